Context: an optimization exercise on an open-source flow, tuned for small area, a short achievable clock period and few clock cycles. The choices shown serve that exercise and are no tape-out recipe. At most, simulation tests tie the RTL to the original design; equivalence was not proved. Order is by start time. A run may have started before the one above it ended, and the first run may already hold edits. Some runs may be left out. An edit can pass the tests and still lose a function that they never use. Function not checked in runs 2, 3 and 5: the RTL went through the layout flow alone.

===== design/flow/config.mk =====
export PLATFORM = sky130hd
export DESIGN_NAME = asdk_txf
export DESIGN_NICKNAME = asdk_txf
export VERILOG_FILES = /design/flow/design.v
export SDC_FILE = /design/flow/constraint.sdc
export NUM_CORES = 4
export LEC_CHECK = 0
export CAP_MARGIN = 20
export CORE_MARGIN = 2
export CORE_UTILIZATION = 40
export SLEW_MARGIN = 20

===== design/flow/constraint.sdc =====
create_clock -name core_clock -period 10.0 [get_ports {clk}]
set_input_delay 2.0000 -clock core_clock [delete_from_list [all_inputs] [get_ports {clk}]]
set_output_delay 2.0000 -clock core_clock [all_outputs]
set_load 0.01 [all_outputs]

===== design/flow/design.v =====
module asdk_txf (
    input  wire        clk,
    input  wire        rst,           
    input  wire        cmd_valid,
    output wire        cmd_ready,
    input  wire [15:0] cmd,
    input  wire [7:0]  txq_free,
    output reg         tx_valid,
    output reg  [7:0]  tx_data,
    output reg         cmd_status,    
    output reg  [1:0]  tx_status,     
    output reg  [7:0]  tx_len,        
    output reg  [15:0] seq,
    output reg  [7:0]  tx_flen,       
    output reg  [31:0] tx_good,
    output reg  [31:0] tx_nobuf,
    output reg  [31:0] tx_oversize
);
    localparam [7:0] MAX_MSG = 8'd128;
    localparam [7:0] OP_NOP   = 8'h00;
    localparam [7:0] OP_BEGIN = 8'h40;
    localparam [7:0] OP_PUSH  = 8'h41;
    localparam [7:0] OP_SEND  = 8'h42;
    localparam [2:0] S_IDLE = 3'd0,
                     S_CRC  = 3'd1,
                     S_BLK  = 3'd2,
                     S_ZRUN = 3'd3,
                     S_NRUN = 3'd4,
                     S_ZCHK = 3'd5,
                     S_LIT  = 3'd6;
    reg [2:0]  state;
    reg [7:0]  pay [0:127];
    reg [15:0] cur_seq;    
    reg [15:0] crc;
    reg [7:0]  free_q;     
    reg        dry;        
    reg [7:0]  i;          
    reg [7:0]  j;          
    reg [7:0]  k;          
    reg [7:0]  nn;         
    reg [7:0]  adv;        
    reg [7:0]  rem;        
    reg [7:0]  cnt;        
    wire [7:0] op  = cmd[15:8];
    wire [7:0] imm = cmd[7:0];
    assign cmd_ready = (state == S_IDLE);
    wire [7:0] ylen = tx_len + 8'd5;
    function [7:0] ybyte(input [7:0] p);
        reg [7:0] d;
        begin
            d = p - tx_len;
            if (p < tx_len)
                ybyte = pay[p[6:0]];
            else case (d)
                8'd0:    ybyte = cur_seq[7:0];
                8'd1:    ybyte = cur_seq[15:8];
                8'd2:    ybyte = crc[7:0];
                8'd3:    ybyte = crc[15:8];
                default: ybyte = 8'h00;
            endcase
        end
    endfunction
    function [15:0] crc_step(input [15:0] c_in, input [7:0] b);
        reg [15:0] c;
        integer t;
        begin
            c = c_in ^ {b, 8'h00};
            for (t = 0; t < 8; t = t + 1)
                c = c[15] ? ((c << 1) ^ 16'h1021) : (c << 1);
            crc_step = c;
        end
    endfunction
    reg  [7:0] ra;
    always @(*) begin
        case (state)
            S_CRC, S_BLK: ra = i;
            S_LIT:        ra = j;
            default:      ra = j;
        endcase
    end
    wire [7:0] yb = ybyte(ra);
    function [7:0] zcode(input [7:0] z);
        begin
            if (z >= 8'd3)      zcode = 8'hD0 + z;
            else if (z == 8'd2) zcode = 8'hE0;
            else                zcode = 8'h01;
        end
    endfunction
    wire       z2      = (j < ylen) && (yb == 8'h00);
    wire       use_z2  = z2 && (nn <= 8'd31);
    wire [7:0] lit_code = use_z2 ? (8'hE0 + nn) : (nn + 8'd1);
    always @(posedge clk) begin
        if (rst) begin
            state       <= S_IDLE;
            tx_valid    <= 1'b0;
            tx_data     <= 8'h00;
            cmd_status  <= 1'b0;
            tx_status   <= 2'd0;
            tx_len      <= 8'd0;
            seq         <= 16'd0;
            tx_flen     <= 8'd0;
            tx_good     <= 32'd0;
            tx_nobuf    <= 32'd0;
            tx_oversize <= 32'd0;
            cur_seq     <= 16'd0;
            crc         <= 16'hFFFF;
            free_q      <= 8'd0;
            dry         <= 1'b1;
            i           <= 8'd0;
            j           <= 8'd0;
            k           <= 8'd0;
            nn          <= 8'd0;
            adv         <= 8'd0;
            rem         <= 8'd0;
            cnt         <= 8'd0;
        end else begin
            tx_valid <= 1'b0;
            case (state)
                S_IDLE: begin
                    if (cmd_valid) begin
                        cmd_status <= 1'b0;
                        case (op)
                            OP_NOP: ;
                            OP_BEGIN: tx_len <= 8'd0;
                            OP_PUSH: begin
                                if (tx_len < MAX_MSG) begin
                                    pay[tx_len[6:0]] <= imm;
                                    tx_len <= tx_len + 8'd1;
                                end else if (tx_len == MAX_MSG) begin
                                    tx_len <= MAX_MSG + 8'd1;
                                end
                            end
                            OP_SEND: begin
                                if (tx_len > MAX_MSG) begin
                                    tx_oversize <= tx_oversize + 32'd1;
                                    tx_status   <= 2'd1;
                                end else begin
                                    cur_seq <= seq;
                                    seq     <= seq + 16'd1;
                                    free_q  <= txq_free;
                                    crc     <= 16'hFFFF;
                                    i       <= 8'd0;
                                    state   <= S_CRC;
                                end
                            end
                            default: cmd_status <= 1'b1;
                        endcase
                    end
                end
                S_CRC: begin
                    crc <= crc_step(crc, yb);
                    if (i == tx_len + 8'd1) begin
                        i     <= 8'd0;
                        cnt   <= 8'd0;
                        dry   <= 1'b1;
                        state <= S_BLK;
                    end else begin
                        i <= i + 8'd1;
                    end
                end
                S_BLK: begin
                    if (i == ylen) begin
                        if (dry) begin
                            tx_flen <= cnt + 8'd1;
                            if (free_q < cnt + 8'd1) begin
                                tx_nobuf  <= tx_nobuf + 32'd1;
                                tx_status <= 2'd2;
                                state     <= S_IDLE;
                            end else begin
                                dry <= 1'b0;
                                i   <= 8'd0;
                            end
                        end else begin
                            tx_valid  <= 1'b1;
                            tx_data   <= 8'h00;     
                            tx_good   <= tx_good + 32'd1;
                            tx_status <= 2'd0;
                            state     <= S_IDLE;
                        end
                    end else if (yb == 8'h00) begin
                        j     <= i + 8'd1;
                        k     <= 8'd1;
                        state <= S_ZRUN;
                    end else begin
                        j     <= i + 8'd1;
                        nn    <= 8'd1;
                        state <= S_NRUN;
                    end
                end
                S_ZRUN: begin
                    if ((j < ylen) && (yb == 8'h00) && (k < 8'd15)) begin
                        k <= k + 8'd1;
                        j <= j + 8'd1;
                    end else begin
                        if (dry) begin
                            cnt <= cnt + 8'd1;
                        end else begin
                            tx_valid <= 1'b1;
                            tx_data  <= zcode(k);
                        end
                        i     <= i + k;
                        state <= S_BLK;
                    end
                end
                S_NRUN: begin
                    if (yb != 8'h00) begin
                        nn <= nn + 8'd1;
                        j  <= j + 8'd1;
                    end else begin
                        j     <= j + 8'd1;
                        state <= S_ZCHK;
                    end
                end
                S_ZCHK: begin
                    if (dry) begin
                        cnt   <= cnt + 8'd1 + nn;
                        i     <= i + nn + (use_z2 ? 8'd2 : 8'd1);
                        state <= S_BLK;
                    end else begin
                        tx_valid <= 1'b1;
                        tx_data  <= lit_code;
                        adv      <= nn + (use_z2 ? 8'd2 : 8'd1);
                        j        <= i;
                        rem      <= nn;
                        state    <= S_LIT;
                    end
                end
                S_LIT: begin
                    tx_valid <= 1'b1;
                    tx_data  <= yb;
                    j        <= j + 8'd1;
                    rem      <= rem - 8'd1;
                    if (rem == 8'd1) begin
                        i     <= i + adv;
                        state <= S_BLK;
                    end
                end
                default: state <= S_IDLE;
            endcase
        end
    end
endmodule

===== design/flow/run.sh =====
#!/bin/bash
# synth_recipe.tcl (not shown) runs the flow's synth.tcl, then flattens the netlist and writes it again
# the make line also repeats each setting of config.mk as NAME=value (left out here)
make -C /OpenROAD-flow-scripts/flow DESIGN_CONFIG=/design/flow/config.mk WORK_HOME=/design/flow/orfs CLKGATE_MAP_FILE= SYNTH_SCRIPT=/design/flow/synth_recipe.tcl finish

==> results of run 1 <==
==> critical path, delay by kind of cell (launching register included) <==
family | cells | cell delay [ns]
adder cells (fa/ha/maj) | 5 | 1.77
AND/OR/NAND/NOR | 6 | 2.42
buffers and inverters | 3 | 0.30
XOR/XNOR | 2 | 0.37
flip-flops | 1 | 0.45
AO/OA/AOI/OAI | 14 | 3.25
==> metal layers <==
layer / track usage (%) / vias up
met1: 33.0 / 20500
met4: 9.00 / 4
met5: 0 / -
li1: - / 17500
met3: 5.58 / 395
met2: 37.8 / 2221
==> sequential cells by signal (all words and copies together), names as in the netlist, 16 cells and up <==
register and count:
crc 16, cur_seq 16, pay 1024, seq 16, tx_good 32, tx_nobuf 32, tx_oversize 32
==> synthesized netlist by cell type (25+ instances only) <==
cell type / n / area share, %
xnor2_1: 97 / 1.4
inv_1: 78 / 0.49
ha_1: 69 / 1.4
a211oi_1: 36 / 0.45
a22oi_1: 43 / 0.54
a221oi_1: 54 / 0.79
nand2_1: 330 / 2.1
a21oi_1: 227 / 1.9
nor3_1: 56 / 0.47
nor2b_1: 25 / 0.26
buf_2: 91 / 0.76
or3_1: 50 / 0.52
and3_1: 32 / 0.33
o22ai_1: 78 / 0.82
nand3_1: 103 / 0.86
mux2i_1: 232 / 3.9
clkbuf_1: 180 / 1.1
mux4_2: 293 / 11
o21ai_0: 124 / 1.0
dfxtp_1: 240 / 8.0
nor2_1: 371 / 2.3
xor2_1: 84 / 1.2
edfxtp_1: 1024 / 51
a22o_1: 51 / 0.75
o221ai_1: 62 / 0.91
==> stage by stage <==
stage / instances / utilization, % / worst slack [ns] / hold WS (ns)
6_report: 6555 / 46.1 / 1.19 / 0.451
5_1_grt: 6555 / 46.1 / 0.623 / 0.481
4_1_cts: 6548 / 46.0 / 1.36 / 0.456
3_5_place_dp: 6291 / 42.9 / 1.41 / 0.448
3_3_place_gp: 6289 / 42.9 / 1.48 / 0.442
2_1_floorplan: 4398 / - / 2.85 / 0.432
==> cell families after synthesis <==
group | share of synthesized area [%]
compound gates | 10.1
xor+xnor | 2.68
fa+ha+maj | 1.71
buf+inv | 2.64
flops | 59.5
mux | 15.3
simple gates | 8.09
==> layout make-up <==
class	instances	area (sq um)	area share, %
clock buffer	172	3680	5.40
clock inverter	85	916	1.34
inverter	82	308	0.451
multi-input combinational	2753	22800	33.4
sequential	1264	35600	52.1
tap	1930	2410	3.54
timing repair buffer	269	2530	3.71
==> worst paths after layout <==
check | from | end | cells after the start
setup / recovery | state[1] | i[7] | 30
hold / removal | adv[2] | adv[2] | 2
setup reg to reg | state[1] | i[7] | 30
hold reg to reg | adv[2] | adv[2] | 2
==> summary.md, run 1 <==
| Metric | Value |
|---|---|
| FMAX | 113 MHz |
| Die footprint | 0.153 sq mm |
| Final ANT Viol Nets | 0 |
| Initial Util | around two fifths |
| WP data arrival | 9.46 ns |
| CTS root buf | clkbuf_16 |
| Flops & latches, synth | 1264 |
| Status | no timing/DRC/antenna violations |
| Placer Congestion | 0.952 |
| CTS resizes | 0 |
| Gr usage total | 24.2% |
| Area Growth Syn to Fin | 14.2% |
| Crit Path Class | flip-flop to flip-flop |
| Clk slew on worst S/H paths | 0.06 ns |
| Post-synthesis sequential area ratio | 59.5% |
| Post-synth EDFFs | 1024 |
| Worst path slowest cell | o21ai_4 |
| Avg Cell Area, Syn | 13.6 sq um |
| Longest Clk Path Bufs | 3 |
| Post-DP Area | ~0.064 sq mm |
| CP Max Fanout | between 60 and 70 |
| H-tree depth | 4 |
| Syn Inst Count | 4398 |
| Vias post-DR | around 40000 |
| Clock tree from TritonCTS | done |
| Main synth FF type | edfxtp_1 |
| Post-DR wirelength/cell | around 29 um |
| Wire length on met2 | 85.9 mm |
| Synthesized cell area | 0.0598 sq mm |
| Top Metal Used | met5 |
| Dpl hpwl | 122 mm |
| Residual DRC | 0 |
| Metal-1 WL | 76.1 mm |
| CTS buffer count | 140 |
| Detailed Route Iter0 Violations | just over 5000 |
| Data required, critical path | 10.65 ns |
| Hold Fails Final Rpt | 0 |
| Setup crit start kind | flip-flop |
| First-pass GRT wire length | 272 mm |
| Final setup fails | 0 |
| CP Capture Type | flip-flop |
| Clock sinks | 1264 |
| Met3 WL | ~18 mm |
| Layout Nets | 4613 |
| Slew margin rel. | 19.7% |
| Detailed Route WL | 187 mm |
| Setup TNS | 0 ns |
| # port buffers | approximately 170 |
| Core area | ~0.15 sq mm |
| Rows | approximately 140 |
| Share of layout cells above drive strength 1 | 14.8% |
| Antenna Cells | 0 |
| Final critical-path required period | just under 9 ns |
| CTS hold repair buffers | 0 |
| Clock latency (worst-skew pair) | about 0.8 ns |
| Max stage delay on crit path | 0.65 ns |
| Initial antenna violation count | 3 |
| Warnings from Yosys | 1 |
| Unique cell type count in the Yosys netlist | 91 |
| Vias per cell | 6.20 |
| FF-to-FF setup slack | 1.19 ns |
| Die Y | 391 um |
| Post-synth ARST share | 0% |
| Grt ovf | 0 |
| Die X | ~400 um |
| Syn_nets | 4501 |
| Post-route clock period utilization | 88.1% |
| IO Pins | about 170 |
| RSZ-0062 raised after global routing | false |
| HP Class | flip-flop to flip-flop |
| Slew Limit Fails | 0 |
| Skew final | roughly 0.039 ns |
| Setup Buffers After CTS | 0 |
| Final instance area | 0.0682 sq mm |
| Commonest non-fill, non-tap cell in the layout | edfxtp_1 |
| Vias in the first global route | between 30000 and 40000 |
| Worst slew pin tran | 1.20 ns |
| CP dominant cell by count | a21o_1 |
| Fill cell count | 13000 |
| Largest net degree at the start of global routing | 97 |
| Max Cap Viol | 0 |
| Pre-Repair DR Iteration Count | 6 |
| Most frequent cells in the layout | 1024 x edfxtp_1, 357 x nor2_1, 327 x nand2_1 |
Testbench counts, summed over its fixed seeds: cycles 122,459.
Power of run 1 is not shown: the default activity estimate is doubtful for this run.
==> run 2: changes to the inputs <==
==> design/flow/design.v (replaced) <==
module asdk_txf (
    input  wire        clk,
    input  wire        rst,           
    input  wire        cmd_valid,
    output wire        cmd_ready,
    input  wire [15:0] cmd,
    input  wire [7:0]  txq_free,
    output reg         tx_valid,
    output reg  [7:0]  tx_data,
    output reg         cmd_status,    
    output reg  [1:0]  tx_status,     
    output reg  [7:0]  tx_len,        
    output reg  [15:0] seq,
    output reg  [7:0]  tx_flen,       
    output reg  [31:0] tx_good,
    output reg  [31:0] tx_nobuf,
    output reg  [31:0] tx_oversize
);
    localparam [7:0] OP_NOP   = 8'h00;
    localparam [7:0] OP_BEGIN = 8'h40;
    localparam [7:0] OP_PUSH  = 8'h41;
    localparam [7:0] OP_SEND  = 8'h42;
    localparam [1:0] M_START = 2'd0,    
                     M_NZ    = 2'd1,    
                     M_NZ1   = 2'd2,    
                     M_Z     = 2'd3;    
    localparam [1:0] E_BUF  = 2'd0,
                     E_TAIL = 2'd1,
                     E_DLM  = 2'd2;
    wire [7:0] op  = cmd[15:8];
    wire [7:0] imm = cmd[7:0];
    reg [7:0]  mem [0:128];    
    reg [1:0]  mode;
    reg [7:0]  cnt;            
    reg [7:0]  cs;             
    reg [7:0]  wptr;           
    reg [15:0] crc_p;          
    reg        pend_v;         
    reg [7:0]  pend_a;
    reg [7:0]  pend_d;
    reg        send_pend;      
    reg [7:0]  free_q;
    reg        em_act;
    reg [1:0]  em_ph;
    reg [7:0]  rptr;
    reg [7:0]  em_last;        
    reg [7:0]  em_end;         
    reg        em_open;
    reg [7:0]  em_cs;
    reg [7:0]  em_code;
    reg [2:0]  tptr;
    reg [2:0]  em_tlast;
    reg [47:0] em_t;
    function [15:0] crc_step(input [15:0] c_in, input [7:0] b);
        reg [15:0] c;
        integer t;
        begin
            c = c_in ^ {b, 8'h00};
            for (t = 0; t < 8; t = t + 1)
                c = c[15] ? ((c << 1) ^ 16'h1021) : (c << 1);
            crc_step = c;
        end
    endfunction
    function [7:0] zcode(input [3:0] z);
        begin
            if (z >= 4'd3)      zcode = 8'hD0 + {4'd0, z};
            else if (z == 4'd2) zcode = 8'hE0;
            else                zcode = 8'h01;
        end
    endfunction
    function [58:0] tail_eval(input [1:0] m_in, input [7:0] c_in, input [31:0] tb);
        reg [1:0]  m;
        reg [7:0]  c;
        reg [3:0]  w;
        reg [3:0]  s;
        reg        sinit;
        reg [71:0] t;
        reg [7:0]  pc;
        reg [7:0]  b;
        reg [7:0]  code;
        integer q;
        begin
            m = m_in; c = c_in; w = 4'd0; s = 4'd0; sinit = 1'b1; t = 72'd0; pc = 8'd0;
            for (q = 0; q < 5; q = q + 1) begin
                b = (q < 4) ? tb[q*8 +: 8] : 8'h00;
                case (m)
                    M_START: begin
                        if (b != 8'h00) begin
                            t[(w+4'd1)*8 +: 8] = b;
                            s = w; sinit = 1'b0; w = w + 4'd2; c = 8'd1; m = M_NZ;
                        end else begin
                            c = 8'd1; m = M_Z;
                        end
                    end
                    M_NZ: begin
                        if (b != 8'h00) begin
                            t[w*8 +: 8] = b; w = w + 4'd1; c = c + 8'd1;
                        end else
                            m = M_NZ1;
                    end
                    M_NZ1: begin
                        code = ((b == 8'h00) && (c <= 8'd31)) ? (8'hE0 + c) : (c + 8'd1);
                        if (sinit) pc = code; else t[s*8 +: 8] = code;
                        if (b == 8'h00) begin
                            if (c <= 8'd31) m = M_START;
                            else begin m = M_Z; c = 8'd1; end
                        end else begin
                            t[(w+4'd1)*8 +: 8] = b;
                            s = w; sinit = 1'b0; w = w + 4'd2; c = 8'd1; m = M_NZ;
                        end
                    end
                    default: begin  
                        if (b == 8'h00) begin
                            if (c == 8'd14) begin
                                t[w*8 +: 8] = 8'hDF; w = w + 4'd1; m = M_START;
                            end else
                                c = c + 8'd1;
                        end else begin
                            t[w*8 +: 8] = zcode(c[3:0]);
                            t[(w+4'd2)*8 +: 8] = b;
                            s = w + 4'd1; sinit = 1'b0; w = w + 4'd3; c = 8'd1; m = M_NZ;
                        end
                    end
                endcase
            end
            if (m == M_NZ1) begin
                code = c + 8'd1;
                if (sinit) pc = code; else t[s*8 +: 8] = code;
            end else if (m == M_Z) begin
                t[w*8 +: 8] = zcode(c[3:0]); w = w + 4'd1;
            end
            tail_eval = {t[47:0], w[2:0], pc};
        end
    endfunction
    reg [1:0] wreach;
    always @(*) begin
        case (mode)
            M_START: wreach = 2'd1;
            M_NZ:    wreach = 2'd0;
            M_NZ1:   wreach = 2'd1;
            default: wreach = 2'd2;
        endcase
    end
    wire [8:0] wmax   = {1'b0, wptr} + {7'd0, wreach};
    wire hazard = em_act && (em_ph == E_BUF) && (wptr < em_end) && (wmax > {1'b0, rptr});
    assign cmd_ready = !send_pend && !hazard;
    wire take = cmd_valid && cmd_ready;
    wire push_ok = take && (op == OP_PUSH) && !tx_len[7];
    wire [15:0] crc_f = crc_step(crc_step(crc_p, seq[7:0]), seq[15:8]);
    wire [58:0] tail  = tail_eval(mode, cnt, {crc_f, seq});
    wire [2:0]  tcnt  = tail[10:8];
    wire [7:0]  flen  = wptr + {5'd0, tcnt} + 8'd1;
    wire resolve = send_pend && (!em_act || (em_ph == E_DLM));
    wire fits    = !(free_q < flen);
    wire       bz = (imm == 8'h00);
    reg        lit_we;
    reg [7:0]  lit_a;
    reg        code_we;     
    reg        code_pq;     
    reg [7:0]  code_a;
    reg [7:0]  code_d;
    reg [1:0]  mode_n;
    reg [7:0]  cnt_n;
    reg [7:0]  cs_n;
    reg [7:0]  wptr_n;
    always @(*) begin
        lit_we = 1'b0; lit_a = wptr;
        code_we = 1'b0; code_pq = 1'b0; code_a = cs; code_d = cnt + 8'd1;
        mode_n = mode; cnt_n = cnt; cs_n = cs; wptr_n = wptr;
        case (mode)
            M_START: begin
                if (!bz) begin
                    lit_we = 1'b1; lit_a = wptr + 8'd1;
                    cs_n = wptr; wptr_n = wptr + 8'd2; cnt_n = 8'd1; mode_n = M_NZ;
                end else begin
                    cnt_n = 8'd1; mode_n = M_Z;
                end
            end
            M_NZ: begin
                if (!bz) begin
                    lit_we = 1'b1; lit_a = wptr;
                    wptr_n = wptr + 8'd1; cnt_n = cnt + 8'd1;
                end else
                    mode_n = M_NZ1;
            end
            M_NZ1: begin
                code_a = cs;
                if (bz) begin
                    code_we = 1'b1;
                    if (cnt <= 8'd31) begin
                        code_d = 8'hE0 + cnt; mode_n = M_START;
                    end else begin
                        code_d = cnt + 8'd1; mode_n = M_Z; cnt_n = 8'd1;
                    end
                end else begin
                    code_pq = 1'b1; code_d = cnt + 8'd1;
                    lit_we = 1'b1; lit_a = wptr + 8'd1;
                    cs_n = wptr; wptr_n = wptr + 8'd2; cnt_n = 8'd1; mode_n = M_NZ;
                end
            end
            default: begin  
                code_a = wptr;
                if (bz) begin
                    if (cnt == 8'd14) begin
                        code_we = 1'b1; code_d = 8'hDF;
                        wptr_n = wptr + 8'd1; mode_n = M_START;
                    end else
                        cnt_n = cnt + 8'd1;
                end else begin
                    code_pq = 1'b1; code_d = zcode(cnt[3:0]);
                    lit_we = 1'b1; lit_a = wptr + 8'd2;
                    cs_n = wptr + 8'd1; wptr_n = wptr + 8'd3; cnt_n = 8'd1; mode_n = M_NZ;
                end
            end
        endcase
    end
    wire do_lit  = push_ok && lit_we;
    wire do_code = push_ok && code_we;
    wire       we = do_lit || do_code || pend_v;
    wire [7:0] wa = do_lit ? lit_a : (do_code ? code_a : pend_a);
    wire [7:0] wd = do_lit ? imm   : (do_code ? code_d : pend_d);
    always @(posedge clk) begin
        if (we)
            mem[wa] <= wd;
    end
    always @(posedge clk) begin
        if (rst) begin
            tx_valid    <= 1'b0;
            tx_data     <= 8'h00;
            cmd_status  <= 1'b0;
            tx_status   <= 2'd0;
            tx_len      <= 8'd0;
            seq         <= 16'd0;
            tx_flen     <= 8'd0;
            tx_good     <= 32'd0;
            tx_nobuf    <= 32'd0;
            tx_oversize <= 32'd0;
            mode        <= M_START;
            cnt         <= 8'd0;
            cs          <= 8'd0;
            wptr        <= 8'd0;
            crc_p       <= 16'hFFFF;
            pend_v      <= 1'b0;
            pend_a      <= 8'd0;
            pend_d      <= 8'd0;
            send_pend   <= 1'b0;
            free_q      <= 8'd0;
            em_act      <= 1'b0;
            em_ph       <= E_BUF;
            rptr        <= 8'd0;
            em_last     <= 8'd0;
            em_end      <= 8'd0;
            em_open     <= 1'b0;
            em_cs       <= 8'd0;
            em_code     <= 8'd0;
            tptr        <= 3'd0;
            em_tlast    <= 3'd0;
            em_t        <= 48'd0;
        end else begin
            if (push_ok && code_pq) begin
                pend_v <= 1'b1;
                pend_a <= code_a;
                pend_d <= code_d;
            end else if (!do_lit && !do_code)
                pend_v <= 1'b0;
            if (take) begin
                cmd_status <= 1'b0;
                case (op)
                    OP_NOP: ;
                    OP_BEGIN: begin
                        tx_len <= 8'd0;
                        mode   <= M_START;
                        cnt    <= 8'd0;
                        wptr   <= 8'd0;
                        crc_p  <= 16'hFFFF;
                    end
                    OP_PUSH: begin
                        if (!tx_len[7]) begin
                            tx_len <= tx_len + 8'd1;
                            mode   <= mode_n;
                            cnt    <= cnt_n;
                            cs     <= cs_n;
                            wptr   <= wptr_n;
                            crc_p  <= crc_step(crc_p, imm);
                        end else if (tx_len == 8'd128)
                            tx_len <= 8'd129;
                    end
                    OP_SEND: begin
                        if (tx_len > 8'd128) begin
                            tx_oversize <= tx_oversize + 32'd1;
                            tx_status   <= 2'd1;
                        end else begin
                            send_pend <= 1'b1;
                            free_q    <= txq_free;
                        end
                    end
                    default: cmd_status <= 1'b1;
                endcase
            end
            tx_valid <= 1'b0;
            if (em_act) begin
                tx_valid <= 1'b1;
                case (em_ph)
                    E_BUF: begin
                        tx_data <= (em_open && (rptr == em_cs)) ? em_code : mem[rptr];
                        rptr    <= rptr + 8'd1;
                        if (rptr == em_last) em_ph <= E_TAIL;
                    end
                    E_TAIL: begin
                        tx_data <= em_t[tptr*8 +: 8];
                        tptr    <= tptr + 3'd1;
                        if (tptr == em_tlast) em_ph <= E_DLM;
                    end
                    default: begin
                        tx_data <= 8'h00;
                        em_act  <= 1'b0;
                    end
                endcase
            end
            if (resolve) begin
                send_pend <= 1'b0;
                seq       <= seq + 16'd1;
                tx_flen   <= flen;
                if (!fits) begin
                    tx_nobuf  <= tx_nobuf + 32'd1;
                    tx_status <= 2'd2;
                end else begin
                    tx_good   <= tx_good + 32'd1;
                    tx_status <= 2'd0;
                    em_act    <= 1'b1;
                    em_ph     <= (wptr == 8'd0) ? E_TAIL : E_BUF;
                    rptr      <= 8'd0;
                    em_last   <= wptr - 8'd1;
                    em_end    <= wptr;
                    em_open   <= (mode == M_NZ) || (mode == M_NZ1);
                    em_cs     <= cs;
                    em_code   <= tail[7:0];
                    tptr      <= 3'd0;
                    em_tlast  <= tcnt - 3'd1;
                    em_t      <= tail[58:11];
                end
            end
        end
    end
endmodule
==> summary.md, run 2 <==
| Metric | Value |
|---|---|
| Status | no timing/DRC/antenna violations (unchanged) |
| Initial Util | 40.3% (was 40.4%) |
| Multi-input gate area | 0.0359 sq mm (was 0.0228 sq mm) |
| WP data arrival | 10.34 ns (was 9.46 ns) |
| Clock latency (worst-skew pair) | 0.78 ns (was 0.80 ns) |
| Layout Nets | 7342 (was 4613) |
| Final setup fails | 0 (unchanged) |
| Post-synthesis sequential area ratio | 49.7% (was 59.5%) |
| Initial antenna violation count | 4 (was 3) |
| CTS root buf | clkbuf_16 (unchanged) |
| Final critical-path required period | 9.66 ns (was 8.81 ns) |
| Syn_nets | 6906 (was 4501) |
| Leading area contributor after synthesis | edfxtp_1 (unchanged) |
| WP buf/inv | 11 (was 3) |
| Avg Cell Area, Syn | 11.1 sq um (was 13.6 sq um) |
| First-pass GRT wire length | 432 mm (was 272 mm) |
| Dpl hpwl | 218 mm (was 122 mm) |
| Longest Clk Path Bufs | 3 (unchanged) |
| IO Pins | 168 (unchanged) |
| Detailed Route Iter0 Violations | 7856 (was 5038) |
| CTS hold repair buffers | 0 (unchanged) |
| Fill cell count | 17000 (was 13000) |
| Post-DR wirelength/cell | 30.9 um (was 28.6 um) |
| Final setup margin | 0.335 ns (was 1.19 ns) |
| Vias post-DR | 62000 (was 40600) |
| Grt ovf | 0 (unchanged) |
| Worst path slowest cell | or3b_4 (was o21ai_4) |
| Largest delay contributor family on the critical path | simple AND/OR/NAND/NOR gates (was compound AO/OA/AOI/OAI gates) |
| CTS buffer count | 138 (was 140) |
| # port buffers | 167 (unchanged) |
| Synthesized cell area | 0.0747 sq mm (was 0.0598 sq mm) |
| Core area | 0.185 sq mm (was 0.148 sq mm) |
| CP Capture Type | flip-flop (unchanged) |
| Count leader, synth | edfxtp_1 (unchanged) |
| Main synth FF type | edfxtp_1 (unchanged) |
| Syn Inst Count | 6745 (was 4398) |
| Crit Path Class | flip-flop to flip-flop (unchanged) |
| Final ANT Viol Nets | 0 (unchanged) |
| HP Class | flip-flop to flip-flop (unchanged) |
| Skew final | 0.0306 ns (was 0.0388 ns) |
| Synth top area cells | edfxtp_1 41%, mux4_2 10%, dfxtp_1 8.2% (was edfxtp_1 51%, mux4_2 11%, dfxtp_1 8.0%) |
| Area Growth Syn to Fin | 17.1% (was 14.2%) |
| Die Y | 436 um (was 391 um) |
| Pre-Repair DR Iteration Count | 8 (was 6) |
| CP dominant cell by count | buf_4 (was a21o_1) |
| FF-to-FF setup slack | 0.34 ns (was 1.19 ns) |
| Flops & latches, synth | 1338 (was 1264) |
| Commonest non-fill, non-tap cell in the layout | edfxtp_1 (unchanged) |
| Post-route clock period utilization | 96.6% (was 88.1%) |
| Vias in the first global route | 59500 (was 39100) |
| Die X | 436 um (was 391 um) |
| Post-synth top cells | 1032 x edfxtp_1, 752 x nor2_1, 576 x nand2_1 (was 1024 x edfxtp_1, 371 x nor2_1, 330 x nand2_1) |
| Number of flip-flops in the largest register | 1032 (was 1024) |
| Warnings from Yosys | 1 (unchanged) |
| Hold Fails Final Rpt | 0 (unchanged) |
| Largest net degree at the start of global routing | 140 (was 97) |
| Residual DRC | 0 (unchanged) |
| Post-synth ARST share | 0% (unchanged) |
| Die footprint | 0.190 sq mm (was 0.153 sq mm) |
| Data required, critical path | 10.67 ns (was 10.65 ns) |
| Max Cap Viol | 0 (unchanged) |
| Clock tree from TritonCTS | done (unchanged) |
| Rows | 158 (was 141) |
| Slew margin rel. | 14.7% (was 19.7%) |
| Slew Limit Fails | 0 (unchanged) |
| Pre-CTS worst setup slack | -0.0208 ns (was 1.41 ns) |
| FMAX | 103 MHz (was 113 MHz) |
| Placed Cells | 9490 (was 6291) |
| CP Max Fanout | 44 (was 61) |
| Max stage delay on crit path | 0.45 ns (was 0.65 ns) |
| Share of layout cells above drive strength 1 | 18.9% (was 14.8%) |
| Worst slew pin tran | 1.26 ns (was 1.20 ns) |
| Post-synth EDFFs | 1032 (was 1024) |
| Unique cell type count in the Yosys netlist | 126 (was 91) |
| Vias per cell | 6.34 (was 6.20) |
| Fin cells | 9776 (was 6555) |
| H-tree depth | 4 (unchanged) |
| Gr usage total | 30.9% (was 24.2%) |
| Most frequent cells in the layout | 1032 x edfxtp_1, 744 x nor2_1, 571 x nand2_1 (was 1024 x edfxtp_1, 357 x nor2_1, 327 x nand2_1) |
| Post-synth top area share | 41.5% (was 51.4%) |
| Final Util | 47.2% (was 46.1%) |
| Clk slew on worst S/H paths | 0.06 ns (about the same) |
| Clock sinks | 1338 (was 1264) |
| Placer Congestion | 1.05 (was 0.952) |
| Setup crit start kind | flip-flop (unchanged) |
| Detailed Route WL | 302 mm (was 187 mm) |
| Register area | 0.0371 sq mm (was 0.0356 sq mm) |
| Final hold slack | 0.455 ns (was 0.451 ns) |
| Regs by FF count | mem: 1032 flops, em_t: 48 flops |
[run 2: cell types whose count changed after synthesis, sizes merged, moves of 152 or more]
cell    change
nand2     +247
a21oi     +204
clkbuf    +177
o21ai     +285
mux2i     -152
nor2      +383
[run 2: final cells by class]
type / instances / share of cell area [%]
Clock buffer: 173 / 4.18
Sequential cell: 1338 / 42.5
Antenna cell: 5 / 0.0143
Tap cell: 2480 / 3.55
Clock inverter: 77 / 0.940
Timing Repair Buffer: 750 / 7.17
Inverter: 152 / 0.667
Multi-Input combinational cell: 4801 / 41.0
[run 2: per-stage QoR]
stage / cell area (sq um) / setup TNS [ns]
global placement: 82400 / 0
detailed placement: 82400 / -0.0218
finish: 87400 / 0
CTS: 86900 / 0
global route: 87400 / -0.140
floorplan: 75000 / -0.0120
[run 2: cells by family after synthesis]
group	count (synthesis)	synth area share, %
XOR/XNOR	312	3.79
flip-flops	1338	49.7
adder cells (fa/ha/maj)	134	2.27
other	1	0.00502
buffers and inverters	606	3.16
multiplexers	441	11.7
AO/OA/AOI/OAI	1792	16.0
AND/OR/NAND/NOR	2121	13.3
[run 2: routing by layer]
metal	part of all wire, %	routed length, um	GRT usage, %
met5	0.0023	7	0
met4	6.9	20900	17.7
met3	8.0	24200	5.22
met2	46	139000	49.3
met1	39	118000	39.7
[run 2: final timing paths]
kind / from / endpoint / cells past startpoint
max reg2reg: seq[1] / em_t[1] / 53
max: seq[1] / em_t[1] / 53
min: pend_d[5] / pend_d[5] / 2
min reg2reg: pend_d[5] / pend_d[5] / 2
[run 2: repair_timing]
| item | in CTS | in global routing |
|---|---|---|
| gates resized for setup | 2 | 53 |
| setup buffers | 0 | 27 |
| endpoints found under the setup margin | 7 | 136 |
| pin swaps | 0 | 33 |
[run 2: worst register-to-register path, delay by kind of cell, from the launching register on]
family	cells	cell delay, ns
AOI/OAI and AO/OA	15	2.89
xor gates and xnor gates	1	0.16
adders and majority gates	7	1.52
buffers and inverters	11	1.58
DFF	1	0.31
and+or+nand+nor	19	3.13
Power of run 2 is not shown: the default activity estimate is doubtful for this run.
==> run 3: changes to the inputs <==
==> design/flow/design.v (replaced) <==
module asdk_txf (
    input  wire        clk,
    input  wire        rst,           
    input  wire        cmd_valid,
    output wire        cmd_ready,
    input  wire [15:0] cmd,
    input  wire [7:0]  txq_free,
    output reg         tx_valid,
    output reg  [7:0]  tx_data,
    output reg         cmd_status,    
    output reg  [1:0]  tx_status,     
    output reg  [7:0]  tx_len,        
    output reg  [15:0] seq,
    output reg  [7:0]  tx_flen,       
    output reg  [31:0] tx_good,
    output reg  [31:0] tx_nobuf,
    output reg  [31:0] tx_oversize
);
    localparam [7:0] OP_NOP   = 8'h00;
    localparam [7:0] OP_BEGIN = 8'h40;
    localparam [7:0] OP_PUSH  = 8'h41;
    localparam [7:0] OP_SEND  = 8'h42;
    localparam [1:0] M_START = 2'd0,    
                     M_NZ    = 2'd1,    
                     M_NZ1   = 2'd2,    
                     M_Z     = 2'd3;    
    wire [7:0] op  = cmd[15:8];
    wire [7:0] imm = cmd[7:0];
    reg [7:0]  mem [0:128];    
    reg        q_push;         
    reg        q_begin;
    reg [7:0]  q_imm;
    reg [1:0]  mode;
    reg [7:0]  cnt;            
    reg [7:0]  cs;             
    reg [7:0]  wptr;           
    reg [15:0] crc_p;          
    reg        pend_v;         
    reg [7:0]  pend_a;
    reg [7:0]  pend_d;
    reg [15:0] crc_f;          
    reg [47:0] tl_t;           
    reg [2:0]  tl_n;           
    reg [7:0]  tl_pc;          
    reg        send_pend;      
    reg [1:0]  send_age;
    reg [7:0]  free_q;
    reg        em_act;
    reg        em_buf;         
    reg [7:0]  rptr;
    reg [7:0]  em_last;        
    reg        em_open;        
    reg [7:0]  em_cs;          
    reg [7:0]  em_code;
    reg [2:0]  tptr;
    reg [2:0]  em_tn;
    reg [47:0] em_t;
    function [15:0] crc_step(input [15:0] c_in, input [7:0] b);
        reg [15:0] c;
        integer t;
        begin
            c = c_in ^ {b, 8'h00};
            for (t = 0; t < 8; t = t + 1)
                c = c[15] ? ((c << 1) ^ 16'h1021) : (c << 1);
            crc_step = c;
        end
    endfunction
    function [7:0] zcode(input [3:0] z);
        begin
            if (z >= 4'd3)      zcode = 8'hD0 + {4'd0, z};
            else if (z == 4'd2) zcode = 8'hE0;
            else                zcode = 8'h01;
        end
    endfunction
    assign cmd_ready = !send_pend;
    wire take = cmd_valid && !send_pend;
    wire       bz = (q_imm == 8'h00);
    reg        lit_we;
    reg [7:0]  lit_a;
    reg        code_we;     
    reg        code_pq;     
    reg [7:0]  code_a;
    reg [7:0]  code_d;
    reg [1:0]  mode_n;
    reg [7:0]  cnt_n;
    reg [7:0]  cs_n;
    reg [7:0]  wptr_n;
    always @(*) begin
        lit_we = 1'b0; lit_a = wptr;
        code_we = 1'b0; code_pq = 1'b0; code_a = cs; code_d = cnt + 8'd1;
        mode_n = mode; cnt_n = cnt; cs_n = cs; wptr_n = wptr;
        case (mode)
            M_START: begin
                if (!bz) begin
                    lit_we = 1'b1; lit_a = wptr + 8'd1;
                    cs_n = wptr; wptr_n = wptr + 8'd2; cnt_n = 8'd1; mode_n = M_NZ;
                end else begin
                    cnt_n = 8'd1; mode_n = M_Z;
                end
            end
            M_NZ: begin
                if (!bz) begin
                    lit_we = 1'b1; lit_a = wptr;
                    wptr_n = wptr + 8'd1; cnt_n = cnt + 8'd1;
                end else
                    mode_n = M_NZ1;
            end
            M_NZ1: begin
                code_a = cs;
                if (bz) begin
                    code_we = 1'b1;
                    if (cnt <= 8'd31) begin
                        code_d = 8'hE0 + cnt; mode_n = M_START;
                    end else begin
                        code_d = cnt + 8'd1; mode_n = M_Z; cnt_n = 8'd1;
                    end
                end else begin
                    code_pq = 1'b1; code_d = cnt + 8'd1;
                    lit_we = 1'b1; lit_a = wptr + 8'd1;
                    cs_n = wptr; wptr_n = wptr + 8'd2; cnt_n = 8'd1; mode_n = M_NZ;
                end
            end
            default: begin  
                code_a = wptr;
                if (bz) begin
                    if (cnt == 8'd14) begin
                        code_we = 1'b1; code_d = 8'hDF;
                        wptr_n = wptr + 8'd1; mode_n = M_START;
                    end else
                        cnt_n = cnt + 8'd1;
                end else begin
                    code_pq = 1'b1; code_d = zcode(cnt[3:0]);
                    lit_we = 1'b1; lit_a = wptr + 8'd2;
                    cs_n = wptr + 8'd1; wptr_n = wptr + 8'd3; cnt_n = 8'd1; mode_n = M_NZ;
                end
            end
        endcase
    end
    wire [4:0] le;
    assign le[0] = (cnt <= 8'd31);
    assign le[1] = (cnt <= 8'd30);
    assign le[2] = (cnt <= 8'd29);
    assign le[3] = (cnt <= 8'd28);
    assign le[4] = (cnt <= 8'd27);
    wire [31:0] tb  = {crc_f, seq};
    wire [3:0]  tnz = {crc_f[15:8] != 8'h00, crc_f[7:0] != 8'h00,
                       seq[15:8] != 8'h00, seq[7:0] != 8'h00};
    reg [2:0] jn;
    reg       jz2;     
    always @(*) begin
        if (mode == M_NZ1) begin
            jn = 3'd0; jz2 = !tnz[0];
        end else if (!tnz[0]) begin
            jn = 3'd0; jz2 = !tnz[1];
        end else if (!tnz[1]) begin
            jn = 3'd1; jz2 = !tnz[2];
        end else if (!tnz[2]) begin
            jn = 3'd2; jz2 = !tnz[3];
        end else if (!tnz[3]) begin
            jn = 3'd3; jz2 = 1'b1;
        end else begin
            jn = 3'd4; jz2 = 1'b0;
        end
    end
    wire [7:0] pn       = cnt + {5'd0, jn};
    wire       pc_small = le[jn];
    reg [2:0] jz;
    always @(*) begin
        if (tnz[0])      jz = 3'd0;
        else if (tnz[1]) jz = 3'd1;
        else if (tnz[2]) jz = 3'd2;
        else if (tnz[3]) jz = 3'd3;
        else             jz = 3'd5;
    end
    wire [4:0] kz  = {1'b0, cnt[3:0]} + {2'b0, jz};
    wire       kov = (kz >= 5'd15);
    wire [4:0] kr  = kz - 5'd15;
    wire [7:0] zc  = zcode(kz[3:0]);
    wire [1:0] tmode = mode;
    wire [2:0] tflag = (mode == M_Z) ? (kov ? (kr[2:0] + 3'd1) : 3'd0)
                     : (mode == M_START) ? 3'd0 : {2'b00, pc_small};
    wire [2:0] tk_n;
    wire [2:0] tk_s0, tk_s1, tk_s2, tk_s3, tk_s4, tk_s5;
    wire [7:0] tk_c0, tk_c1, tk_c2, tk_c3, tk_c4, tk_c5;
    wire [8:0] tkey = {tmode, tflag, tnz};
    assign tk_n[0] =
        (tkey == 9'd0) | (tkey == 9'd1) | (tkey == 9'd4) | (tkey == 9'd8) | (tkey == 9'd10) | (tkey == 9'd11) |
        (tkey == 9'd13) | (tkey == 9'd14) | (tkey == 9'd15) | (tkey == 9'd128) | (tkey == 9'd130) | (tkey == 9'd131) |
        (tkey == 9'd132) | (tkey == 9'd133) | (tkey == 9'd134) | (tkey == 9'd136) | (tkey == 9'd144) | (tkey == 9'd146) |
        (tkey == 9'd147) | (tkey == 9'd149) | (tkey == 9'd150) | (tkey == 9'd151) | (tkey == 9'd152) | (tkey == 9'd153) |
        (tkey == 9'd156) | (tkey == 9'd256) | (tkey == 9'd257) | (tkey == 9'd260) | (tkey == 9'd264) | (tkey == 9'd266) |
        (tkey == 9'd267) | (tkey == 9'd269) | (tkey == 9'd270) | (tkey == 9'd271) | (tkey == 9'd272) | (tkey == 9'd273) |
        (tkey == 9'd274) | (tkey == 9'd276) | (tkey == 9'd278) | (tkey == 9'd280) | (tkey == 9'd283) | (tkey == 9'd285) |
        (tkey == 9'd287) | (tkey == 9'd384) | (tkey == 9'd387) | (tkey == 9'd388) | (tkey == 9'd389) | (tkey == 9'd391) |
        (tkey == 9'd392) | (tkey == 9'd393) | (tkey == 9'd394) | (tkey == 9'd398) | (tkey == 9'd400) | (tkey == 9'd404) |
        (tkey == 9'd408) | (tkey == 9'd410) | (tkey == 9'd414) | (tkey == 9'd428);
    assign tk_n[1] =
        (tkey == 9'd1) | (tkey == 9'd4) | (tkey == 9'd8) | (tkey == 9'd129) | (tkey == 9'd130) | (tkey == 9'd131) |
        (tkey == 9'd132) | (tkey == 9'd133) | (tkey == 9'd134) | (tkey == 9'd136) | (tkey == 9'd145) | (tkey == 9'd146) |
        (tkey == 9'd147) | (tkey == 9'd148) | (tkey == 9'd149) | (tkey == 9'd150) | (tkey == 9'd151) | (tkey == 9'd152) |
        (tkey == 9'd153) | (tkey == 9'd156) | (tkey == 9'd257) | (tkey == 9'd260) | (tkey == 9'd264) | (tkey == 9'd273) |
        (tkey == 9'd274) | (tkey == 9'd276) | (tkey == 9'd278) | (tkey == 9'd280) | (tkey == 9'd388) | (tkey == 9'd392) |
        (tkey == 9'd395) | (tkey == 9'd397) | (tkey == 9'd399) | (tkey == 9'd404) | (tkey == 9'd408) | (tkey == 9'd416) |
        (tkey == 9'd432) | (tkey == 9'd448) | (tkey == 9'd464);
    assign tk_n[2] =
        (tkey == 9'd2) | (tkey == 9'd3) | (tkey == 9'd5) | (tkey == 9'd6) | (tkey == 9'd7) | (tkey == 9'd9) |
        (tkey == 9'd10) | (tkey == 9'd11) | (tkey == 9'd12) | (tkey == 9'd13) | (tkey == 9'd14) | (tkey == 9'd15) |
        (tkey == 9'd135) | (tkey == 9'd137) | (tkey == 9'd138) | (tkey == 9'd139) | (tkey == 9'd140) | (tkey == 9'd141) |
        (tkey == 9'd142) | (tkey == 9'd143) | (tkey == 9'd154) | (tkey == 9'd155) | (tkey == 9'd157) | (tkey == 9'd158) |
        (tkey == 9'd159) | (tkey == 9'd258) | (tkey == 9'd259) | (tkey == 9'd261) | (tkey == 9'd262) | (tkey == 9'd263) |
        (tkey == 9'd265) | (tkey == 9'd266) | (tkey == 9'd267) | (tkey == 9'd268) | (tkey == 9'd269) | (tkey == 9'd270) |
        (tkey == 9'd271) | (tkey == 9'd275) | (tkey == 9'd277) | (tkey == 9'd279) | (tkey == 9'd281) | (tkey == 9'd282) |
        (tkey == 9'd283) | (tkey == 9'd284) | (tkey == 9'd285) | (tkey == 9'd286) | (tkey == 9'd287) | (tkey == 9'd385) |
        (tkey == 9'd386) | (tkey == 9'd387) | (tkey == 9'd389) | (tkey == 9'd390) | (tkey == 9'd391) | (tkey == 9'd393) |
        (tkey == 9'd394) | (tkey == 9'd395) | (tkey == 9'd396) | (tkey == 9'd397) | (tkey == 9'd398) | (tkey == 9'd399) |
        (tkey == 9'd402) | (tkey == 9'd406) | (tkey == 9'd410) | (tkey == 9'd412) | (tkey == 9'd414) | (tkey == 9'd420) |
        (tkey == 9'd424) | (tkey == 9'd428) | (tkey == 9'd440);
    assign tk_s0[0] =
        (tkey == 9'd0) | (tkey == 9'd1) | (tkey == 9'd2) | (tkey == 9'd3) | (tkey == 9'd4) | (tkey == 9'd5) |
        (tkey == 9'd6) | (tkey == 9'd7) | (tkey == 9'd8) | (tkey == 9'd9) | (tkey == 9'd10) | (tkey == 9'd11) |
        (tkey == 9'd12) | (tkey == 9'd13) | (tkey == 9'd14) | (tkey == 9'd15) | (tkey == 9'd128) | (tkey == 9'd130) |
        (tkey == 9'd132) | (tkey == 9'd134) | (tkey == 9'd136) | (tkey == 9'd138) | (tkey == 9'd140) | (tkey == 9'd142) |
        (tkey == 9'd144) | (tkey == 9'd146) | (tkey == 9'd148) | (tkey == 9'd150) | (tkey == 9'd152) | (tkey == 9'd154) |
        (tkey == 9'd156) | (tkey == 9'd158) | (tkey == 9'd256) | (tkey == 9'd257) | (tkey == 9'd258) | (tkey == 9'd259) |
        (tkey == 9'd260) | (tkey == 9'd261) | (tkey == 9'd262) | (tkey == 9'd263) | (tkey == 9'd264) | (tkey == 9'd265) |
        (tkey == 9'd266) | (tkey == 9'd267) | (tkey == 9'd268) | (tkey == 9'd269) | (tkey == 9'd270) | (tkey == 9'd271) |
        (tkey == 9'd272) | (tkey == 9'd273) | (tkey == 9'd274) | (tkey == 9'd275) | (tkey == 9'd276) | (tkey == 9'd277) |
        (tkey == 9'd278) | (tkey == 9'd279) | (tkey == 9'd280) | (tkey == 9'd281) | (tkey == 9'd282) | (tkey == 9'd283) |
        (tkey == 9'd284) | (tkey == 9'd285) | (tkey == 9'd286) | (tkey == 9'd287) | (tkey == 9'd400) | (tkey == 9'd402) |
        (tkey == 9'd404) | (tkey == 9'd406) | (tkey == 9'd408) | (tkey == 9'd410) | (tkey == 9'd412) | (tkey == 9'd414) |
        (tkey == 9'd416) | (tkey == 9'd420) | (tkey == 9'd424) | (tkey == 9'd428) | (tkey == 9'd432) | (tkey == 9'd440) |
        (tkey == 9'd448) | (tkey == 9'd464);
    assign tk_s0[1] =
        1'b0;
    assign tk_s0[2] =
        (tkey == 9'd0) | (tkey == 9'd1) | (tkey == 9'd2) | (tkey == 9'd3) | (tkey == 9'd4) | (tkey == 9'd5) |
        (tkey == 9'd6) | (tkey == 9'd7) | (tkey == 9'd8) | (tkey == 9'd9) | (tkey == 9'd10) | (tkey == 9'd11) |
        (tkey == 9'd12) | (tkey == 9'd13) | (tkey == 9'd14) | (tkey == 9'd15) | (tkey == 9'd128) | (tkey == 9'd130) |
        (tkey == 9'd132) | (tkey == 9'd134) | (tkey == 9'd136) | (tkey == 9'd138) | (tkey == 9'd140) | (tkey == 9'd142) |
        (tkey == 9'd144) | (tkey == 9'd146) | (tkey == 9'd148) | (tkey == 9'd150) | (tkey == 9'd152) | (tkey == 9'd154) |
        (tkey == 9'd156) | (tkey == 9'd158) | (tkey == 9'd256) | (tkey == 9'd257) | (tkey == 9'd258) | (tkey == 9'd259) |
        (tkey == 9'd260) | (tkey == 9'd261) | (tkey == 9'd262) | (tkey == 9'd263) | (tkey == 9'd264) | (tkey == 9'd265) |
        (tkey == 9'd266) | (tkey == 9'd267) | (tkey == 9'd268) | (tkey == 9'd269) | (tkey == 9'd270) | (tkey == 9'd271) |
        (tkey == 9'd272) | (tkey == 9'd273) | (tkey == 9'd274) | (tkey == 9'd275) | (tkey == 9'd276) | (tkey == 9'd277) |
        (tkey == 9'd278) | (tkey == 9'd279) | (tkey == 9'd280) | (tkey == 9'd281) | (tkey == 9'd282) | (tkey == 9'd283) |
        (tkey == 9'd284) | (tkey == 9'd285) | (tkey == 9'd286) | (tkey == 9'd287) | (tkey == 9'd384) | (tkey == 9'd385) |
        (tkey == 9'd386) | (tkey == 9'd387) | (tkey == 9'd388) | (tkey == 9'd389) | (tkey == 9'd390) | (tkey == 9'd391) |
        (tkey == 9'd392) | (tkey == 9'd393) | (tkey == 9'd394) | (tkey == 9'd395) | (tkey == 9'd396) | (tkey == 9'd397) |
        (tkey == 9'd398) | (tkey == 9'd399) | (tkey == 9'd400) | (tkey == 9'd402) | (tkey == 9'd404) | (tkey == 9'd406) |
        (tkey == 9'd408) | (tkey == 9'd410) | (tkey == 9'd412) | (tkey == 9'd414) | (tkey == 9'd416) | (tkey == 9'd420) |
        (tkey == 9'd424) | (tkey == 9'd428) | (tkey == 9'd432) | (tkey == 9'd440) | (tkey == 9'd448) | (tkey == 9'd464);
    assign tk_s1[0] =
        (tkey == 9'd0) | (tkey == 9'd2) | (tkey == 9'd4) | (tkey == 9'd6) | (tkey == 9'd8) | (tkey == 9'd10) |
        (tkey == 9'd12) | (tkey == 9'd14) | (tkey == 9'd128) | (tkey == 9'd129) | (tkey == 9'd130) | (tkey == 9'd131) |
        (tkey == 9'd132) | (tkey == 9'd133) | (tkey == 9'd134) | (tkey == 9'd135) | (tkey == 9'd136) | (tkey == 9'd137) |
        (tkey == 9'd138) | (tkey == 9'd139) | (tkey == 9'd140) | (tkey == 9'd141) | (tkey == 9'd142) | (tkey == 9'd143) |
        (tkey == 9'd144) | (tkey == 9'd145) | (tkey == 9'd146) | (tkey == 9'd147) | (tkey == 9'd149) | (tkey == 9'd150) |
        (tkey == 9'd151) | (tkey == 9'd152) | (tkey == 9'd153) | (tkey == 9'd154) | (tkey == 9'd155) | (tkey == 9'd157) |
        (tkey == 9'd158) | (tkey == 9'd159) | (tkey == 9'd256) | (tkey == 9'd258) | (tkey == 9'd260) | (tkey == 9'd262) |
        (tkey == 9'd264) | (tkey == 9'd266) | (tkey == 9'd268) | (tkey == 9'd270) | (tkey == 9'd272) | (tkey == 9'd274) |
        (tkey == 9'd276) | (tkey == 9'd278) | (tkey == 9'd280) | (tkey == 9'd282) | (tkey == 9'd284) | (tkey == 9'd286) |
        (tkey == 9'd384) | (tkey == 9'd385) | (tkey == 9'd386) | (tkey == 9'd387) | (tkey == 9'd388) | (tkey == 9'd389) |
        (tkey == 9'd390) | (tkey == 9'd391) | (tkey == 9'd392) | (tkey == 9'd393) | (tkey == 9'd394) | (tkey == 9'd395) |
        (tkey == 9'd396) | (tkey == 9'd397) | (tkey == 9'd398) | (tkey == 9'd399) | (tkey == 9'd400) | (tkey == 9'd402) |
        (tkey == 9'd404) | (tkey == 9'd406) | (tkey == 9'd408) | (tkey == 9'd410) | (tkey == 9'd412) | (tkey == 9'd414) |
        (tkey == 9'd416) | (tkey == 9'd420) | (tkey == 9'd424) | (tkey == 9'd428) | (tkey == 9'd432) | (tkey == 9'd440) |
        (tkey == 9'd448) | (tkey == 9'd464);
    assign tk_s1[1] =
        (tkey == 9'd148) | (tkey == 9'd156);
    assign tk_s1[2] =
        (tkey == 9'd0) | (tkey == 9'd2) | (tkey == 9'd4) | (tkey == 9'd6) | (tkey == 9'd8) | (tkey == 9'd10) |
        (tkey == 9'd12) | (tkey == 9'd14) | (tkey == 9'd128) | (tkey == 9'd129) | (tkey == 9'd132) | (tkey == 9'd133) |
        (tkey == 9'd136) | (tkey == 9'd137) | (tkey == 9'd140) | (tkey == 9'd141) | (tkey == 9'd144) | (tkey == 9'd145) |
        (tkey == 9'd149) | (tkey == 9'd152) | (tkey == 9'd153) | (tkey == 9'd157) | (tkey == 9'd256) | (tkey == 9'd258) |
        (tkey == 9'd260) | (tkey == 9'd262) | (tkey == 9'd264) | (tkey == 9'd266) | (tkey == 9'd268) | (tkey == 9'd270) |
        (tkey == 9'd272) | (tkey == 9'd276) | (tkey == 9'd280) | (tkey == 9'd284) | (tkey == 9'd384) | (tkey == 9'd385) |
        (tkey == 9'd386) | (tkey == 9'd387) | (tkey == 9'd388) | (tkey == 9'd389) | (tkey == 9'd390) | (tkey == 9'd391) |
        (tkey == 9'd392) | (tkey == 9'd393) | (tkey == 9'd394) | (tkey == 9'd395) | (tkey == 9'd396) | (tkey == 9'd397) |
        (tkey == 9'd398) | (tkey == 9'd399) | (tkey == 9'd400) | (tkey == 9'd402) | (tkey == 9'd404) | (tkey == 9'd406) |
        (tkey == 9'd408) | (tkey == 9'd410) | (tkey == 9'd412) | (tkey == 9'd414) | (tkey == 9'd416) | (tkey == 9'd420) |
        (tkey == 9'd424) | (tkey == 9'd428) | (tkey == 9'd432) | (tkey == 9'd440) | (tkey == 9'd448) | (tkey == 9'd464);
    assign tk_s2[0] =
        (tkey == 9'd0) | (tkey == 9'd1) | (tkey == 9'd2) | (tkey == 9'd3) | (tkey == 9'd5) | (tkey == 9'd6) |
        (tkey == 9'd7) | (tkey == 9'd8) | (tkey == 9'd9) | (tkey == 9'd10) | (tkey == 9'd11) | (tkey == 9'd13) |
        (tkey == 9'd14) | (tkey == 9'd15) | (tkey == 9'd128) | (tkey == 9'd129) | (tkey == 9'd130) | (tkey == 9'd131) |
        (tkey == 9'd136) | (tkey == 9'd137) | (tkey == 9'd138) | (tkey == 9'd139) | (tkey == 9'd144) | (tkey == 9'd145) |
        (tkey == 9'd146) | (tkey == 9'd147) | (tkey == 9'd148) | (tkey == 9'd152) | (tkey == 9'd153) | (tkey == 9'd154) |
        (tkey == 9'd155) | (tkey == 9'd156) | (tkey == 9'd256) | (tkey == 9'd257) | (tkey == 9'd258) | (tkey == 9'd259) |
        (tkey == 9'd261) | (tkey == 9'd262) | (tkey == 9'd263) | (tkey == 9'd264) | (tkey == 9'd265) | (tkey == 9'd266) |
        (tkey == 9'd267) | (tkey == 9'd269) | (tkey == 9'd270) | (tkey == 9'd271) | (tkey == 9'd272) | (tkey == 9'd273) |
        (tkey == 9'd274) | (tkey == 9'd275) | (tkey == 9'd277) | (tkey == 9'd279) | (tkey == 9'd280) | (tkey == 9'd281) |
        (tkey == 9'd282) | (tkey == 9'd283) | (tkey == 9'd285) | (tkey == 9'd287) | (tkey == 9'd384) | (tkey == 9'd386) |
        (tkey == 9'd390) | (tkey == 9'd392) | (tkey == 9'd394) | (tkey == 9'd398) | (tkey == 9'd400) | (tkey == 9'd402) |
        (tkey == 9'd406) | (tkey == 9'd408) | (tkey == 9'd410) | (tkey == 9'd414) | (tkey == 9'd416) | (tkey == 9'd420) |
        (tkey == 9'd424) | (tkey == 9'd428) | (tkey == 9'd432) | (tkey == 9'd440) | (tkey == 9'd448) | (tkey == 9'd464);
    assign tk_s2[1] =
        (tkey == 9'd4) | (tkey == 9'd8) | (tkey == 9'd12) | (tkey == 9'd132) | (tkey == 9'd133) | (tkey == 9'd134) |
        (tkey == 9'd135) | (tkey == 9'd136) | (tkey == 9'd140) | (tkey == 9'd141) | (tkey == 9'd142) | (tkey == 9'd143) |
        (tkey == 9'd149) | (tkey == 9'd150) | (tkey == 9'd151) | (tkey == 9'd152) | (tkey == 9'd153) | (tkey == 9'd156) |
        (tkey == 9'd157) | (tkey == 9'd158) | (tkey == 9'd159) | (tkey == 9'd260) | (tkey == 9'd264) | (tkey == 9'd268) |
        (tkey == 9'd276) | (tkey == 9'd278) | (tkey == 9'd280) | (tkey == 9'd284) | (tkey == 9'd286) | (tkey == 9'd388) |
        (tkey == 9'd392) | (tkey == 9'd396) | (tkey == 9'd404) | (tkey == 9'd408) | (tkey == 9'd412);
    assign tk_s2[2] =
        (tkey == 9'd0) | (tkey == 9'd1) | (tkey == 9'd5) | (tkey == 9'd9) | (tkey == 9'd13) | (tkey == 9'd128) |
        (tkey == 9'd129) | (tkey == 9'd130) | (tkey == 9'd131) | (tkey == 9'd137) | (tkey == 9'd138) | (tkey == 9'd139) |
        (tkey == 9'd144) | (tkey == 9'd145) | (tkey == 9'd146) | (tkey == 9'd147) | (tkey == 9'd148) | (tkey == 9'd154) |
        (tkey == 9'd155) | (tkey == 9'd256) | (tkey == 9'd257) | (tkey == 9'd261) | (tkey == 9'd265) | (tkey == 9'd269) |
        (tkey == 9'd272) | (tkey == 9'd273) | (tkey == 9'd274) | (tkey == 9'd277) | (tkey == 9'd281) | (tkey == 9'd282) |
        (tkey == 9'd285) | (tkey == 9'd384) | (tkey == 9'd400) | (tkey == 9'd416) | (tkey == 9'd420) | (tkey == 9'd424) |
        (tkey == 9'd428) | (tkey == 9'd432) | (tkey == 9'd440) | (tkey == 9'd448) | (tkey == 9'd464);
    assign tk_s3[0] =
        (tkey == 9'd0) | (tkey == 9'd1) | (tkey == 9'd2) | (tkey == 9'd3) | (tkey == 9'd4) | (tkey == 9'd8) |
        (tkey == 9'd9) | (tkey == 9'd10) | (tkey == 9'd11) | (tkey == 9'd12) | (tkey == 9'd128) | (tkey == 9'd129) |
        (tkey == 9'd130) | (tkey == 9'd131) | (tkey == 9'd132) | (tkey == 9'd133) | (tkey == 9'd134) | (tkey == 9'd135) |
        (tkey == 9'd136) | (tkey == 9'd137) | (tkey == 9'd138) | (tkey == 9'd139) | (tkey == 9'd140) | (tkey == 9'd141) |
        (tkey == 9'd142) | (tkey == 9'd143) | (tkey == 9'd144) | (tkey == 9'd145) | (tkey == 9'd146) | (tkey == 9'd147) |
        (tkey == 9'd148) | (tkey == 9'd149) | (tkey == 9'd150) | (tkey == 9'd151) | (tkey == 9'd152) | (tkey == 9'd153) |
        (tkey == 9'd154) | (tkey == 9'd155) | (tkey == 9'd156) | (tkey == 9'd157) | (tkey == 9'd158) | (tkey == 9'd159) |
        (tkey == 9'd256) | (tkey == 9'd257) | (tkey == 9'd258) | (tkey == 9'd259) | (tkey == 9'd260) | (tkey == 9'd264) |
        (tkey == 9'd265) | (tkey == 9'd266) | (tkey == 9'd267) | (tkey == 9'd268) | (tkey == 9'd272) | (tkey == 9'd273) |
        (tkey == 9'd274) | (tkey == 9'd275) | (tkey == 9'd276) | (tkey == 9'd278) | (tkey == 9'd280) | (tkey == 9'd281) |
        (tkey == 9'd282) | (tkey == 9'd283) | (tkey == 9'd284) | (tkey == 9'd286) | (tkey == 9'd384) | (tkey == 9'd385) |
        (tkey == 9'd386) | (tkey == 9'd387) | (tkey == 9'd388) | (tkey == 9'd389) | (tkey == 9'd391) | (tkey == 9'd392) |
        (tkey == 9'd393) | (tkey == 9'd394) | (tkey == 9'd395) | (tkey == 9'd396) | (tkey == 9'd397) | (tkey == 9'd399) |
        (tkey == 9'd400) | (tkey == 9'd402) | (tkey == 9'd404) | (tkey == 9'd408) | (tkey == 9'd410) | (tkey == 9'd412) |
        (tkey == 9'd416) | (tkey == 9'd424) | (tkey == 9'd432) | (tkey == 9'd440) | (tkey == 9'd448) | (tkey == 9'd464);
    assign tk_s3[1] =
        (tkey == 9'd5) | (tkey == 9'd6) | (tkey == 9'd7) | (tkey == 9'd9) | (tkey == 9'd12) | (tkey == 9'd13) |
        (tkey == 9'd14) | (tkey == 9'd15) | (tkey == 9'd137) | (tkey == 9'd138) | (tkey == 9'd139) | (tkey == 9'd140) |
        (tkey == 9'd141) | (tkey == 9'd142) | (tkey == 9'd143) | (tkey == 9'd154) | (tkey == 9'd155) | (tkey == 9'd157) |
        (tkey == 9'd158) | (tkey == 9'd159) | (tkey == 9'd261) | (tkey == 9'd262) | (tkey == 9'd263) | (tkey == 9'd265) |
        (tkey == 9'd268) | (tkey == 9'd269) | (tkey == 9'd270) | (tkey == 9'd271) | (tkey == 9'd277) | (tkey == 9'd279) |
        (tkey == 9'd281) | (tkey == 9'd282) | (tkey == 9'd284) | (tkey == 9'd285) | (tkey == 9'd286) | (tkey == 9'd287) |
        (tkey == 9'd390) | (tkey == 9'd396) | (tkey == 9'd398) | (tkey == 9'd406) | (tkey == 9'd412) | (tkey == 9'd414) |
        (tkey == 9'd420) | (tkey == 9'd424) | (tkey == 9'd428) | (tkey == 9'd440);
    assign tk_s3[2] =
        (tkey == 9'd0) | (tkey == 9'd1) | (tkey == 9'd2) | (tkey == 9'd3) | (tkey == 9'd4) | (tkey == 9'd8) |
        (tkey == 9'd10) | (tkey == 9'd11) | (tkey == 9'd128) | (tkey == 9'd129) | (tkey == 9'd130) | (tkey == 9'd131) |
        (tkey == 9'd132) | (tkey == 9'd133) | (tkey == 9'd134) | (tkey == 9'd135) | (tkey == 9'd136) | (tkey == 9'd144) |
        (tkey == 9'd145) | (tkey == 9'd146) | (tkey == 9'd147) | (tkey == 9'd148) | (tkey == 9'd149) | (tkey == 9'd150) |
        (tkey == 9'd151) | (tkey == 9'd152) | (tkey == 9'd153) | (tkey == 9'd156) | (tkey == 9'd256) | (tkey == 9'd257) |
        (tkey == 9'd258) | (tkey == 9'd259) | (tkey == 9'd260) | (tkey == 9'd264) | (tkey == 9'd266) | (tkey == 9'd267) |
        (tkey == 9'd272) | (tkey == 9'd273) | (tkey == 9'd274) | (tkey == 9'd275) | (tkey == 9'd276) | (tkey == 9'd278) |
        (tkey == 9'd280) | (tkey == 9'd283) | (tkey == 9'd384) | (tkey == 9'd385) | (tkey == 9'd386) | (tkey == 9'd388) |
        (tkey == 9'd389) | (tkey == 9'd392) | (tkey == 9'd393) | (tkey == 9'd394) | (tkey == 9'd397) | (tkey == 9'd400) |
        (tkey == 9'd402) | (tkey == 9'd404) | (tkey == 9'd408) | (tkey == 9'd410) | (tkey == 9'd416) | (tkey == 9'd432) |
        (tkey == 9'd448) | (tkey == 9'd464);
    assign tk_s4[0] =
        (tkey == 9'd0) | (tkey == 9'd1) | (tkey == 9'd2) | (tkey == 9'd3) | (tkey == 9'd4) | (tkey == 9'd5) |
        (tkey == 9'd6) | (tkey == 9'd7) | (tkey == 9'd8) | (tkey == 9'd9) | (tkey == 9'd10) | (tkey == 9'd11) |
        (tkey == 9'd12) | (tkey == 9'd13) | (tkey == 9'd14) | (tkey == 9'd15) | (tkey == 9'd128) | (tkey == 9'd129) |
        (tkey == 9'd130) | (tkey == 9'd131) | (tkey == 9'd132) | (tkey == 9'd133) | (tkey == 9'd134) | (tkey == 9'd135) |
        (tkey == 9'd136) | (tkey == 9'd137) | (tkey == 9'd138) | (tkey == 9'd139) | (tkey == 9'd140) | (tkey == 9'd141) |
        (tkey == 9'd142) | (tkey == 9'd143) | (tkey == 9'd144) | (tkey == 9'd145) | (tkey == 9'd146) | (tkey == 9'd147) |
        (tkey == 9'd148) | (tkey == 9'd149) | (tkey == 9'd150) | (tkey == 9'd151) | (tkey == 9'd152) | (tkey == 9'd153) |
        (tkey == 9'd154) | (tkey == 9'd155) | (tkey == 9'd156) | (tkey == 9'd157) | (tkey == 9'd158) | (tkey == 9'd159) |
        (tkey == 9'd256) | (tkey == 9'd257) | (tkey == 9'd258) | (tkey == 9'd259) | (tkey == 9'd260) | (tkey == 9'd261) |
        (tkey == 9'd262) | (tkey == 9'd263) | (tkey == 9'd264) | (tkey == 9'd265) | (tkey == 9'd266) | (tkey == 9'd267) |
        (tkey == 9'd268) | (tkey == 9'd269) | (tkey == 9'd270) | (tkey == 9'd271) | (tkey == 9'd272) | (tkey == 9'd273) |
        (tkey == 9'd274) | (tkey == 9'd275) | (tkey == 9'd276) | (tkey == 9'd277) | (tkey == 9'd278) | (tkey == 9'd279) |
        (tkey == 9'd280) | (tkey == 9'd281) | (tkey == 9'd282) | (tkey == 9'd283) | (tkey == 9'd284) | (tkey == 9'd285) |
        (tkey == 9'd286) | (tkey == 9'd287) | (tkey == 9'd384) | (tkey == 9'd385) | (tkey == 9'd386) | (tkey == 9'd387) |
        (tkey == 9'd388) | (tkey == 9'd390) | (tkey == 9'd392) | (tkey == 9'd393) | (tkey == 9'd394) | (tkey == 9'd395) |
        (tkey == 9'd396) | (tkey == 9'd398) | (tkey == 9'd400) | (tkey == 9'd402) | (tkey == 9'd404) | (tkey == 9'd406) |
        (tkey == 9'd408) | (tkey == 9'd410) | (tkey == 9'd412) | (tkey == 9'd414) | (tkey == 9'd416) | (tkey == 9'd420) |
        (tkey == 9'd424) | (tkey == 9'd428) | (tkey == 9'd432) | (tkey == 9'd440) | (tkey == 9'd448) | (tkey == 9'd464);
    assign tk_s4[1] =
        (tkey == 9'd10) | (tkey == 9'd11) | (tkey == 9'd13) | (tkey == 9'd14) | (tkey == 9'd15) | (tkey == 9'd266) |
        (tkey == 9'd267) | (tkey == 9'd269) | (tkey == 9'd270) | (tkey == 9'd271) | (tkey == 9'd283) | (tkey == 9'd285) |
        (tkey == 9'd287) | (tkey == 9'd389) | (tkey == 9'd391) | (tkey == 9'd393) | (tkey == 9'd394) | (tkey == 9'd397) |
        (tkey == 9'd398) | (tkey == 9'd399) | (tkey == 9'd410) | (tkey == 9'd414) | (tkey == 9'd428);
    assign tk_s4[2] =
        (tkey == 9'd0) | (tkey == 9'd1) | (tkey == 9'd2) | (tkey == 9'd3) | (tkey == 9'd4) | (tkey == 9'd5) |
        (tkey == 9'd6) | (tkey == 9'd7) | (tkey == 9'd8) | (tkey == 9'd9) | (tkey == 9'd12) | (tkey == 9'd128) |
        (tkey == 9'd129) | (tkey == 9'd130) | (tkey == 9'd131) | (tkey == 9'd132) | (tkey == 9'd133) | (tkey == 9'd134) |
        (tkey == 9'd135) | (tkey == 9'd136) | (tkey == 9'd137) | (tkey == 9'd138) | (tkey == 9'd139) | (tkey == 9'd140) |
        (tkey == 9'd141) | (tkey == 9'd142) | (tkey == 9'd143) | (tkey == 9'd144) | (tkey == 9'd145) | (tkey == 9'd146) |
        (tkey == 9'd147) | (tkey == 9'd148) | (tkey == 9'd149) | (tkey == 9'd150) | (tkey == 9'd151) | (tkey == 9'd152) |
        (tkey == 9'd153) | (tkey == 9'd154) | (tkey == 9'd155) | (tkey == 9'd156) | (tkey == 9'd157) | (tkey == 9'd158) |
        (tkey == 9'd159) | (tkey == 9'd256) | (tkey == 9'd257) | (tkey == 9'd258) | (tkey == 9'd259) | (tkey == 9'd260) |
        (tkey == 9'd261) | (tkey == 9'd262) | (tkey == 9'd263) | (tkey == 9'd264) | (tkey == 9'd265) | (tkey == 9'd268) |
        (tkey == 9'd272) | (tkey == 9'd273) | (tkey == 9'd274) | (tkey == 9'd275) | (tkey == 9'd276) | (tkey == 9'd277) |
        (tkey == 9'd278) | (tkey == 9'd279) | (tkey == 9'd280) | (tkey == 9'd281) | (tkey == 9'd282) | (tkey == 9'd284) |
        (tkey == 9'd286) | (tkey == 9'd384) | (tkey == 9'd385) | (tkey == 9'd386) | (tkey == 9'd387) | (tkey == 9'd388) |
        (tkey == 9'd390) | (tkey == 9'd392) | (tkey == 9'd395) | (tkey == 9'd396) | (tkey == 9'd400) | (tkey == 9'd402) |
        (tkey == 9'd404) | (tkey == 9'd406) | (tkey == 9'd408) | (tkey == 9'd412) | (tkey == 9'd416) | (tkey == 9'd420) |
        (tkey == 9'd424) | (tkey == 9'd432) | (tkey == 9'd440) | (tkey == 9'd448) | (tkey == 9'd464);
    assign tk_s5[0] =
        (tkey == 9'd0) | (tkey == 9'd1) | (tkey == 9'd2) | (tkey == 9'd3) | (tkey == 9'd4) | (tkey == 9'd5) |
        (tkey == 9'd6) | (tkey == 9'd7) | (tkey == 9'd8) | (tkey == 9'd9) | (tkey == 9'd10) | (tkey == 9'd11) |
        (tkey == 9'd12) | (tkey == 9'd13) | (tkey == 9'd14) | (tkey == 9'd15) | (tkey == 9'd128) | (tkey == 9'd129) |
        (tkey == 9'd130) | (tkey == 9'd131) | (tkey == 9'd132) | (tkey == 9'd133) | (tkey == 9'd134) | (tkey == 9'd135) |
        (tkey == 9'd136) | (tkey == 9'd137) | (tkey == 9'd138) | (tkey == 9'd139) | (tkey == 9'd140) | (tkey == 9'd141) |
        (tkey == 9'd142) | (tkey == 9'd143) | (tkey == 9'd144) | (tkey == 9'd145) | (tkey == 9'd146) | (tkey == 9'd147) |
        (tkey == 9'd148) | (tkey == 9'd149) | (tkey == 9'd150) | (tkey == 9'd151) | (tkey == 9'd152) | (tkey == 9'd153) |
        (tkey == 9'd154) | (tkey == 9'd155) | (tkey == 9'd156) | (tkey == 9'd157) | (tkey == 9'd158) | (tkey == 9'd159) |
        (tkey == 9'd256) | (tkey == 9'd257) | (tkey == 9'd258) | (tkey == 9'd259) | (tkey == 9'd260) | (tkey == 9'd261) |
        (tkey == 9'd262) | (tkey == 9'd263) | (tkey == 9'd264) | (tkey == 9'd265) | (tkey == 9'd266) | (tkey == 9'd267) |
        (tkey == 9'd268) | (tkey == 9'd269) | (tkey == 9'd270) | (tkey == 9'd271) | (tkey == 9'd272) | (tkey == 9'd273) |
        (tkey == 9'd274) | (tkey == 9'd275) | (tkey == 9'd276) | (tkey == 9'd277) | (tkey == 9'd278) | (tkey == 9'd279) |
        (tkey == 9'd280) | (tkey == 9'd281) | (tkey == 9'd282) | (tkey == 9'd283) | (tkey == 9'd284) | (tkey == 9'd285) |
        (tkey == 9'd286) | (tkey == 9'd287) | (tkey == 9'd384) | (tkey == 9'd385) | (tkey == 9'd386) | (tkey == 9'd387) |
        (tkey == 9'd388) | (tkey == 9'd389) | (tkey == 9'd390) | (tkey == 9'd391) | (tkey == 9'd392) | (tkey == 9'd393) |
        (tkey == 9'd394) | (tkey == 9'd395) | (tkey == 9'd396) | (tkey == 9'd397) | (tkey == 9'd398) | (tkey == 9'd399) |
        (tkey == 9'd400) | (tkey == 9'd402) | (tkey == 9'd404) | (tkey == 9'd406) | (tkey == 9'd408) | (tkey == 9'd410) |
        (tkey == 9'd412) | (tkey == 9'd414) | (tkey == 9'd416) | (tkey == 9'd420) | (tkey == 9'd424) | (tkey == 9'd428) |
        (tkey == 9'd432) | (tkey == 9'd440) | (tkey == 9'd448) | (tkey == 9'd464);
    assign tk_s5[1] =
        (tkey == 9'd395) | (tkey == 9'd397) | (tkey == 9'd399);
    assign tk_s5[2] =
        (tkey == 9'd0) | (tkey == 9'd1) | (tkey == 9'd2) | (tkey == 9'd3) | (tkey == 9'd4) | (tkey == 9'd5) |
        (tkey == 9'd6) | (tkey == 9'd7) | (tkey == 9'd8) | (tkey == 9'd9) | (tkey == 9'd10) | (tkey == 9'd11) |
        (tkey == 9'd12) | (tkey == 9'd13) | (tkey == 9'd14) | (tkey == 9'd15) | (tkey == 9'd128) | (tkey == 9'd129) |
        (tkey == 9'd130) | (tkey == 9'd131) | (tkey == 9'd132) | (tkey == 9'd133) | (tkey == 9'd134) | (tkey == 9'd135) |
        (tkey == 9'd136) | (tkey == 9'd137) | (tkey == 9'd138) | (tkey == 9'd139) | (tkey == 9'd140) | (tkey == 9'd141) |
        (tkey == 9'd142) | (tkey == 9'd143) | (tkey == 9'd144) | (tkey == 9'd145) | (tkey == 9'd146) | (tkey == 9'd147) |
        (tkey == 9'd148) | (tkey == 9'd149) | (tkey == 9'd150) | (tkey == 9'd151) | (tkey == 9'd152) | (tkey == 9'd153) |
        (tkey == 9'd154) | (tkey == 9'd155) | (tkey == 9'd156) | (tkey == 9'd157) | (tkey == 9'd158) | (tkey == 9'd159) |
        (tkey == 9'd256) | (tkey == 9'd257) | (tkey == 9'd258) | (tkey == 9'd259) | (tkey == 9'd260) | (tkey == 9'd261) |
        (tkey == 9'd262) | (tkey == 9'd263) | (tkey == 9'd264) | (tkey == 9'd265) | (tkey == 9'd266) | (tkey == 9'd267) |
        (tkey == 9'd268) | (tkey == 9'd269) | (tkey == 9'd270) | (tkey == 9'd271) | (tkey == 9'd272) | (tkey == 9'd273) |
        (tkey == 9'd274) | (tkey == 9'd275) | (tkey == 9'd276) | (tkey == 9'd277) | (tkey == 9'd278) | (tkey == 9'd279) |
        (tkey == 9'd280) | (tkey == 9'd281) | (tkey == 9'd282) | (tkey == 9'd283) | (tkey == 9'd284) | (tkey == 9'd285) |
        (tkey == 9'd286) | (tkey == 9'd287) | (tkey == 9'd384) | (tkey == 9'd385) | (tkey == 9'd386) | (tkey == 9'd387) |
        (tkey == 9'd388) | (tkey == 9'd389) | (tkey == 9'd390) | (tkey == 9'd391) | (tkey == 9'd392) | (tkey == 9'd393) |
        (tkey == 9'd394) | (tkey == 9'd396) | (tkey == 9'd398) | (tkey == 9'd400) | (tkey == 9'd402) | (tkey == 9'd404) |
        (tkey == 9'd406) | (tkey == 9'd408) | (tkey == 9'd410) | (tkey == 9'd412) | (tkey == 9'd414) | (tkey == 9'd416) |
        (tkey == 9'd420) | (tkey == 9'd424) | (tkey == 9'd428) | (tkey == 9'd432) | (tkey == 9'd440) | (tkey == 9'd448) |
        (tkey == 9'd464);
    assign tk_c0[0] =
        (tkey == 9'd0) | (tkey == 9'd1) | (tkey == 9'd2) | (tkey == 9'd6) | (tkey == 9'd7) | (tkey == 9'd8) |
        (tkey == 9'd9) | (tkey == 9'd10) | (tkey == 9'd11) | (tkey == 9'd14) | (tkey == 9'd15) | (tkey == 9'd130) |
        (tkey == 9'd132) | (tkey == 9'd140) | (tkey == 9'd144) | (tkey == 9'd146) | (tkey == 9'd148) | (tkey == 9'd152) |
        (tkey == 9'd156) | (tkey == 9'd256) | (tkey == 9'd257) | (tkey == 9'd258) | (tkey == 9'd262) | (tkey == 9'd263) |
        (tkey == 9'd264) | (tkey == 9'd265) | (tkey == 9'd266) | (tkey == 9'd267) | (tkey == 9'd270) | (tkey == 9'd271) |
        (tkey == 9'd273) | (tkey == 9'd274) | (tkey == 9'd276) | (tkey == 9'd279) | (tkey == 9'd281) | (tkey == 9'd283) |
        (tkey == 9'd284) | (tkey == 9'd287) | (tkey == 9'd400) | (tkey == 9'd402) | (tkey == 9'd404) | (tkey == 9'd406) |
        (tkey == 9'd408) | (tkey == 9'd410) | (tkey == 9'd412) | (tkey == 9'd414) | (tkey == 9'd416) | (tkey == 9'd420) |
        (tkey == 9'd424) | (tkey == 9'd428) | (tkey == 9'd432) | (tkey == 9'd440) | (tkey == 9'd448) | (tkey == 9'd464);
    assign tk_c0[1] =
        (tkey == 9'd3) | (tkey == 9'd5) | (tkey == 9'd7) | (tkey == 9'd8) | (tkey == 9'd11) | (tkey == 9'd13) |
        (tkey == 9'd134) | (tkey == 9'd138) | (tkey == 9'd144) | (tkey == 9'd150) | (tkey == 9'd154) | (tkey == 9'd156) |
        (tkey == 9'd259) | (tkey == 9'd261) | (tkey == 9'd263) | (tkey == 9'd264) | (tkey == 9'd267) | (tkey == 9'd269) |
        (tkey == 9'd275) | (tkey == 9'd277) | (tkey == 9'd278) | (tkey == 9'd279) | (tkey == 9'd282) | (tkey == 9'd283) |
        (tkey == 9'd285) | (tkey == 9'd400) | (tkey == 9'd402) | (tkey == 9'd404) | (tkey == 9'd406) | (tkey == 9'd408) |
        (tkey == 9'd410) | (tkey == 9'd412) | (tkey == 9'd414) | (tkey == 9'd416) | (tkey == 9'd420) | (tkey == 9'd424) |
        (tkey == 9'd428) | (tkey == 9'd432) | (tkey == 9'd440) | (tkey == 9'd448) | (tkey == 9'd464);
    assign tk_c0[2] =
        (tkey == 9'd0) | (tkey == 9'd15) | (tkey == 9'd128) | (tkey == 9'd142) | (tkey == 9'd158) | (tkey == 9'd256) |
        (tkey == 9'd271) | (tkey == 9'd272) | (tkey == 9'd286) | (tkey == 9'd287) | (tkey == 9'd400) | (tkey == 9'd402) |
        (tkey == 9'd404) | (tkey == 9'd406) | (tkey == 9'd408) | (tkey == 9'd410) | (tkey == 9'd412) | (tkey == 9'd414) |
        (tkey == 9'd416) | (tkey == 9'd420) | (tkey == 9'd424) | (tkey == 9'd428) | (tkey == 9'd432) | (tkey == 9'd440) |
        (tkey == 9'd448) | (tkey == 9'd464);
    assign tk_c0[3] =
        (tkey == 9'd400) | (tkey == 9'd402) | (tkey == 9'd404) | (tkey == 9'd406) | (tkey == 9'd408) | (tkey == 9'd410) |
        (tkey == 9'd412) | (tkey == 9'd414) | (tkey == 9'd416) | (tkey == 9'd420) | (tkey == 9'd424) | (tkey == 9'd428) |
        (tkey == 9'd432) | (tkey == 9'd440) | (tkey == 9'd448) | (tkey == 9'd464);
    assign tk_c0[4] =
        (tkey == 9'd0) | (tkey == 9'd8) | (tkey == 9'd128) | (tkey == 9'd144) | (tkey == 9'd256) | (tkey == 9'd264) |
        (tkey == 9'd272) | (tkey == 9'd400) | (tkey == 9'd402) | (tkey == 9'd404) | (tkey == 9'd406) | (tkey == 9'd408) |
        (tkey == 9'd410) | (tkey == 9'd412) | (tkey == 9'd414) | (tkey == 9'd416) | (tkey == 9'd420) | (tkey == 9'd424) |
        (tkey == 9'd428) | (tkey == 9'd432) | (tkey == 9'd440) | (tkey == 9'd448) | (tkey == 9'd464);
    assign tk_c0[5] =
        (tkey == 9'd1) | (tkey == 9'd3) | (tkey == 9'd4) | (tkey == 9'd7) | (tkey == 9'd9) | (tkey == 9'd12) |
        (tkey == 9'd130) | (tkey == 9'd134) | (tkey == 9'd136) | (tkey == 9'd146) | (tkey == 9'd148) | (tkey == 9'd150) |
        (tkey == 9'd257) | (tkey == 9'd259) | (tkey == 9'd260) | (tkey == 9'd263) | (tkey == 9'd265) | (tkey == 9'd268) |
        (tkey == 9'd273) | (tkey == 9'd274) | (tkey == 9'd275) | (tkey == 9'd278) | (tkey == 9'd279) | (tkey == 9'd280) |
        (tkey == 9'd281);
    assign tk_c0[6] =
        (tkey == 9'd0) | (tkey == 9'd1) | (tkey == 9'd3) | (tkey == 9'd4) | (tkey == 9'd7) | (tkey == 9'd8) |
        (tkey == 9'd9) | (tkey == 9'd12) | (tkey == 9'd128) | (tkey == 9'd130) | (tkey == 9'd134) | (tkey == 9'd136) |
        (tkey == 9'd144) | (tkey == 9'd146) | (tkey == 9'd148) | (tkey == 9'd150) | (tkey == 9'd256) | (tkey == 9'd257) |
        (tkey == 9'd259) | (tkey == 9'd260) | (tkey == 9'd263) | (tkey == 9'd264) | (tkey == 9'd265) | (tkey == 9'd268) |
        (tkey == 9'd272) | (tkey == 9'd273) | (tkey == 9'd274) | (tkey == 9'd275) | (tkey == 9'd278) | (tkey == 9'd279) |
        (tkey == 9'd280) | (tkey == 9'd281) | (tkey == 9'd400) | (tkey == 9'd402) | (tkey == 9'd404) | (tkey == 9'd406) |
        (tkey == 9'd408) | (tkey == 9'd410) | (tkey == 9'd412) | (tkey == 9'd414) | (tkey == 9'd416) | (tkey == 9'd420) |
        (tkey == 9'd424) | (tkey == 9'd428) | (tkey == 9'd432) | (tkey == 9'd440) | (tkey == 9'd448) | (tkey == 9'd464);
    assign tk_c0[7] =
        (tkey == 9'd0) | (tkey == 9'd1) | (tkey == 9'd3) | (tkey == 9'd4) | (tkey == 9'd7) | (tkey == 9'd8) |
        (tkey == 9'd9) | (tkey == 9'd12) | (tkey == 9'd128) | (tkey == 9'd130) | (tkey == 9'd134) | (tkey == 9'd136) |
        (tkey == 9'd144) | (tkey == 9'd146) | (tkey == 9'd148) | (tkey == 9'd150) | (tkey == 9'd256) | (tkey == 9'd257) |
        (tkey == 9'd259) | (tkey == 9'd260) | (tkey == 9'd263) | (tkey == 9'd264) | (tkey == 9'd265) | (tkey == 9'd268) |
        (tkey == 9'd272) | (tkey == 9'd273) | (tkey == 9'd274) | (tkey == 9'd275) | (tkey == 9'd278) | (tkey == 9'd279) |
        (tkey == 9'd280) | (tkey == 9'd281) | (tkey == 9'd400) | (tkey == 9'd402) | (tkey == 9'd404) | (tkey == 9'd406) |
        (tkey == 9'd408) | (tkey == 9'd410) | (tkey == 9'd412) | (tkey == 9'd414) | (tkey == 9'd416) | (tkey == 9'd420) |
        (tkey == 9'd424) | (tkey == 9'd428) | (tkey == 9'd432) | (tkey == 9'd440) | (tkey == 9'd448) | (tkey == 9'd464);
    assign tk_c1[0] =
        (tkey == 9'd2) | (tkey == 9'd4) | (tkey == 9'd12) | (tkey == 9'd129) | (tkey == 9'd132) | (tkey == 9'd133) |
        (tkey == 9'd137) | (tkey == 9'd140) | (tkey == 9'd141) | (tkey == 9'd149) | (tkey == 9'd157) | (tkey == 9'd258) |
        (tkey == 9'd260) | (tkey == 9'd268) | (tkey == 9'd276) | (tkey == 9'd284) | (tkey == 9'd385) | (tkey == 9'd386) |
        (tkey == 9'd388) | (tkey == 9'd391) | (tkey == 9'd393) | (tkey == 9'd395) | (tkey == 9'd396) | (tkey == 9'd399) |
        (tkey == 9'd402) | (tkey == 9'd404) | (tkey == 9'd412) | (tkey == 9'd416) | (tkey == 9'd420) | (tkey == 9'd424) |
        (tkey == 9'd428) | (tkey == 9'd448);
    assign tk_c1[1] =
        (tkey == 9'd6) | (tkey == 9'd8) | (tkey == 9'd10) | (tkey == 9'd12) | (tkey == 9'd129) | (tkey == 9'd136) |
        (tkey == 9'd140) | (tkey == 9'd141) | (tkey == 9'd152) | (tkey == 9'd153) | (tkey == 9'd157) | (tkey == 9'd262) |
        (tkey == 9'd264) | (tkey == 9'd266) | (tkey == 9'd268) | (tkey == 9'd280) | (tkey == 9'd284) | (tkey == 9'd387) |
        (tkey == 9'd389) | (tkey == 9'd390) | (tkey == 9'd391) | (tkey == 9'd392) | (tkey == 9'd394) | (tkey == 9'd395) |
        (tkey == 9'd396) | (tkey == 9'd397) | (tkey == 9'd406) | (tkey == 9'd408) | (tkey == 9'd410) | (tkey == 9'd412) |
        (tkey == 9'd448);
    assign tk_c1[2] =
        (tkey == 9'd14) | (tkey == 9'd270) | (tkey == 9'd398) | (tkey == 9'd399) | (tkey == 9'd414) | (tkey == 9'd464);
    assign tk_c1[3] =
        1'b0;
    assign tk_c1[4] =
        (tkey == 9'd129) | (tkey == 9'd448) | (tkey == 9'd464);
    assign tk_c1[5] =
        (tkey == 9'd2) | (tkey == 9'd4) | (tkey == 9'd6) | (tkey == 9'd132) | (tkey == 9'd133) | (tkey == 9'd145) |
        (tkey == 9'd149) | (tkey == 9'd258) | (tkey == 9'd260) | (tkey == 9'd262) | (tkey == 9'd276) | (tkey == 9'd385) |
        (tkey == 9'd386) | (tkey == 9'd387) | (tkey == 9'd388) | (tkey == 9'd390) | (tkey == 9'd391) | (tkey == 9'd393) |
        (tkey == 9'd402) | (tkey == 9'd404) | (tkey == 9'd406) | (tkey == 9'd432) | (tkey == 9'd440);
    assign tk_c1[6] =
        (tkey == 9'd2) | (tkey == 9'd4) | (tkey == 9'd6) | (tkey == 9'd129) | (tkey == 9'd132) | (tkey == 9'd133) |
        (tkey == 9'd145) | (tkey == 9'd149) | (tkey == 9'd258) | (tkey == 9'd260) | (tkey == 9'd262) | (tkey == 9'd276) |
        (tkey == 9'd385) | (tkey == 9'd386) | (tkey == 9'd387) | (tkey == 9'd388) | (tkey == 9'd390) | (tkey == 9'd391) |
        (tkey == 9'd393) | (tkey == 9'd402) | (tkey == 9'd404) | (tkey == 9'd406) | (tkey == 9'd432) | (tkey == 9'd440) |
        (tkey == 9'd448) | (tkey == 9'd464);
    assign tk_c1[7] =
        (tkey == 9'd2) | (tkey == 9'd4) | (tkey == 9'd6) | (tkey == 9'd129) | (tkey == 9'd132) | (tkey == 9'd133) |
        (tkey == 9'd145) | (tkey == 9'd149) | (tkey == 9'd258) | (tkey == 9'd260) | (tkey == 9'd262) | (tkey == 9'd276) |
        (tkey == 9'd385) | (tkey == 9'd386) | (tkey == 9'd387) | (tkey == 9'd388) | (tkey == 9'd390) | (tkey == 9'd391) |
        (tkey == 9'd393) | (tkey == 9'd402) | (tkey == 9'd404) | (tkey == 9'd406) | (tkey == 9'd432) | (tkey == 9'd440) |
        (tkey == 9'd448) | (tkey == 9'd464);
    assign tk_c2[0] =
        (tkey == 9'd5) | (tkey == 9'd13) | (tkey == 9'd130) | (tkey == 9'd146) | (tkey == 9'd147) | (tkey == 9'd261) |
        (tkey == 9'd269) | (tkey == 9'd274) | (tkey == 9'd277) | (tkey == 9'd285) | (tkey == 9'd420) | (tkey == 9'd428);
    assign tk_c2[1] =
        (tkey == 9'd9) | (tkey == 9'd13) | (tkey == 9'd137) | (tkey == 9'd138) | (tkey == 9'd139) | (tkey == 9'd154) |
        (tkey == 9'd155) | (tkey == 9'd265) | (tkey == 9'd269) | (tkey == 9'd281) | (tkey == 9'd282) | (tkey == 9'd285) |
        (tkey == 9'd424) | (tkey == 9'd428) | (tkey == 9'd440);
    assign tk_c2[2] =
        1'b0;
    assign tk_c2[3] =
        1'b0;
    assign tk_c2[4] =
        1'b0;
    assign tk_c2[5] =
        (tkey == 9'd1) | (tkey == 9'd5) | (tkey == 9'd131) | (tkey == 9'd257) | (tkey == 9'd261) | (tkey == 9'd273) |
        (tkey == 9'd277) | (tkey == 9'd420);
    assign tk_c2[6] =
        (tkey == 9'd1) | (tkey == 9'd5) | (tkey == 9'd131) | (tkey == 9'd257) | (tkey == 9'd261) | (tkey == 9'd273) |
        (tkey == 9'd277) | (tkey == 9'd420);
    assign tk_c2[7] =
        (tkey == 9'd1) | (tkey == 9'd5) | (tkey == 9'd131) | (tkey == 9'd257) | (tkey == 9'd261) | (tkey == 9'd273) |
        (tkey == 9'd277) | (tkey == 9'd420);
    assign tk_c3[0] =
        (tkey == 9'd2) | (tkey == 9'd3) | (tkey == 9'd135) | (tkey == 9'd258) | (tkey == 9'd259) | (tkey == 9'd275) |
        (tkey == 9'd386) | (tkey == 9'd389) | (tkey == 9'd397) | (tkey == 9'd402);
    assign tk_c3[1] =
        (tkey == 9'd10) | (tkey == 9'd11) | (tkey == 9'd266) | (tkey == 9'd267) | (tkey == 9'd283) | (tkey == 9'd393) |
        (tkey == 9'd394) | (tkey == 9'd397) | (tkey == 9'd410);
    assign tk_c3[2] =
        1'b0;
    assign tk_c3[3] =
        1'b0;
    assign tk_c3[4] =
        1'b0;
    assign tk_c3[5] =
        (tkey == 9'd385) | (tkey == 9'd389);
    assign tk_c3[6] =
        (tkey == 9'd385) | (tkey == 9'd389);
    assign tk_c3[7] =
        (tkey == 9'd385) | (tkey == 9'd389);
    assign tk_c4[0] =
        (tkey == 9'd387);
    assign tk_c4[1] =
        (tkey == 9'd395);
    assign tk_c4[2] =
        1'b0;
    assign tk_c4[3] =
        1'b0;
    assign tk_c4[4] =
        1'b0;
    assign tk_c4[5] =
        1'b0;
    assign tk_c4[6] =
        1'b0;
    assign tk_c4[7] =
        1'b0;
    assign tk_c5[0] =
        1'b0;
    assign tk_c5[1] =
        1'b0;
    assign tk_c5[2] =
        1'b0;
    assign tk_c5[3] =
        1'b0;
    assign tk_c5[4] =
        1'b0;
    assign tk_c5[5] =
        1'b0;
    assign tk_c5[6] =
        1'b0;
    assign tk_c5[7] =
        1'b0;
    function [7:0] tsel(input [2:0] sel, input [7:0] c, input [7:0] z, input [31:0] t);
        begin
            case (sel)
                3'd0:    tsel = t[7:0];
                3'd1:    tsel = t[15:8];
                3'd2:    tsel = t[23:16];
                3'd3:    tsel = t[31:24];
                3'd4:    tsel = z;
                default: tsel = c;
            endcase
        end
    endfunction
    wire [47:0] tail_t = {tsel(tk_s5, tk_c5, zc, tb), tsel(tk_s4, tk_c4, zc, tb),
                          tsel(tk_s3, tk_c3, zc, tb), tsel(tk_s2, tk_c2, zc, tb),
                          tsel(tk_s1, tk_c1, zc, tb), tsel(tk_s0, tk_c0, zc, tb)};
    wire [7:0] flen    = wptr + {5'd0, tl_n} + 8'd1;
    wire       em_done = em_act && !em_buf && (tptr == em_tn);
    wire       resolve = send_pend && (send_age == 2'd2) && (!em_act || em_done);
    wire       fits    = !(free_q < flen);
    wire       open_b  = (mode == M_NZ) || (mode == M_NZ1);
    wire do_lit  = q_push && lit_we;
    wire do_code = q_push && code_we;
    wire       we = do_lit || do_code || pend_v;
    wire [7:0] wa = do_lit ? lit_a : (do_code ? code_a : pend_a);
    wire [7:0] wd = do_lit ? q_imm : (do_code ? code_d : pend_d);
    always @(posedge clk) begin
        if (we)
            mem[wa] <= wd;
    end
    always @(posedge clk) begin
        if (rst) begin
            tx_valid    <= 1'b0;
            tx_data     <= 8'h00;
            cmd_status  <= 1'b0;
            tx_status   <= 2'd0;
            tx_len      <= 8'd0;
            seq         <= 16'd0;
            tx_flen     <= 8'd0;
            tx_good     <= 32'd0;
            tx_nobuf    <= 32'd0;
            tx_oversize <= 32'd0;
            q_push      <= 1'b0;
            q_begin     <= 1'b0;
            q_imm       <= 8'd0;
            mode        <= M_START;
            cnt         <= 8'd0;
            cs          <= 8'd0;
            wptr        <= 8'd0;
            crc_p       <= 16'hFFFF;
            pend_v      <= 1'b0;
            pend_a      <= 8'd0;
            pend_d      <= 8'd0;
            crc_f       <= 16'd0;
            tl_t        <= 48'd0;
            tl_n        <= 3'd0;
            tl_pc       <= 8'd0;
            send_pend   <= 1'b0;
            send_age    <= 2'd0;
            free_q      <= 8'd0;
            em_act      <= 1'b0;
            em_buf      <= 1'b0;
            rptr        <= 8'd0;
            em_last     <= 8'd0;
            em_open     <= 1'b0;
            em_cs       <= 8'd0;
            em_code     <= 8'd0;
            tptr        <= 3'd0;
            em_tn       <= 3'd0;
            em_t        <= 48'd0;
        end else begin
            q_push  <= 1'b0;
            q_begin <= 1'b0;
            q_imm   <= imm;
            if (take) begin
                cmd_status <= 1'b0;
                case (op)
                    OP_NOP: ;
                    OP_BEGIN: begin
                        tx_len  <= 8'd0;
                        q_begin <= 1'b1;
                    end
                    OP_PUSH: begin
                        if (!tx_len[7]) begin
                            tx_len <= tx_len + 8'd1;
                            q_push <= 1'b1;
                        end else if (tx_len == 8'd128)
                            tx_len <= 8'd129;
                    end
                    OP_SEND: begin
                        if (tx_len > 8'd128) begin
                            tx_oversize <= tx_oversize + 32'd1;
                            tx_status   <= 2'd1;
                        end else begin
                            send_pend <= 1'b1;
                            send_age  <= 2'd0;
                            free_q    <= txq_free;
                        end
                    end
                    default: cmd_status <= 1'b1;
                endcase
            end
            if (q_push && code_pq) begin
                pend_v <= 1'b1;
                pend_a <= code_a;
                pend_d <= code_d;
            end else if (!do_lit && !do_code)
                pend_v <= 1'b0;
            if (q_begin) begin
                mode  <= M_START;
                cnt   <= 8'd0;
                wptr  <= 8'd0;
                crc_p <= 16'hFFFF;
            end else if (q_push) begin
                mode  <= mode_n;
                cnt   <= cnt_n;
                cs    <= cs_n;
                wptr  <= wptr_n;
                crc_p <= crc_step(crc_p, q_imm);
            end
            crc_f <= crc_step(crc_step(crc_p, seq[7:0]), seq[15:8]);
            tl_t  <= tail_t;
            tl_n  <= tk_n;
            tl_pc <= (jz2 && pc_small) ? (8'hE0 + pn) : (pn + 8'd1);
            if (send_pend && (send_age != 2'd2))
                send_age <= send_age + 2'd1;
            tx_valid <= 1'b0;
            if (em_act) begin
                tx_valid <= 1'b1;
                if (em_buf) begin
                    tx_data <= (em_open && (rptr == em_cs)) ? em_code : mem[rptr];
                    rptr    <= rptr + 8'd1;
                    if (rptr == em_last) em_buf <= 1'b0;
                end else begin
                    tx_data <= em_t[7:0];
                    em_t    <= {8'h00, em_t[47:8]};
                    tptr    <= tptr + 3'd1;
                    if (tptr == em_tn) em_act <= 1'b0;
                end
            end
            if (resolve) begin
                send_pend <= 1'b0;
                seq       <= seq + 16'd1;
                tx_flen   <= flen;
                if (!fits) begin
                    tx_nobuf  <= tx_nobuf + 32'd1;
                    tx_status <= 2'd2;
                end else begin
                    tx_good   <= tx_good + 32'd1;
                    tx_status <= 2'd0;
                    em_act    <= 1'b1;
                    em_buf    <= (wptr != 8'd0);
                    rptr      <= 8'd0;
                    em_last   <= wptr - 8'd1;
                    em_open   <= open_b;
                    em_cs     <= cs;
                    em_code   <= tl_pc;
                    tptr      <= 3'd0;
                    em_tn     <= tl_n;
                    em_t      <= tl_t;
                end
            end
        end
    end
endmodule
--- a/design/flow/config.mk
+++ b/design/flow/config.mk
@@ -9,3 +9,4 @@
 export CORE_MARGIN = 2
 export CORE_UTILIZATION = 40
+export SETUP_SLACK_MARGIN = 5
 export SLEW_MARGIN = 20
==> summary.md, run 3 <==
| Metric | Value |
|---|---|
| Dpl hpwl | 132 mm (was 218 mm) |
| Number of flip-flops in the largest register | 1032 (unchanged) |
| Unique cell type count in the Yosys netlist | 104 (was 126) |
| Core area | 0.157 sq mm (was 0.185 sq mm) |
| CP Capture Type | flip-flop (unchanged) |
| Status | no timing/DRC/antenna violations (unchanged) |
| WP data arrival | 6.18 ns (was 10.34 ns) |
| WP buf/inv | 2 (was 11) |
| Crit Path Class | flip-flop to flip-flop (unchanged) |
| Share of layout cells above drive strength 1 | 22.6% (was 18.9%) |
| Placer Congestion | 0.959 (was 1.05) |
| Layout Nets | 5003 (was 7342) |
| Largest net degree at the start of global routing | 148 (was 140) |
| Max stage delay on crit path | 0.62 ns (was 0.45 ns) |
| Skew final | 0.0648 ns (was 0.0306 ns) |
| Post-synth ARST share | 0% (unchanged) |
| Max Cap Viol | 0 (unchanged) |
| Fin cells | 7106 (was 9776) |
| Post-synthesis sequential area ratio | 61.2% (was 49.7%) |
| Final ANT Viol Nets | 0 (unchanged) |
| R2r startpoint | seq[12] (was seq[1]) |
| Die Y | 401 um (was 436 um) |
| Post-DR wirelength/cell | 28.8 um (was 30.9 um) |
| CTS buffer count | 153 (was 138) |
| Clock sinks | 1416 (was 1338) |
| Worst slew pin tran | 1.16 ns (was 1.26 ns) |
| Synthesized cell area | 0.0632 sq mm (was 0.0747 sq mm) |
| Grt ovf | 0 (unchanged) |
| Data required, critical path | 10.64 ns (was 10.67 ns) |
| Post-synth top area share | 49.0% (was 41.5%) |
| Setup crit start kind | flip-flop (unchanged) |
| Hold Fails Final Rpt | 0 (unchanged) |
| FF-to-FF setup slack | 4.46 ns (was 0.34 ns) |
| Main synth FF type | edfxtp_1 (unchanged) |
| Worst path slowest cell | or4_4 (was or3b_4) |
| Die X | 401 um (was 436 um) |
| Leading area contributor after synthesis | edfxtp_1 (unchanged) |
| Residual DRC | 0 (unchanged) |
| Rows | 145 (was 158) |
| Gr usage total | 24.8% (was 30.9%) |
| Post-synth top cells | 1032 x edfxtp_1, 540 x nor2_1, 384 x dfxtp_1 (was 1032 x edfxtp_1, 752 x nor2_1, 576 x nand2_1) |
| Flops & latches, synth | 1416 (was 1338) |
| Commonest non-fill, non-tap cell in the layout | edfxtp_1 (unchanged) |
| Most frequent cells in the layout | 1032 x edfxtp_1, 394 x nor2_1, 366 x dfxtp_1 (was 1032 x edfxtp_1, 744 x nor2_1, 571 x nand2_1) |
| Count leader, synth | edfxtp_1 (unchanged) |
| Longest Clk Path Bufs | 3 (unchanged) |
| Final setup fails | 0 (unchanged) |
| Syn_nets | 4785 (was 6906) |
| HP Class | flip-flop to flip-flop (unchanged) |
| # port buffers | 167 (unchanged) |
| Detailed Route WL | 205 mm (was 302 mm) |
| CTS hold repair buffers | 0 (unchanged) |
| CP startpoint | seq[12] (was seq[1]) |
| Initial antenna violation count | 5 (was 4) |
| Cell chain of the critical path | or4_4, a211oi_4, nor2_2, ha_2, fa_2, xor2_4, ha_4, nand2b_4, nand2_4, or4_4, and2_4, buf_12, o21ai_4, o32ai_4, a211o_1, or4_4, nor3_4, buf_12, mux2i_2, o22ai_1 |
| Slew margin rel. | 21.8% (was 14.7%) |
| First-pass GRT wire length | 296 mm (was 432 mm) |
| Vias per cell | 6.06 (was 6.34) |
| Setup TNS | 0 ns (unchanged) |
| Vias post-DR | 43100 (was 62000) |
| RSZ-0062 raised after global routing | true |
| Area Growth Syn to Fin | 18.9% (was 17.1%) |
| Clock tree from TritonCTS | done (unchanged) |
| Post-route clock period utilization | 55.4% (was 96.6%) |
| Avg Cell Area, Syn | 13.4 sq um (was 11.1 sq um) |
| Clock latency (worst-skew pair) | 0.81 ns (was 0.78 ns) |
| Pre-Repair DR Iteration Count | 6 (was 8) |
| Initial Util | 40.4% (was 40.3%) |
| Regs by FF count | mem: 1032 flops, em_t: 48 flops, tl_t: 48 flops (was mem: 1032 flops, em_t: 48 flops) |
| CP dominant cell by count | or4_4 (was buf_4) |
| Clk slew on worst S/H paths | 0.06 ns (about the same) |
| Slew Limit Fails | 0 (unchanged) |
| Die footprint | 0.161 sq mm (was 0.190 sq mm) |
| Detailed Route Iter0 Violations | 5038 (was 7856) |
| Vias in the first global route | 41300 (was 59500) |
| Largest delay contributor family on the critical path | simple AND/OR/NAND/NOR gates (unchanged) |
| IO Pins | 168 (unchanged) |
| Syn Inst Count | 4705 (was 6745) |
| FMAX | 180 MHz (was 103 MHz) |
| CP Max Fanout | 8 (was 44) |
| CTS root buf | clkbuf_16 (unchanged) |
| Post-synth EDFFs | 1032 (unchanged) |
| Fill cell count | 13600 (was 17000) |
| Synth top area cells | edfxtp_1 49%, dfxtp_1 12%, mux4_2 12% (was edfxtp_1 41%, mux4_2 10%, dfxtp_1 8.2%) |
| H-tree depth | 4 (unchanged) |
| Final critical-path required period | 5.54 ns (was 9.66 ns) |
| Placed Cells | 6707 (was 9490) |
| Warnings from Yosys | 1 (unchanged) |
| Critical hold path startpoint | tl_t[42] (was pend_d[5]) |
run 3: cell count changes in the layout (fill, tap and decap cells not counted), sizes merged, moves of 54 or more:
cell / before / now
a31oi: 100 / 40
xor2: 148 / 94
buf: 583 / 210
o21ai: 413 / 181
o22ai: 111 / 23
ha: 132 / 50
a21oi: 431 / 198
nand3: 181 / 121
nand2: 578 / 346
nor2: 756 / 541
a221oi: 76 / 18
inv: 163 / 60
dfxtp: 306 / 384
run 3: cell families after synthesis:
kind of cell | share of synthesized area, %
AOI/OAI and AO/OA | 8.32
xor gates and xnor gates | 3.19
adders and majority gates | 1.10
buffers and inverters | 2.33
DFF | 61.2
muxes | 13.8
and+or+nand+nor | 10.1
run 3: tightest hold or removal path: cells and delay by family, from the launching register on:
| kind | cells | cell delay, ns |
|---|---|---|
| simple gates | 1 | 0.05 |
| flops | 1 | 0.29 |
| compound gates | 1 | 0.05 |
run 3: worst paths after layout:
check,endpoint,depth (start not counted)
max,tl_t[33],20
min,em_t[42],2
max reg2reg,tl_t[33],20
min reg2reg,em_t[42],2
run 3: area by class of cell:
class                           instances  area, sq um  area share, %
Sequential cell                      1416        38700           51.6
Multi-Input combinational cell       2918        25000           33.3
Clock buffer                          202         4160           5.53
Timing Repair Buffer                  378         3610           4.80
Tap cell                             2058         2570           3.43
Clock inverter                         75          832           1.11
Inverter                               56          229          0.305
Antenna cell                            3         7.51        0.00999
run 3: what timing repair did:
action                                  in CTS  in global routing
pin swaps                                   30                 39
gates cloned                                 2                  3
setup buffers                               49                 64
gates resized for setup                    305                159
endpoints found under the setup margin    1097               1173
run 3: per-stage QoR:
stage	cell area, sq um	worst slack (ns)	utilization, %	hold WS [ns]
after CTS	73800	4.58	47.1	0.417
after floorplan	63500	4.47	-	0.417
final	75100	4.46	48.0	0.420
after detailed placement	67300	2.54	43.0	0.430
after global placement	67300	2.68	43.0	0.427
after global routing	75100	4.44	48.0	0.438
run 3: metal layers:
layer / vias to the layer above / routed length, um / GRT usage (%)
met2: 2109 / 92000 / 37.3
met3: 447 / 17900 / 5.29
li1: 18500 / - / -
met1: 22000 / 87100 / 35.4
met4: 2 / 7720 / 8.84
met5: - / 20 / 0
Power of run 3 is not shown: the default activity estimate is doubtful for this run.
==> run 4: changes to the inputs <==
--- a/design/flow/design.v
+++ b/design/flow/design.v
@@ -39,10 +39,16 @@
     reg [7:0]  pend_a;
     reg [7:0]  pend_d;
+    reg        w_v;            
+    reg [7:0]  w_a;
+    reg [7:0]  w_d;
     reg [15:0] crc_f;          
+    reg [1:0]  crc_nz;         
+    reg [1:0]  seq_nz;         
+    reg [7:0]  tl_flen;        
     reg [47:0] tl_t;           
     reg [2:0]  tl_n;           
     reg [7:0]  tl_pc;          
     reg        send_pend;      
-    reg [1:0]  send_age;
+    reg        send_age;       
     reg [7:0]  free_q;
     reg        em_act;
@@ -137,4 +143,7 @@
         endcase
     end
+    wire [15:0] crc_n  = q_begin ? 16'hFFFF : (q_push ? crc_step(crc_p, q_imm) : crc_p);
+    wire [15:0] crc_fn = crc_step(crc_step(crc_n, seq[7:0]), seq[15:8]);
+    wire [15:0] seq_n  = seq + 16'd1;
     wire [4:0] le;
     assign le[0] = (cnt <= 8'd31);
@@ -144,6 +153,5 @@
     assign le[4] = (cnt <= 8'd27);
     wire [31:0] tb  = {crc_f, seq};
-    wire [3:0]  tnz = {crc_f[15:8] != 8'h00, crc_f[7:0] != 8'h00,
-                       seq[15:8] != 8'h00, seq[7:0] != 8'h00};
+    wire [3:0]  tnz = {crc_nz, seq_nz};
     reg [2:0] jn;
     reg       jz2;     
@@ -173,10 +181,28 @@
         else             jz = 3'd5;
     end
-    wire [4:0] kz  = {1'b0, cnt[3:0]} + {2'b0, jz};
-    wire       kov = (kz >= 5'd15);
-    wire [4:0] kr  = kz - 5'd15;
-    wire [7:0] zc  = zcode(kz[3:0]);
+    function [10:0] zrun(input [3:0] k0, input [2:0] j);
+        reg [4:0] kz;
+        begin
+            kz = {1'b0, k0} + {2'b0, j};
+            if (kz >= 5'd15) zrun = {kz[2:0] - 3'd6, 8'h00};    
+            else             zrun = {3'd0, zcode(kz[3:0])};
+        end
+    endfunction
+    wire [10:0] zr0 = zrun(cnt[3:0], 3'd0);
+    wire [10:0] zr1 = zrun(cnt[3:0], 3'd1);
+    wire [10:0] zr2 = zrun(cnt[3:0], 3'd2);
+    wire [10:0] zr3 = zrun(cnt[3:0], 3'd3);
+    wire [10:0] zr5 = zrun(cnt[3:0], 3'd5);
+    reg  [10:0] zr;
+    always @(*) begin
+        if (tnz[0])      zr = zr0;
+        else if (tnz[1]) zr = zr1;
+        else if (tnz[2]) zr = zr2;
+        else if (tnz[3]) zr = zr3;
+        else             zr = zr5;
+    end
+    wire [7:0] zc = zr[7:0];
     wire [1:0] tmode = mode;
-    wire [2:0] tflag = (mode == M_Z) ? (kov ? (kr[2:0] + 3'd1) : 3'd0)
+    wire [2:0] tflag = (mode == M_Z) ? zr[10:8]
                      : (mode == M_START) ? 3'd0 : {2'b00, pc_small};
     wire [2:0] tk_n;
@@ -609,7 +635,7 @@
                           tsel(tk_s3, tk_c3, zc, tb), tsel(tk_s2, tk_c2, zc, tb),
                           tsel(tk_s1, tk_c1, zc, tb), tsel(tk_s0, tk_c0, zc, tb)};
-    wire [7:0] flen    = wptr + {5'd0, tl_n} + 8'd1;
+    wire [7:0] flen    = tl_flen;
     wire       em_done = em_act && !em_buf && (tptr == em_tn);
-    wire       resolve = send_pend && (send_age == 2'd2) && (!em_act || em_done);
+    wire       resolve = send_pend && send_age && (!em_act || em_done);
     wire       fits    = !(free_q < flen);
     wire       open_b  = (mode == M_NZ) || (mode == M_NZ1);
@@ -620,6 +646,6 @@
     wire [7:0] wd = do_lit ? q_imm : (do_code ? code_d : pend_d);
     always @(posedge clk) begin
-        if (we)
-            mem[wa] <= wd;
+        if (w_v)
+            mem[w_a] <= w_d;
     end
     always @(posedge clk) begin
@@ -646,10 +672,16 @@
             pend_a      <= 8'd0;
             pend_d      <= 8'd0;
+            w_v         <= 1'b0;
+            w_a         <= 8'd0;
+            w_d         <= 8'd0;
             crc_f       <= 16'd0;
+            crc_nz      <= 2'd0;
+            seq_nz      <= 2'd0;
+            tl_flen     <= 8'd0;
             tl_t        <= 48'd0;
             tl_n        <= 3'd0;
             tl_pc       <= 8'd0;
             send_pend   <= 1'b0;
-            send_age    <= 2'd0;
+            send_age    <= 1'b0;
             free_q      <= 8'd0;
             em_act      <= 1'b0;
@@ -688,5 +720,5 @@
                         end else begin
                             send_pend <= 1'b1;
-                            send_age  <= 2'd0;
+                            send_age  <= 1'b0;
                             free_q    <= txq_free;
                         end
@@ -701,9 +733,9 @@
             end else if (!do_lit && !do_code)
                 pend_v <= 1'b0;
+            crc_p <= crc_n;
             if (q_begin) begin
                 mode  <= M_START;
                 cnt   <= 8'd0;
                 wptr  <= 8'd0;
-                crc_p <= 16'hFFFF;
             end else if (q_push) begin
                 mode  <= mode_n;
@@ -711,12 +743,16 @@
                 cs    <= cs_n;
                 wptr  <= wptr_n;
-                crc_p <= crc_step(crc_p, q_imm);
             end
-            crc_f <= crc_step(crc_step(crc_p, seq[7:0]), seq[15:8]);
+            w_v   <= we;
+            w_a   <= wa;
+            w_d   <= wd;
+            crc_f  <= crc_fn;
+            crc_nz <= {crc_fn[15:8] != 8'h00, crc_fn[7:0] != 8'h00};
+            tl_flen <= wptr + {5'd0, tk_n} + 8'd1;
             tl_t  <= tail_t;
             tl_n  <= tk_n;
             tl_pc <= (jz2 && pc_small) ? (8'hE0 + pn) : (pn + 8'd1);
-            if (send_pend && (send_age != 2'd2))
-                send_age <= send_age + 2'd1;
+            if (send_pend)
+                send_age <= 1'b1;
             tx_valid <= 1'b0;
             if (em_act) begin
@@ -735,5 +771,6 @@
             if (resolve) begin
                 send_pend <= 1'b0;
-                seq       <= seq + 16'd1;
+                seq       <= seq_n;
+                seq_nz    <= {seq_n[15:8] != 8'h00, seq_n[7:0] != 8'h00};
                 tx_flen   <= flen;
                 if (!fits) begin
==> summary.md, run 4 <==
| Metric | Value |
|---|---|
| IO Pins | 168 (unchanged) |
| Post-DR wirelength/cell | 27.9 um (was 28.8 um) |
| CTS hold repair buffers | 0 (unchanged) |
| Max Cap Viol | 0 (unchanged) |
| Final Util | 46.5% (was 48.0%) |
| Largest family of logic cells by synthesized area | multiplexers (unchanged) |
| Compound-Gate Fraction of Synth Area | 8.78% (was 8.32%) |
| Final ANT Viol Nets | 0 (unchanged) |
| Final setup fails | 0 (unchanged) |
| Syn_nets | 4976 (was 4785) |
| Hold Path Cell Cnt | 2 (unchanged) |
| Met3 WL | 15.3 mm (was 17.9 mm) |
| Critical hold path startpoint | tl_pc[4] (was tl_t[42]) |
| Count leader, synth | edfxtp_1 (unchanged) |
| Rows | 147 (was 145) |
| Vias per cell | 5.91 (was 6.06) |
| Wire length on met2 | 93.7 mm (was 92.0 mm) |
| Avg Cell Area, Syn | 13.2 sq um (was 13.4 sq um) |
| Die X | 406 um (was 401 um) |
| Regs by FF count | mem: 1032 flops, em_t: 48 flops, tl_t: 48 flops (unchanged) |
| Gr usage total | 24.7% (was 24.8%) |
| Unique cell type count in the Yosys netlist | 98 (was 104) |
| Clk slew on worst S/H paths | 0.06 ns (about the same) |
| First-pass GRT wire length | 298 mm (was 296 mm) |
| Worst Hold Path EP | em_code[4] (was em_t[42]) |
| CP Max Fanout | 46 (was 8) |
| Commonest non-fill, non-tap cell in the layout | edfxtp_1 (unchanged) |
| R2r startpoint | seq_nz[0] (was seq[12]) |
| Area Growth Syn to Fin | 15.5% (was 18.9%) |
| Reg2reg path depth | 16 (was 20) |
| Largest net degree at the start of global routing | 106 (was 148) |
| Simple-Gate Fraction of Synth Area | 10.3% (was 10.1%) |
| Die Y | 406 um (was 401 um) |
| Warnings from Yosys | 1 (unchanged) |
| Detailed Route Iter0 Violations | 4913 (was 5038) |
| Residual DRC | 0 (unchanged) |
| Dpl hpwl | 137 mm (was 132 mm) |
| Reg2reg end | tl_flen[6] (was tl_t[33]) |
| Hold Fails Final Rpt | 0 (unchanged) |
| Most frequent cells in the layout | 1032 x edfxtp_1, 570 x nor2_1, 392 x dfxtp_1 (was 1032 x edfxtp_1, 394 x nor2_1, 366 x dfxtp_1) |
| HP Class | flip-flop to flip-flop (unchanged) |
| Setup TNS | 0 ns (unchanged) |
| Main synth FF type | edfxtp_1 (unchanged) |
| RSZ-0062 raised after global routing | true (unchanged) |
| Worst slew pin tran | 1.15 ns (was 1.16 ns) |
| Post-synthesis sequential area ratio | 60.8% (was 61.2%) |
| CP Capture Type | flip-flop (unchanged) |
| Vias post-DR | 43300 (was 43100) |
| Top Metal Used | met5 (unchanged) |
| Die footprint | 0.165 sq mm (was 0.161 sq mm) |
| FMAX | 197 MHz (was 180 MHz) |
| Pre-Repair DR Iteration Count | 8 (was 6) |
| Synth top area cells | edfxtp_1 48%, dfxtp_1 13%, mux4_2 12% (was edfxtp_1 49%, dfxtp_1 12%, mux4_2 12%) |
| Slew Limit Fails | 0 (unchanged) |
| Post-synth top cells | 1032 x edfxtp_1, 579 x nor2_1, 412 x dfxtp_1 (was 1032 x edfxtp_1, 540 x nor2_1, 384 x dfxtp_1) |
| Setup crit start kind | flip-flop (unchanged) |
| Detailed Route WL | 205 mm (about the same) |
| Slew margin rel. | 22.9% (was 21.8%) |
| WP data arrival | 5.77 ns (was 6.18 ns) |
| Post-synthesis mux area share | 13.2% (was 13.8%) |
| Clock tree from TritonCTS | done (unchanged) |
| Longest Clk Path Bufs | 3 (unchanged) |
| Leading area contributor after synthesis | edfxtp_1 (unchanged) |
| Initial antenna violation count | 7 (was 5) |
| Initial Util | 40.3% (was 40.4%) |
| Number of flip-flops in the largest register | 1032 (unchanged) |
| FF-to-FF setup slack | 4.92 ns (was 4.46 ns) |
| Grt ovf | 0 (unchanged) |
| Synthesized cell area | 0.0646 sq mm (was 0.0632 sq mm) |
| # port buffers | 167 (unchanged) |
| Syn Inst Count | 4895 (was 4705) |
| Share of layout cells above drive strength 1 | 16.7% (was 22.6%) |
| Final critical-path required period | 5.08 ns (was 5.54 ns) |
| Skew final | 0.0399 ns (was 0.0648 ns) |
| Status | no timing/DRC/antenna violations (unchanged) |
| XOR/XNOR share of the synthesized area | 3.43% (was 3.19%) |
| H-tree depth | 4 (unchanged) |
| Clock latency (worst-skew pair) | 0.80 ns (was 0.81 ns) |
| Post-synth ARST share | 0% (unchanged) |
| Post-synth top area share | 48.0% (was 49.0%) |
| CTS root buf | clkbuf_16 (unchanged) |
| Layout Nets | 5125 (was 5003) |
| Fill cell count | 14200 (was 13600) |
| Vias in the first global route | 41900 (was 41300) |
| Flops & latches, synth | 1444 (was 1416) |
| Final hold slack | 0.434 ns (was 0.420 ns) |
| Metal-1 WL | 87.0 mm (was 87.1 mm) |
| Post-route clock period utilization | 50.8% (was 55.4%) |
| Placer Congestion | 1.00 (was 0.959) |
| Post-synthesis adder-cell area fraction | 1.07% (was 1.10%) |
| Clock sinks | 1444 (was 1416) |
| Core area | 0.160 sq mm (was 0.157 sq mm) |
| Data required, critical path | 10.69 ns (was 10.64 ns) |
| Crit Path Class | flip-flop to flip-flop (unchanged) |
| CTS buffer count | 151 (was 153) |
| Post-synth EDFFs | 1032 (unchanged) |
run 4: cell count changes in the layout (fill, tap and decap cells not counted), moves of 25 or more:
cell / previous run / this run
nor2_4: 88 / 3
nor2_1: 394 / 570
nor2_2: 59 / 8
dfxtp_1: 366 / 392
a21oi_1: 194 / 249
buf_4: 173 / 133
nand2_1: 306 / 386
nor3_1: 93 / 68
xor2_1: 93 / 131
run 4: cells by family (layout without fill, tap and decap cells):
kind of cell / count (synthesis) / in the layout
buffers and inverters: 392 / 667
and+or+nand+nor: 1468 / 1468
xor gates and xnor gates: 252 / 252
DFF: 1444 / 1444
other: 0 / 2
AOI/OAI and AO/OA: 853 / 853
adders and majority gates: 54 / 54
muxes: 432 / 432
run 4: final cells by class:
cell class / count / area [sq um] / area share (%)
clock inverter: 75 / 681 / 0.913
clock buffer: 204 / 4190 / 5.62
antenna: 2 / 5.00 / 0.00671
sequential: 1444 / 39300 / 52.7
tap: 2160 / 2700 / 3.63
timing repair buffer: 326 / 3130 / 4.20
inverter: 62 / 240 / 0.322
multi-input combinational: 3059 / 24300 / 32.6
run 4: worst max path at each step:
| stage | from | end | slack, ns | depth (start not counted) |
|---|---|---|---|---|
| 2_1_floorplan | cnt[1] | tl_flen[6] | 5.01 | 21 |
| 3_3_place_gp | cnt[0] | tl_flen[6] | 2.87 | 19 |
| 3_5_place_dp | cnt[0] | tl_flen[6] | 2.88 | 19 |
| 4_1_cts | cnt[0] | tl_flen[6] | 4.95 | 19 |
| 5_1_grt | cnt[1] | tl_flen[6] | 4.84 | 17 |
| 6_report | seq_nz[0] | tl_flen[6] | 4.92 | 16 |
run 4: critical path: stages, from the launching register on:
cell and delay, ns:
dfxtp_2 0.39, buf_16 0.21, or2_2 0.48, nor2_2 0.54, nand2_2 0.43, nand2_1 0.47
nand2_1 0.18, o221ai_2 0.28, a21o_1 0.23, nor2_1 0.06, and4_4 0.19, ha_1 0.22
fa_1 0.43, nor2b_2 0.16, o21ai_1 0.10, or3_1 0.38, a21oi_1 0.15
run 4: repair_timing:
action | CTS | global route
pin swaps | 9 | 13
cloned | 2 | 1
setup endpoints to repair | 61 | 50
setup buffers | 29 | 13
endpoints found under the hold margin | 0 | 0
gates resized for setup | 93 | 41
run 4: metrics by stage:
step | setup WS, ns | instances | cell area [sq um]
final | 4.92 | 7332 | 74500
after detailed placement | 2.88 | 7006 | 68600
after global routing | 4.84 | 7331 | 74500
after global placement | 2.87 | 7006 | 68600
after floorplan | 5.01 | 4895 | 64600
after CTS | 4.95 | 7316 | 74200
run 4: routing by layer:
metal	vias to the layer above	GRT usage [%]
met5	-	0
met4	6	10.4
met3	393	4.60
met2	1831	38.0
met1	22100	34.2
li1	19000	-
Testbench counts for the RTL of run 4, summed over its fixed seeds: cycles 31,748.
Power of run 4 is not shown: the default activity estimate is doubtful for this run.
==> run 5: changes to the inputs <==
--- a/design/flow/design.v
+++ b/design/flow/design.v
@@ -45,10 +45,16 @@
     reg [1:0]  crc_nz;         
     reg [1:0]  seq_nz;         
+    reg [8:0]  k_key;          
+    reg [7:0]  k_zc;           
+    reg [7:0]  k_pc;           
+    reg [8:0]  k_room;         
     reg [7:0]  tl_flen;        
+    reg        tl_fits;        
     reg [47:0] tl_t;           
     reg [2:0]  tl_n;           
     reg [7:0]  tl_pc;          
     reg        send_pend;      
-    reg        send_age;       
+    reg        send_over;      
+    reg [1:0]  send_age;       
     reg [7:0]  free_q;
     reg        em_act;
@@ -61,4 +67,5 @@
     reg [2:0]  tptr;
     reg [2:0]  em_tn;
+    reg        em_dn;          
     reg [47:0] em_t;
     function [15:0] crc_step(input [15:0] c_in, input [7:0] b);
@@ -203,11 +210,11 @@
     end
     wire [7:0] zc = zr[7:0];
-    wire [1:0] tmode = mode;
-    wire [2:0] tflag = (mode == M_Z) ? zr[10:8]
+    wire [2:0] kflag = (mode == M_Z) ? zr[10:8]
                      : (mode == M_START) ? 3'd0 : {2'b00, pc_small};
+    wire [8:0] room  = {1'b0, free_q} - {1'b0, wptr} - 9'd1;
     wire [2:0] tk_n;
     wire [2:0] tk_s0, tk_s1, tk_s2, tk_s3, tk_s4, tk_s5;
     wire [7:0] tk_c0, tk_c1, tk_c2, tk_c3, tk_c4, tk_c5;
-    wire [8:0] tkey = {tmode, tflag, tnz};
+    wire [8:0] tkey = k_key;
     assign tk_n[0] =
         (tkey == 9'd0) | (tkey == 9'd1) | (tkey == 9'd4) | (tkey == 9'd8) | (tkey == 9'd10) | (tkey == 9'd11) |
@@ -632,11 +639,20 @@
         end
     endfunction
-    wire [47:0] tail_t = {tsel(tk_s5, tk_c5, zc, tb), tsel(tk_s4, tk_c4, zc, tb),
-                          tsel(tk_s3, tk_c3, zc, tb), tsel(tk_s2, tk_c2, zc, tb),
-                          tsel(tk_s1, tk_c1, zc, tb), tsel(tk_s0, tk_c0, zc, tb)};
-    wire [7:0] flen    = tl_flen;
-    wire       em_done = em_act && !em_buf && (tptr == em_tn);
-    wire       resolve = send_pend && send_age && (!em_act || em_done);
-    wire       fits    = !(free_q < flen);
+    wire [47:0] tail_t = {tsel(tk_s5, tk_c5, k_zc, tb), tsel(tk_s4, tk_c4, k_zc, tb),
+                          tsel(tk_s3, tk_c3, k_zc, tb), tsel(tk_s2, tk_c2, k_zc, tb),
+                          tsel(tk_s1, tk_c1, k_zc, tb), tsel(tk_s0, tk_c0, k_zc, tb)};
+    reg [7:0] flen_n;
+    always @(*) begin
+        case (tk_n)
+            3'd1:    flen_n = wptr + 8'd2;
+            3'd2:    flen_n = wptr + 8'd3;
+            3'd3:    flen_n = wptr + 8'd4;
+            3'd4:    flen_n = wptr + 8'd5;
+            3'd5:    flen_n = wptr + 8'd6;
+            default: flen_n = wptr + 8'd7;
+        endcase
+    end
+    wire fits_n = !k_room[8] && ((k_room[7:3] != 5'd0) || (k_room[2:0] >= tk_n));
+    wire       resolve = send_pend && !send_over && send_age[1] && (!em_act || em_dn);
     wire       open_b  = (mode == M_NZ) || (mode == M_NZ1);
     wire do_lit  = q_push && lit_we;
@@ -649,8 +665,12 @@
             mem[w_a] <= w_d;
     end
+    wire       em_hit = em_open && (rptr == em_cs);
+    wire [7:0] em_alt = (em_buf && em_hit) ? em_code : em_t[7:0];
+    always @(posedge clk) begin
+        tx_data <= (em_buf && !em_hit) ? mem[rptr] : em_alt;
+    end
     always @(posedge clk) begin
         if (rst) begin
             tx_valid    <= 1'b0;
-            tx_data     <= 8'h00;
             cmd_status  <= 1'b0;
             tx_status   <= 2'd0;
@@ -678,10 +698,16 @@
             crc_nz      <= 2'd0;
             seq_nz      <= 2'd0;
+            k_key       <= 9'd0;
+            k_zc        <= 8'd0;
+            k_pc        <= 8'd0;
+            k_room      <= 9'd0;
             tl_flen     <= 8'd0;
+            tl_fits     <= 1'b0;
             tl_t        <= 48'd0;
             tl_n        <= 3'd0;
             tl_pc       <= 8'd0;
             send_pend   <= 1'b0;
-            send_age    <= 1'b0;
+            send_over   <= 1'b0;
+            send_age    <= 2'd0;
             free_q      <= 8'd0;
             em_act      <= 1'b0;
@@ -694,4 +720,5 @@
             tptr        <= 3'd0;
             em_tn       <= 3'd0;
+            em_dn       <= 1'b0;
             em_t        <= 48'd0;
         end else begin
@@ -715,12 +742,8 @@
                     end
                     OP_SEND: begin
-                        if (tx_len > 8'd128) begin
-                            tx_oversize <= tx_oversize + 32'd1;
-                            tx_status   <= 2'd1;
-                        end else begin
-                            send_pend <= 1'b1;
-                            send_age  <= 1'b0;
-                            free_q    <= txq_free;
-                        end
+                        send_pend <= 1'b1;
+                        send_over <= tx_len[7] && tx_len[0];    
+                        send_age  <= 2'd0;
+                        free_q    <= txq_free;
                     end
                     default: cmd_status <= 1'b1;
@@ -749,30 +772,39 @@
             crc_f  <= crc_fn;
             crc_nz <= {crc_fn[15:8] != 8'h00, crc_fn[7:0] != 8'h00};
-            tl_flen <= wptr + {5'd0, tk_n} + 8'd1;
-            tl_t  <= tail_t;
-            tl_n  <= tk_n;
-            tl_pc <= (jz2 && pc_small) ? (8'hE0 + pn) : (pn + 8'd1);
-            if (send_pend)
-                send_age <= 1'b1;
-            tx_valid <= 1'b0;
+            k_key   <= {mode, kflag, tnz};
+            k_zc    <= zc;
+            k_pc    <= (jz2 && pc_small) ? (8'hE0 + pn) : (pn + 8'd1);
+            k_room  <= room;
+            tl_flen <= flen_n;
+            tl_fits <= fits_n;
+            tl_t    <= tail_t;
+            tl_n    <= tk_n;
+            tl_pc   <= k_pc;
+            if (send_pend && !send_age[1])
+                send_age <= send_age + 2'd1;
+            tx_valid <= em_act;
+            em_dn    <= 1'b0;
             if (em_act) begin
-                tx_valid <= 1'b1;
                 if (em_buf) begin
-                    tx_data <= (em_open && (rptr == em_cs)) ? em_code : mem[rptr];
                     rptr    <= rptr + 8'd1;
                     if (rptr == em_last) em_buf <= 1'b0;
                 end else begin
-                    tx_data <= em_t[7:0];
                     em_t    <= {8'h00, em_t[47:8]};
                     tptr    <= tptr + 3'd1;
-                    if (tptr == em_tn) em_act <= 1'b0;
+                    em_dn   <= (tptr + 3'd1 == em_tn);
+                    if (em_dn) em_act <= 1'b0;
                 end
             end
+            if (send_pend && send_over) begin
+                send_pend   <= 1'b0;
+                tx_oversize <= tx_oversize + 32'd1;
+                tx_status   <= 2'd1;
+            end
             if (resolve) begin
                 send_pend <= 1'b0;
                 seq       <= seq_n;
                 seq_nz    <= {seq_n[15:8] != 8'h00, seq_n[7:0] != 8'h00};
-                tx_flen   <= flen;
-                if (!fits) begin
+                tx_flen   <= tl_flen;
+                if (!tl_fits) begin
                     tx_nobuf  <= tx_nobuf + 32'd1;
                     tx_status <= 2'd2;
@@ -789,4 +821,5 @@
                     tptr      <= 3'd0;
                     em_tn     <= tl_n;
+                    em_dn     <= 1'b0;
                     em_t      <= tl_t;
                 end
==> summary.md, run 5 <==
| Metric | Value |
|---|---|
| Status | no timing/DRC/antenna violations (unchanged) |
| Final Util | 46.0% (was 46.5%) |
| Detailed Route Iter0 Violations | 5065 (was 4913) |
| Clock tree from TritonCTS | done (unchanged) |
| Placer Congestion | 1.01 (was 1.00) |
| Synthesized cell area | 0.0659 sq mm (was 0.0646 sq mm) |
| Post-route clock period utilization | 49.1% (was 50.8%) |
| FMAX | 203 MHz (was 197 MHz) |
| Initial antenna violation count | 6 (was 7) |
| Skew final | 0.0625 ns (was 0.0399 ns) |
| H-tree depth | 4 (unchanged) |
| Met1 usage | 33.0% (was 34.2%) |
| Syn Inst Count | 5022 (was 4895) |
| Die Y | 410 um (was 406 um) |
| Vias per cell | 5.88 (was 5.91) |
| CP Capture Type | flip-flop (unchanged) |
| Synth top area cells | edfxtp_1 47%, dfxtp_1 14%, mux4_2 11% (was edfxtp_1 48%, dfxtp_1 13%, mux4_2 12%) |
| Layout Nets | 5191 (was 5125) |
| Syn_nets | 5112 (was 4976) |
| Flops & latches, synth | 1481 (was 1444) |
| Data required, critical path | 10.65 ns (was 10.69 ns) |
| Area Growth Syn to Fin | 13.9% (was 15.5%) |
| Slew margin rel. | 22.4% (was 22.9%) |
| Hold Fails Final Rpt | 0 (unchanged) |
| WP data arrival | 5.57 ns (was 5.77 ns) |
| GRT busiest layer | met2 (unchanged) |
| Clk slew on worst S/H paths | 0.06 ns (about the same) |
| Setup Buffers After CTS | 0 (was 29) |
| Clock latency (worst-skew pair) | 0.81 ns (was 0.80 ns) |
| Worst slew pin tran | 1.16 ns (was 1.15 ns) |
| CTS root buf | clkbuf_16 (unchanged) |
| Clock sinks | 1481 (was 1444) |
| Post-synth ARST share | 0% (unchanged) |
| CTS hold repair buffers | 0 (unchanged) |
| Rows | 148 (was 147) |
| Max Cap Viol | 0 (unchanged) |
| First-pass GRT wire length | 285 mm (was 298 mm) |
| Gr usage total | 22.7% (was 24.7%) |
| Cell chain of the critical path | buf_4, buf_4, nand2b_1, buf_4, nor2_1, a31oi_1, o21ai_1, nor4_1, nand4_1, o32a_1, o32ai_1, a21oi_1, a221oi_1 (was buf_16, or2_2, nor2_2, nand2_2, nand2_1, nand2_1, o221ai_2, a21o_1, nor2_1, and4_4, ha_1, fa_1, nor2b_2, o21ai_1, or3_1, a21oi_1) |
| Post-DR wirelength/cell | 26.2 um (was 27.9 um) |
| # port buffers | 167 (unchanged) |
| Final critical-path required period | 4.91 ns (was 5.08 ns) |
| Warnings from Yosys | 1 (unchanged) |
| Pre-Repair DR Iteration Count | 6 (was 8) |
| Max stage delay on crit path | 0.90 ns (was 0.54 ns) |
| Largest net degree at the start of global routing | 114 (was 106) |
| Commonest non-fill, non-tap cell in the layout | edfxtp_1 (unchanged) |
| Core area | 0.163 sq mm (was 0.160 sq mm) |
| Vias post-DR | 43500 (was 43300) |
| Grt ovf | 0 (unchanged) |
| Longest Clk Path Bufs | 3 (unchanged) |
| Dpl hpwl | 128 mm (was 137 mm) |
| IO Pins | 168 (unchanged) |
| Most frequent cells in the layout | 1032 x edfxtp_1, 551 x nor2_1, 432 x dfxtp_1 (was 1032 x edfxtp_1, 570 x nor2_1, 392 x dfxtp_1) |
| RSZ-0062 raised after global routing | false (was true) |
| Unique cell type count in the Yosys netlist | 104 (was 98) |
| Avg Cell Area, Syn | 13.1 sq um (was 13.2 sq um) |
| Count leader, synth | edfxtp_1 (unchanged) |
| GR Util met3 | 3.93% (was 4.60%) |
| Die X | 410 um (was 406 um) |
| Post-synthesis sequential area ratio | 60.7% (was 60.8%) |
| CTS buffer count | 157 (was 151) |
| Initial Util | 40.4% (was 40.3%) |
| Detailed Route WL | 194 mm (was 205 mm) |
| Final ANT Viol Nets | 0 (unchanged) |
| Main synth FF type | edfxtp_1 (unchanged) |
| Share of layout cells above drive strength 1 | 14.4% (was 16.7%) |
| Slew Limit Fails | 0 (unchanged) |
| Post-synth top area share | 47.0% (was 48.0%) |
| Number of flip-flops in the largest register | 1032 (unchanged) |
| Worst path slowest cell | nor4_1 (was nor2_2) |
| Residual DRC | 0 (unchanged) |
| Fin cells | 7401 (was 7332) |
| CP Max Fanout | 49 (was 46) |
| Leading area contributor after synthesis | edfxtp_1 (unchanged) |
| GR Util met2 | 35.1% (was 38.0%) |
| Crit Path Class | flip-flop to flip-flop (unchanged) |
| Vias in the first global route | 41800 (was 41900) |
| Setup crit start kind | flip-flop (unchanged) |
| HP Class | flip-flop to flip-flop (unchanged) |
| Setup TNS | 0 ns (unchanged) |
| CP dominant cell by count | buf_4 (was nand2_1) |
| Post-synth EDFFs | 1032 (unchanged) |
| Post-synth top cells | 1032 x edfxtp_1, 564 x nor2_1, 449 x dfxtp_1 (was 1032 x edfxtp_1, 579 x nor2_1, 412 x dfxtp_1) |
| Final setup fails | 0 (unchanged) |
| Regs by FF count | mem: 1032 flops, em_t: 48 flops, tl_t: 48 flops (unchanged) |
| Die footprint | 0.168 sq mm (was 0.165 sq mm) |
| Placed Cells | 7112 (was 7006) |
## run 5: final timing paths
check,start,endpoint,slack (ns),cells after the start
worst max-delay path,k_key[2],tl_flen[7],5.09,13
worst min-delay path,k_room[8],tl_fits,0.39,1
worst max register to register,k_key[2],tl_flen[7],5.09,13
worst min register to register,k_room[8],tl_fits,0.39,1
## run 5: critical path, delay by kind of cell, from the launching register on
family / cells / cell delay [ns]
and+or+nand+nor: 4 / 1.78
buffers and inverters: 3 / 1.11
DFF: 1 / 0.31
AOI/OAI and AO/OA: 6 / 1.57
## run 5: stage by stage
stage | area [sq um] | hold WS (ns) | setup WS (ns)
after floorplan | 65900 | 0.374 | 6.50
after global placement | 69800 | 0.389 | 4.90
after detailed placement | 69800 | 0.386 | 4.87
after CTS | 75000 | 0.394 | 5.02
after global routing | 75100 | 0.413 | 5.04
final | 75100 | 0.393 | 5.09
## run 5: timing repair
item,4_1_cts,5_1_grt
pin swaps,0,1
setup endpoints to repair,3,4
resized for setup,2,4
## run 5: cell type report
type / count / area (sq um)
multi-input cells: 3136 / 24500
diodes: 1 / 2.50
fillers: 14300 / 88000
clock buffers: 207 / 4300
well taps: 2175 / 2720
inverters: 64 / 243
repair buffers: 261 / 2470
clock inverters: 76 / 876
flip-flops and latches: 1481 / 40000
## run 5: kinds of logic after synthesis
family	count (synthesis)	share of synthesized area (%)
buffers and inverters	405	2.41
AO/OA/AOI/OAI	845	8.28
multiplexers	436	13.0
flip-flops	1481	60.7
adder cells (fa/ha/maj)	63	1.23
AND/OR/NAND/NOR	1538	10.7
XOR/XNOR	254	3.67
## run 5: layer usage
| metal | share of wire (%) | vias up | wire length, um |
|---|---|---|---|
| met4 | 2.6 | 0 | 4940 |
| met5 | 0 | - | 0 |
| li1 | - | 19200 | - |
| met2 | 46 | 1874 | 88400 |
| met3 | 7.7 | 306 | 14800 |
| met1 | 44 | 22200 | 85400 |
Power of run 5 is not shown: the default activity estimate is doubtful for this run.

## separate check: timing with driven ports
In the flow no input, the clock included, has a driving cell. The finished layouts below were timed again as built, in two steps. Step 1, drivers: a clkbuf_16 drives clk and a buf_2 each remaining input, both assumed. Step 2, shift: input delay + t, output delay - t, t = (earliest + latest rising clock arrival at the registers) / 2. This alone moves slack from input paths to output paths. a / b / c = no drivers / after step 1 / after step 2; a / b = the first two.
run	t, ns	setup WS [ns]	slew at the worst register clock pin (ns)
run 1	0.864	1.185 / 1.185 / 1.185	0.07 / 0.07
run 2	0.845	0.335 / 0.335 / 0.335	0.07 / 0.07
run 3	0.859	4.460 / 4.460 / 4.460	0.07 / 0.07
run 4	0.865	4.918 / 4.918 / 4.556	0.10 / 0.10
run 5	0.869	5.085 / 5.085 / 5.085	0.07 / 0.07
After both steps setup and hold are still met in every run listed. The setup slack of run 4, which loses most, moves by 0.000 ns with the drivers and by -0.362 ns with both steps.
